This design comes from an exercise in tuning for small area and few clock cycles per item on the open sky130 flow, not from production work. In this exercise RTL edits were held to simulation tests only and were not proved equivalent to the original. Runs are listed by start time; runs that overlapped did not see each other's results, and the first one shown may already differ from the original design. Not every run is shown, and edits may drop behaviour that the tests do not exercise. No activity file was given, so power comes from the tool's default toggle rates.

File: design/flow/run.sh
#!/bin/bash
# synth_recipe.tcl (not shown) runs the flow's synth.tcl, then flattens the netlist and writes it again
# the make line also repeats each setting of config.mk as NAME=value (left out here)
make -C /OpenROAD-flow-scripts/flow DESIGN_CONFIG=/design/flow/config.mk WORK_HOME=/design/flow/orfs CLKGATE_MAP_FILE= SYNTH_SCRIPT=/design/flow/synth_recipe.tcl finish
File: design/flow/config.mk
export PLATFORM = sky130hd
export DESIGN_NAME = gf16_affine_chunk
export DESIGN_NICKNAME = gf16_affine_chunk
export VERILOG_FILES = /design/flow/design.v
export SDC_FILE = /design/flow/constraint.sdc
export NUM_CORES = 4
export LEC_CHECK = 0
export CAP_MARGIN = 20
export CORE_MARGIN = 2
export CORE_UTILIZATION = 40
export SLEW_MARGIN = 20
File: design/flow/constraint.sdc
create_clock -name core_clock -period 5.0 [get_ports {clk}]
set_input_delay 1.0000 -clock core_clock [delete_from_list [all_inputs] [get_ports {clk}]]
set_output_delay 1.0000 -clock core_clock [all_outputs]
set_load 0.01 [all_outputs]
File: design/flow/design.v
module gf16_build_am #(
    parameter [16:0] POLY = 17'h1100B
) (
    input  wire [15:0]  a,
    output wire [255:0] cols
);
    genvar j;
    assign cols[15:0] = a;
    generate
        for (j = 1; j < 16; j = j + 1) begin : xt
            wire [15:0] prev = cols[16*(j-1) +: 16];
            assign cols[16*j +: 16] = {prev[14:0], 1'b0} ^ (POLY[15:0] & {16{prev[15]}});
        end
    endgenerate
endmodule
module gf16_affine_lane (
    input  wire [255:0] cols,
    input  wire [15:0]  s,
    input  wire [15:0]  d,
    input  wire         acc,
    output reg  [15:0]  r
);
    integer j;
    always @* begin
        r = acc ? d : 16'd0;
        for (j = 0; j < 16; j = j + 1)
            r = r ^ (cols[16*j +: 16] & {16{s[j]}});
    end
endmodule
module gf16_affine_chunk #(
    parameter        LANES = 32,
    parameter [16:0] POLY  = 17'h1100B
) (
    input  wire                  clk,
    input  wire                  rst,
    input  wire                  in_valid,
    output wire                  in_ready,
    input  wire [15:0]           in_scalar,
    input  wire                  in_acc,
    input  wire [LANES-1:0]      in_mask,
    input  wire [16*LANES-1:0]   in_src,
    input  wire [16*LANES-1:0]   in_dst,
    output wire                  out_valid,
    input  wire                  out_ready,
    output wire [16*LANES-1:0]   out_data,
    output wire [LANES-1:0]      out_mask
);
    reg         am_valid;
    reg [15:0]  am_scalar;
    reg [255:0] am_cols;
    wire [255:0] new_cols;
    gf16_build_am #(.POLY(POLY)) u_build (.a(in_scalar), .cols(new_cols));
    wire am_hit  = am_valid && (am_scalar == in_scalar);
    wire rebuild = in_valid && !am_hit;
    always @(posedge clk) begin
        if (rst)
            am_valid <= 1'b0;
        else if (rebuild)
            am_valid <= 1'b1;
    end
    always @(posedge clk) begin
        if (rebuild) begin
            am_scalar <= in_scalar;
            am_cols   <= new_cols;
        end
    end
    wire [16*LANES-1:0] lane_res;
    genvar g;
    generate
        for (g = 0; g < LANES; g = g + 1) begin : lane
            gf16_affine_lane u_lane (
                .cols (am_cols),
                .s    (in_src[16*g +: 16]),
                .d    (in_dst[16*g +: 16]),
                .acc  (in_acc),
                .r    (lane_res[16*g +: 16])
            );
        end
    endgenerate
    reg                 out_valid_q;
    reg [16*LANES-1:0]  out_data_q;
    reg [LANES-1:0]     out_mask_q;
    assign in_ready = am_hit && (!out_valid_q || out_ready);
    always @(posedge clk) begin
        if (rst) begin
            out_valid_q <= 1'b0;
        end else if (in_valid && in_ready) begin
            out_valid_q <= 1'b1;
        end else if (out_ready) begin
            out_valid_q <= 1'b0;
        end
    end
    always @(posedge clk) begin
        if (in_valid && in_ready) begin
            out_data_q <= lane_res;
            out_mask_q <= in_mask;
        end
    end
    assign out_valid = out_valid_q;
    assign out_data  = out_data_q;
    assign out_mask  = out_mask_q;
endmodule
==> results of run 1 <==
-- state kept, by name (all words and copies together), names as in the netlist --
register	cells
out_mask_q	32
out_data_q	512
am_cols	46
am_valid	1
am_scalar	15
out_valid_q	1
-- power by group through the flow --
stage / registers, mW / clock network, mW / logic [mW]
after floorplan: 7.98 / 0 / 32.7
after global placement: 8.24 / 0 / 44.0
after detailed placement: 8.20 / 0 / 44.3
after CTS: 8.09 / 7.56 / 44.7
after global routing: 8.10 / 7.70 / 47.4
final: 8.09 / 7.51 / 45.6
-- cell usage in the layout (no fill, tap or decap), types with 2 or more instances in the layout --
cell                              instances
sky130_fd_sc_hd__nand2_1               8705
sky130_fd_sc_hd__xnor2_1               5173
sky130_fd_sc_hd__xor2_1                2046
sky130_fd_sc_hd__clkdlybuf4s50_1       1621
sky130_fd_sc_hd__edfxtp_1               605
sky130_fd_sc_hd__xnor3_1                512
sky130_fd_sc_hd__buf_4                  225
sky130_fd_sc_hd__buf_12                 121
sky130_fd_sc_hd__diode_2                 99
sky130_fd_sc_hd__clkbuf_16               94
sky130_fd_sc_hd__bufinv_16               18
sky130_fd_sc_hd__clkinv_2                13
sky130_fd_sc_hd__clkinvlp_4              12
sky130_fd_sc_hd__inv_6                    9
sky130_fd_sc_hd__clkinv_1                 8
sky130_fd_sc_hd__clkbuf_1                 7
sky130_fd_sc_hd__inv_1                    6
sky130_fd_sc_hd__clkinv_4                 4
sky130_fd_sc_hd__buf_8                    4
sky130_fd_sc_hd__nand4_1                  3
sky130_fd_sc_hd__xnor2_2                  3
sky130_fd_sc_hd__xor2_2                   3
sky130_fd_sc_hd__nor2_1                   3
sky130_fd_sc_hd__xor2_4                   2
sky130_fd_sc_hd__xnor2_4                  2
sky130_fd_sc_hd__dfxtp_1                  2
-- tightest hold or removal path: stages, from the launching register on --
cell and delay, ps:
sky130_fd_sc_hd__dfxtp_1 320, sky130_fd_sc_hd__nor2_1 100, sky130_fd_sc_hd__nor2_1 50
-- cell type report --
class | instances | area share (%)
Multi-Input combinational cell | 16500 | 69.3
Timing Repair Buffer | 1973 | 13.1
Sequential cell | 607 | 11.7
Tap cell | 4515 | 3.63
Clock buffer | 101 | 1.53
Clock inverter | 65 | 0.550
Antenna cell | 99 | 0.159
Inverter | 6 | 0.0145
-- logic make-up (layout without fill, tap and decap cells) --
logic type      after synthesis  in the layout  synth area share (%)
buf+inv                    2002           2145                  6.59
flops                       607            607                  13.5
compound gates                2              2                0.0102
other cells                   0             99                     0
xor+xnor                   7741           7741                  55.6
simple gates               8716           8716                  24.3
-- through the flow --
step / hold WS, ps / cells / setup WS (ps) / cell area, sq um
after CTS: 514 / 23700 / 634 / 155000
after global routing: 546 / 23800 / 512 / 155000
after global placement: 499 / 23600 / 648 / 152000
final: 507 / 23800 / 644 / 156000
after detailed placement: 499 / 23600 / 645 / 152000
after floorplan: 438 / 19100 / -1110 / 135000
-- layer usage --
metal	part of all wire [%]	wire, um
met1	35	239000
met2	42	290000
met3	13	91000
met4	9.1	62000
met5	0.053	361
-- how the worst min path moves through the flow --
stage	startpoint	end	slack [ps]	cells after the start
after floorplan	am_valid$_SDFFE_PP0P_	am_valid$_SDFFE_PP0P_	440	2
after global placement	am_valid$_SDFFE_PP0P_	am_valid$_SDFFE_PP0P_	500	2
after detailed placement	am_valid$_SDFFE_PP0P_	am_valid$_SDFFE_PP0P_	500	2
after CTS	am_valid$_SDFFE_PP0P_	am_valid$_SDFFE_PP0P_	510	2
after global routing	am_valid$_SDFFE_PP0P_	am_valid$_SDFFE_PP0P_	550	2
final	am_valid$_SDFFE_PP0P_	am_valid$_SDFFE_PP0P_	510	2
==> flow_summary.ini, run 1 <==
[timing]
finalCritPeriodShare_pct = 87.1
final-setup-viol-count = 0
tightestPinTransition_ps = 1220
finalMaxSlewViolations = 0
period_minus_slack_ps = 4360
final.setup_skew_ps = 58.0
timing.setup.tns_ps = 0
clock.fmax_ghz = 0.230
final-hold-violation-count = 0
rsz0062_at_grt = no
maxSlewHeadroom_pct = 18.3

[clocking]
tritoncts_buffer_count = 93
clock-root-buffer = sky130_fd_sc_hd__clkbuf_16
post_cts.repair.setup_buffers = 0
holdBufCountCts = 0
clockBufferDepth = 4
clk_slew_on_worst_s_h_paths_ps = 70
post_cts_resized = 0
clk_latency_ps = 900
tritoncts = done
cts_sinks = 607
htree_levels = 3

[worst_setup_path]
timing_worst_setup_path_type = input pin to primary output
launching_point_of_the_worst_reg2reg_path = am_scalar[1]$_DFFE_PP_
timing.critical_path.required_ps = 4000
critical_path_cell_count = 6
critical_path.top_delay_family = buffers and inverters
crit_end = in_ready
critical_path.slowest_cell = sky130_fd_sc_hd__clkdlybuf4s50_1
worstSetupEndpointType = primary output
cp_num_buf_inv = 2
start_kind = input pin
worst_ep_arrival_time_ps = 3360
worstPathCellList = clkdlybuf4s50_1 > xnor2_2 > nand4_1 > nor4_2 > and3b_2 > clkdlybuf4s50_1
setup_slack_on_the_worst_flop_to_flop_path_ps = 1470
path_max_fanout = 6
r2r-end = out_data_q[113]$_DFFE_PP_
cp_common_cell = sky130_fd_sc_hd__clkdlybuf4s50_1
critPathMaxStageDelay_ps = 770
ff2ff_path_depth = 6
cp-startpoint = in_scalar[12]

[logic_synthesis]
dominantRegCellSynth = sky130_fd_sc_hd__edfxtp_1
synth.cells.most_frequent = 8,705 x sky130_fd_sc_hd__nand2_1, 5,174 x sky130_fd_sc_hd__xnor2_1, 2,046 x sky130_fd_sc_hd__xor2_1, 960 x sky130_fd_sc_hd__clkbuf_1, 802 x sky130_fd_sc_hd__buf_2
yosys_warnings = 2
synth.top_cells.by_area = sky130_fd_sc_hd__xnor2_1 34%, sky130_fd_sc_hd__nand2_1 24%, sky130_fd_sc_hd__edfxtp_1 13%, sky130_fd_sc_hd__xor2_1 13%, sky130_fd_sc_hd__xnor3_1 8.6%
share_of_synthesized_registers_carrying_an_async_set_or_reset_pct = 0
synthDominantCellAreaShare_pct = 33.6
synth.net_count = 20100
ys_seq_elements = 607
synth.cell_area_sq_um = 135000
synth_edf_count = 605
syn-mean-instance-area_sq_um = 7.07
synthDominantAreaCellType = sky130_fd_sc_hd__xnor2_1
ys_seq_area_share_pct = 13.5
netlist-cell-type-count = 26
yosys.cell_count.top_type = sky130_fd_sc_hd__nand2_1
synthCells = 19100

[status]
status = timing/DRC/antenna clean

[power]
power_mw = 61.2
power_frac_comb_pct = 74.5
power.leakage_nw = 60.4
power_density_of_the_placed_cells_nw_per_um2 = 394
p_sw_share_pct = 44.8
internal-power_mw = 33.8
vdd_drop_max_uv = 340
power.clock.fraction_pct = 12.3
switching_power_mw = 27.4
p_seq_share_pct = 13.2

[drt]
drtIter0Drc = 18200
drt_pass1_iterations = 6
wire_length_per_cell_after_detailed_routing_um = 28.6
route.final.wire_length_um = 683000
vias_per_cell = 5.56
route.detailed.drc = 0
num_vias = 133000
postRouteAntennaNets = 0

[layout]
filler_cell_count = 33100
num-nets-final = 20200
fin_util_pct = 46.3
multiInputGateArea_sq_um = 108000
area_growth_syn_to_layout_pct = 15.4
sequential_cell_area_sq_um = 18200
layout_cell_share_with_drive_strength_beyond_1_pct = 2.69

[floorplan]
die_x_um = 585
boundaryPins = 1623
placement_rows = 213
die_area_sq_um = 342000
initial_utilization_pct = 40.1
die_h_um = 585
design.core.area_sq_um = 336000

[global_route]
gr-total-overflow = 0
grt_max_degree = 110
grt.met2_usage_pct = 56.9
globalRouteTotalUtil_pct = 38.2
global_route.usage.met1_pct = 46.0
global_route.peak_usage_layer = met2
first_global_vias = 124000
antenna_found_initial = 141
met3_resource_use_gr_pct = 10.3
global_route_wire_length_before_repair_um = 948000

[run]
max-cap-violations = 0

[place]
global_placer_s_final_weighted_congestion = 0.919
port_buffers = 1622
detailed_place_hpwl_um = 428000

[worst_hold_path]
worstHoldPathType = register to register
Testbench counts, summed over its fixed seeds: cycles 12,932, beats 11,964.
==> inputs of run 2 (changes only) <==
==> design/flow/design.v (replaced) <==
module gf16_scalar_prep (
    input  wire [15:0] a,
    output wire [80:0] lm
);
    wire [30:0] h;
    assign h[0] = a[0] ^ a[1] ^ a[2];
    assign h[1] = a[0] ^ a[1];
    assign h[2] = a[0];
    assign h[3] = a[15];
    assign h[4] = a[14];
    assign h[5] = a[13];
    assign h[6] = a[12];
    assign h[7] = a[11] ^ a[15];
    assign h[8] = a[10] ^ a[14];
    assign h[9] = a[9] ^ a[13];
    assign h[10] = a[8] ^ a[12];
    assign h[11] = a[7] ^ a[11] ^ a[15];
    assign h[12] = a[6] ^ a[10] ^ a[14];
    assign h[13] = a[5] ^ a[9] ^ a[13];
    assign h[14] = a[4] ^ a[8] ^ a[12];
    assign h[15] = a[3] ^ a[7] ^ a[11] ^ a[15];
    assign h[16] = h[12] ^ h[3] ^ h[1] ^ h[0];
    assign h[17] = h[13] ^ h[4] ^ h[2] ^ h[1];
    assign h[18] = h[14] ^ h[5] ^ h[3] ^ h[2];
    assign h[19] = h[15] ^ h[6] ^ h[4] ^ h[3];
    assign h[20] = h[16] ^ h[7] ^ h[5] ^ h[4];
    assign h[21] = h[17] ^ h[8] ^ h[6] ^ h[5];
    assign h[22] = h[18] ^ h[9] ^ h[7] ^ h[6];
    assign h[23] = h[19] ^ h[10] ^ h[8] ^ h[7];
    assign h[24] = h[20] ^ h[11] ^ h[9] ^ h[8];
    assign h[25] = h[21] ^ h[12] ^ h[10] ^ h[9];
    assign h[26] = h[22] ^ h[13] ^ h[11] ^ h[10];
    assign h[27] = h[23] ^ h[14] ^ h[12] ^ h[11];
    assign h[28] = h[24] ^ h[15] ^ h[13] ^ h[12];
    assign h[29] = h[25] ^ h[16] ^ h[14] ^ h[13];
    assign h[30] = h[26] ^ h[17] ^ h[15] ^ h[14];
    wire m0 = h[30] ^ h[22];
    wire m1 = h[29] ^ h[21];
    wire m2 = h[28] ^ h[20];
    wire m3 = h[27] ^ h[19];
    wire m4 = h[26] ^ h[18];
    wire m5 = h[25] ^ h[17];
    wire m6 = h[24] ^ h[16];
    wire m7 = h[23] ^ h[15];
    wire m8 = h[22] ^ h[14];
    wire m9 = h[21] ^ h[13];
    wire m10 = h[20] ^ h[12];
    wire m11 = h[19] ^ h[11];
    wire m12 = h[18] ^ h[10];
    wire m13 = h[17] ^ h[9];
    wire m14 = h[16] ^ h[8];
    wire m15 = h[14] ^ h[22];
    wire m16 = h[13] ^ h[21];
    wire m17 = h[12] ^ h[20];
    wire m18 = h[11] ^ h[19];
    wire m19 = h[10] ^ h[18];
    wire m20 = h[9] ^ h[17];
    wire m21 = h[8] ^ h[16];
    wire m22 = h[7] ^ h[15];
    wire m23 = h[6] ^ h[14];
    wire m24 = h[5] ^ h[13];
    wire m25 = h[4] ^ h[12];
    wire m26 = h[3] ^ h[11];
    wire m27 = h[2] ^ h[10];
    wire m28 = h[1] ^ h[9];
    wire m29 = h[0] ^ h[8];
    wire m30 = h[22] ^ h[18];
    wire m31 = h[21] ^ h[17];
    wire m32 = h[20] ^ h[16];
    wire m33 = h[19] ^ h[15];
    wire m34 = h[18] ^ h[14];
    wire m35 = h[17] ^ h[13];
    wire m36 = h[16] ^ h[12];
    wire m37 = h[14] ^ h[18];
    wire m38 = h[13] ^ h[17];
    wire m39 = h[12] ^ h[16];
    wire m40 = h[11] ^ h[15];
    wire m41 = h[10] ^ h[14];
    wire m42 = h[9] ^ h[13];
    wire m43 = h[8] ^ h[12];
    wire m44 = h[18] ^ h[16];
    wire m45 = h[17] ^ h[15];
    wire m46 = h[16] ^ h[14];
    wire m47 = h[14] ^ h[16];
    wire m48 = h[13] ^ h[15];
    wire m49 = h[12] ^ h[14];
    wire m50 = m30 ^ m32;
    wire m51 = m31 ^ m33;
    wire m52 = m32 ^ m34;
    wire m53 = m34 ^ m32;
    wire m54 = m35 ^ m33;
    wire m55 = m36 ^ m34;
    wire m56 = m37 ^ m39;
    wire m57 = m38 ^ m40;
    wire m58 = m39 ^ m41;
    wire m59 = m41 ^ m39;
    wire m60 = m42 ^ m40;
    wire m61 = m43 ^ m41;
    wire m62 = m0 ^ m4;
    wire m63 = m1 ^ m5;
    wire m64 = m2 ^ m6;
    wire m65 = m3 ^ m7;
    wire m66 = m4 ^ m8;
    wire m67 = m5 ^ m9;
    wire m68 = m6 ^ m10;
    wire m69 = m8 ^ m4;
    wire m70 = m9 ^ m5;
    wire m71 = m10 ^ m6;
    wire m72 = m11 ^ m7;
    wire m73 = m12 ^ m8;
    wire m74 = m13 ^ m9;
    wire m75 = m14 ^ m10;
    wire m76 = m4 ^ m6;
    wire m77 = m5 ^ m7;
    wire m78 = m6 ^ m8;
    wire m79 = m8 ^ m6;
    wire m80 = m9 ^ m7;
    wire m81 = m10 ^ m8;
    wire m82 = m62 ^ m64;
    wire m83 = m63 ^ m65;
    wire m84 = m64 ^ m66;
    wire m85 = m66 ^ m64;
    wire m86 = m67 ^ m65;
    wire m87 = m68 ^ m66;
    wire m88 = m69 ^ m71;
    wire m89 = m70 ^ m72;
    wire m90 = m71 ^ m73;
    wire m91 = m73 ^ m71;
    wire m92 = m74 ^ m72;
    wire m93 = m75 ^ m73;
    wire m94 = m15 ^ m19;
    wire m95 = m16 ^ m20;
    wire m96 = m17 ^ m21;
    wire m97 = m18 ^ m22;
    wire m98 = m19 ^ m23;
    wire m99 = m20 ^ m24;
    wire m100 = m21 ^ m25;
    wire m101 = m23 ^ m19;
    wire m102 = m24 ^ m20;
    wire m103 = m25 ^ m21;
    wire m104 = m26 ^ m22;
    wire m105 = m27 ^ m23;
    wire m106 = m28 ^ m24;
    wire m107 = m29 ^ m25;
    wire m108 = m19 ^ m21;
    wire m109 = m20 ^ m22;
    wire m110 = m21 ^ m23;
    wire m111 = m23 ^ m21;
    wire m112 = m24 ^ m22;
    wire m113 = m25 ^ m23;
    wire m114 = m94 ^ m96;
    wire m115 = m95 ^ m97;
    wire m116 = m96 ^ m98;
    wire m117 = m98 ^ m96;
    wire m118 = m99 ^ m97;
    wire m119 = m100 ^ m98;
    wire m120 = m101 ^ m103;
    wire m121 = m102 ^ m104;
    wire m122 = m103 ^ m105;
    wire m123 = m105 ^ m103;
    wire m124 = m106 ^ m104;
    wire m125 = m107 ^ m105;
    assign lm[0] = h[16];
    assign lm[1] = h[15];
    assign lm[2] = h[14];
    assign lm[3] = m44;
    assign lm[4] = m45;
    assign lm[5] = m46;
    assign lm[6] = m47;
    assign lm[7] = m48;
    assign lm[8] = m49;
    assign lm[9] = m32;
    assign lm[10] = m33;
    assign lm[11] = m34;
    assign lm[12] = m50;
    assign lm[13] = m51;
    assign lm[14] = m52;
    assign lm[15] = m53;
    assign lm[16] = m54;
    assign lm[17] = m55;
    assign lm[18] = m39;
    assign lm[19] = m40;
    assign lm[20] = m41;
    assign lm[21] = m56;
    assign lm[22] = m57;
    assign lm[23] = m58;
    assign lm[24] = m59;
    assign lm[25] = m60;
    assign lm[26] = m61;
    assign lm[27] = m6;
    assign lm[28] = m7;
    assign lm[29] = m8;
    assign lm[30] = m76;
    assign lm[31] = m77;
    assign lm[32] = m78;
    assign lm[33] = m79;
    assign lm[34] = m80;
    assign lm[35] = m81;
    assign lm[36] = m64;
    assign lm[37] = m65;
    assign lm[38] = m66;
    assign lm[39] = m82;
    assign lm[40] = m83;
    assign lm[41] = m84;
    assign lm[42] = m85;
    assign lm[43] = m86;
    assign lm[44] = m87;
    assign lm[45] = m71;
    assign lm[46] = m72;
    assign lm[47] = m73;
    assign lm[48] = m88;
    assign lm[49] = m89;
    assign lm[50] = m90;
    assign lm[51] = m91;
    assign lm[52] = m92;
    assign lm[53] = m93;
    assign lm[54] = m21;
    assign lm[55] = m22;
    assign lm[56] = m23;
    assign lm[57] = m108;
    assign lm[58] = m109;
    assign lm[59] = m110;
    assign lm[60] = m111;
    assign lm[61] = m112;
    assign lm[62] = m113;
    assign lm[63] = m96;
    assign lm[64] = m97;
    assign lm[65] = m98;
    assign lm[66] = m114;
    assign lm[67] = m115;
    assign lm[68] = m116;
    assign lm[69] = m117;
    assign lm[70] = m118;
    assign lm[71] = m119;
    assign lm[72] = m103;
    assign lm[73] = m104;
    assign lm[74] = m105;
    assign lm[75] = m120;
    assign lm[76] = m121;
    assign lm[77] = m122;
    assign lm[78] = m123;
    assign lm[79] = m124;
    assign lm[80] = m125;
endmodule
module gf2_dot2 (input wire a, input wire b, input wire c, input wire d, output wire z);
    assign z = (a & b) ^ (c & d);
endmodule
module gf2_xor2 (input wire a, input wire b, output wire z);
    assign z = a ^ b;
endmodule
module gf16_lane_mul (
    input  wire [80:0] lm,
    input  wire [15:0] s,
    output wire [15:0] p
);
    wire v0;
    gf2_xor2 u_v0 (.a(s[0]), .b(s[8]), .z(v0));
    wire v1;
    gf2_xor2 u_v1 (.a(s[1]), .b(s[9]), .z(v1));
    wire v2;
    gf2_xor2 u_v2 (.a(s[2]), .b(s[10]), .z(v2));
    wire v3;
    gf2_xor2 u_v3 (.a(s[3]), .b(s[11]), .z(v3));
    wire v4;
    gf2_xor2 u_v4 (.a(s[4]), .b(s[12]), .z(v4));
    wire v5;
    gf2_xor2 u_v5 (.a(s[5]), .b(s[13]), .z(v5));
    wire v6;
    gf2_xor2 u_v6 (.a(s[6]), .b(s[14]), .z(v6));
    wire v7;
    gf2_xor2 u_v7 (.a(s[7]), .b(s[15]), .z(v7));
    wire v8;
    gf2_xor2 u_v8 (.a(v0), .b(v4), .z(v8));
    wire v9;
    gf2_xor2 u_v9 (.a(v1), .b(v5), .z(v9));
    wire v10;
    gf2_xor2 u_v10 (.a(v2), .b(v6), .z(v10));
    wire v11;
    gf2_xor2 u_v11 (.a(v3), .b(v7), .z(v11));
    wire v12;
    gf2_xor2 u_v12 (.a(v8), .b(v10), .z(v12));
    wire v13;
    gf2_xor2 u_v13 (.a(v9), .b(v11), .z(v13));
    wire v14;
    gf2_dot2 u_v14 (.a(lm[1]), .b(v12), .c(lm[0]), .d(v13), .z(v14));
    wire v15;
    gf2_dot2 u_v15 (.a(lm[2]), .b(v12), .c(lm[1]), .d(v13), .z(v15));
    wire v16;
    gf2_dot2 u_v16 (.a(lm[4]), .b(v10), .c(lm[3]), .d(v11), .z(v16));
    wire v17;
    gf2_dot2 u_v17 (.a(lm[5]), .b(v10), .c(lm[4]), .d(v11), .z(v17));
    wire v18;
    gf2_dot2 u_v18 (.a(lm[7]), .b(v8), .c(lm[6]), .d(v9), .z(v18));
    wire v19;
    gf2_dot2 u_v19 (.a(lm[8]), .b(v8), .c(lm[7]), .d(v9), .z(v19));
    wire v20;
    gf2_xor2 u_v20 (.a(v14), .b(v16), .z(v20));
    wire v21;
    gf2_xor2 u_v21 (.a(v15), .b(v17), .z(v21));
    wire v22;
    gf2_xor2 u_v22 (.a(v14), .b(v18), .z(v22));
    wire v23;
    gf2_xor2 u_v23 (.a(v15), .b(v19), .z(v23));
    wire v24;
    gf2_xor2 u_v24 (.a(v4), .b(v6), .z(v24));
    wire v25;
    gf2_xor2 u_v25 (.a(v5), .b(v7), .z(v25));
    wire v26;
    gf2_dot2 u_v26 (.a(lm[10]), .b(v24), .c(lm[9]), .d(v25), .z(v26));
    wire v27;
    gf2_dot2 u_v27 (.a(lm[11]), .b(v24), .c(lm[10]), .d(v25), .z(v27));
    wire v28;
    gf2_dot2 u_v28 (.a(lm[13]), .b(v6), .c(lm[12]), .d(v7), .z(v28));
    wire v29;
    gf2_dot2 u_v29 (.a(lm[14]), .b(v6), .c(lm[13]), .d(v7), .z(v29));
    wire v30;
    gf2_dot2 u_v30 (.a(lm[16]), .b(v4), .c(lm[15]), .d(v5), .z(v30));
    wire v31;
    gf2_dot2 u_v31 (.a(lm[17]), .b(v4), .c(lm[16]), .d(v5), .z(v31));
    wire v32;
    gf2_xor2 u_v32 (.a(v26), .b(v28), .z(v32));
    wire v33;
    gf2_xor2 u_v33 (.a(v27), .b(v29), .z(v33));
    wire v34;
    gf2_xor2 u_v34 (.a(v26), .b(v30), .z(v34));
    wire v35;
    gf2_xor2 u_v35 (.a(v27), .b(v31), .z(v35));
    wire v36;
    gf2_xor2 u_v36 (.a(v0), .b(v2), .z(v36));
    wire v37;
    gf2_xor2 u_v37 (.a(v1), .b(v3), .z(v37));
    wire v38;
    gf2_dot2 u_v38 (.a(lm[19]), .b(v36), .c(lm[18]), .d(v37), .z(v38));
    wire v39;
    gf2_dot2 u_v39 (.a(lm[20]), .b(v36), .c(lm[19]), .d(v37), .z(v39));
    wire v40;
    gf2_dot2 u_v40 (.a(lm[22]), .b(v2), .c(lm[21]), .d(v3), .z(v40));
    wire v41;
    gf2_dot2 u_v41 (.a(lm[23]), .b(v2), .c(lm[22]), .d(v3), .z(v41));
    wire v42;
    gf2_dot2 u_v42 (.a(lm[25]), .b(v0), .c(lm[24]), .d(v1), .z(v42));
    wire v43;
    gf2_dot2 u_v43 (.a(lm[26]), .b(v0), .c(lm[25]), .d(v1), .z(v43));
    wire v44;
    gf2_xor2 u_v44 (.a(v38), .b(v40), .z(v44));
    wire v45;
    gf2_xor2 u_v45 (.a(v39), .b(v41), .z(v45));
    wire v46;
    gf2_xor2 u_v46 (.a(v38), .b(v42), .z(v46));
    wire v47;
    gf2_xor2 u_v47 (.a(v39), .b(v43), .z(v47));
    wire v48;
    gf2_xor2 u_v48 (.a(v20), .b(v32), .z(v48));
    wire v49;
    gf2_xor2 u_v49 (.a(v21), .b(v33), .z(v49));
    wire v50;
    gf2_xor2 u_v50 (.a(v22), .b(v34), .z(v50));
    wire v51;
    gf2_xor2 u_v51 (.a(v23), .b(v35), .z(v51));
    wire v52;
    gf2_xor2 u_v52 (.a(v20), .b(v44), .z(v52));
    wire v53;
    gf2_xor2 u_v53 (.a(v21), .b(v45), .z(v53));
    wire v54;
    gf2_xor2 u_v54 (.a(v22), .b(v46), .z(v54));
    wire v55;
    gf2_xor2 u_v55 (.a(v23), .b(v47), .z(v55));
    wire v56;
    gf2_xor2 u_v56 (.a(s[8]), .b(s[12]), .z(v56));
    wire v57;
    gf2_xor2 u_v57 (.a(s[9]), .b(s[13]), .z(v57));
    wire v58;
    gf2_xor2 u_v58 (.a(s[10]), .b(s[14]), .z(v58));
    wire v59;
    gf2_xor2 u_v59 (.a(s[11]), .b(s[15]), .z(v59));
    wire v60;
    gf2_xor2 u_v60 (.a(v56), .b(v58), .z(v60));
    wire v61;
    gf2_xor2 u_v61 (.a(v57), .b(v59), .z(v61));
    wire v62;
    gf2_dot2 u_v62 (.a(lm[28]), .b(v60), .c(lm[27]), .d(v61), .z(v62));
    wire v63;
    gf2_dot2 u_v63 (.a(lm[29]), .b(v60), .c(lm[28]), .d(v61), .z(v63));
    wire v64;
    gf2_dot2 u_v64 (.a(lm[31]), .b(v58), .c(lm[30]), .d(v59), .z(v64));
    wire v65;
    gf2_dot2 u_v65 (.a(lm[32]), .b(v58), .c(lm[31]), .d(v59), .z(v65));
    wire v66;
    gf2_dot2 u_v66 (.a(lm[34]), .b(v56), .c(lm[33]), .d(v57), .z(v66));
    wire v67;
    gf2_dot2 u_v67 (.a(lm[35]), .b(v56), .c(lm[34]), .d(v57), .z(v67));
    wire v68;
    gf2_xor2 u_v68 (.a(v62), .b(v64), .z(v68));
    wire v69;
    gf2_xor2 u_v69 (.a(v63), .b(v65), .z(v69));
    wire v70;
    gf2_xor2 u_v70 (.a(v62), .b(v66), .z(v70));
    wire v71;
    gf2_xor2 u_v71 (.a(v63), .b(v67), .z(v71));
    wire v72;
    gf2_xor2 u_v72 (.a(s[12]), .b(s[14]), .z(v72));
    wire v73;
    gf2_xor2 u_v73 (.a(s[13]), .b(s[15]), .z(v73));
    wire v74;
    gf2_dot2 u_v74 (.a(lm[37]), .b(v72), .c(lm[36]), .d(v73), .z(v74));
    wire v75;
    gf2_dot2 u_v75 (.a(lm[38]), .b(v72), .c(lm[37]), .d(v73), .z(v75));
    wire v76;
    gf2_dot2 u_v76 (.a(lm[40]), .b(s[14]), .c(lm[39]), .d(s[15]), .z(v76));
    wire v77;
    gf2_dot2 u_v77 (.a(lm[41]), .b(s[14]), .c(lm[40]), .d(s[15]), .z(v77));
    wire v78;
    gf2_dot2 u_v78 (.a(lm[43]), .b(s[12]), .c(lm[42]), .d(s[13]), .z(v78));
    wire v79;
    gf2_dot2 u_v79 (.a(lm[44]), .b(s[12]), .c(lm[43]), .d(s[13]), .z(v79));
    wire v80;
    gf2_xor2 u_v80 (.a(v74), .b(v76), .z(v80));
    wire v81;
    gf2_xor2 u_v81 (.a(v75), .b(v77), .z(v81));
    wire v82;
    gf2_xor2 u_v82 (.a(v74), .b(v78), .z(v82));
    wire v83;
    gf2_xor2 u_v83 (.a(v75), .b(v79), .z(v83));
    wire v84;
    gf2_xor2 u_v84 (.a(s[8]), .b(s[10]), .z(v84));
    wire v85;
    gf2_xor2 u_v85 (.a(s[9]), .b(s[11]), .z(v85));
    wire v86;
    gf2_dot2 u_v86 (.a(lm[46]), .b(v84), .c(lm[45]), .d(v85), .z(v86));
    wire v87;
    gf2_dot2 u_v87 (.a(lm[47]), .b(v84), .c(lm[46]), .d(v85), .z(v87));
    wire v88;
    gf2_dot2 u_v88 (.a(lm[49]), .b(s[10]), .c(lm[48]), .d(s[11]), .z(v88));
    wire v89;
    gf2_dot2 u_v89 (.a(lm[50]), .b(s[10]), .c(lm[49]), .d(s[11]), .z(v89));
    wire v90;
    gf2_dot2 u_v90 (.a(lm[52]), .b(s[8]), .c(lm[51]), .d(s[9]), .z(v90));
    wire v91;
    gf2_dot2 u_v91 (.a(lm[53]), .b(s[8]), .c(lm[52]), .d(s[9]), .z(v91));
    wire v92;
    gf2_xor2 u_v92 (.a(v86), .b(v88), .z(v92));
    wire v93;
    gf2_xor2 u_v93 (.a(v87), .b(v89), .z(v93));
    wire v94;
    gf2_xor2 u_v94 (.a(v86), .b(v90), .z(v94));
    wire v95;
    gf2_xor2 u_v95 (.a(v87), .b(v91), .z(v95));
    wire v96;
    gf2_xor2 u_v96 (.a(v68), .b(v80), .z(v96));
    wire v97;
    gf2_xor2 u_v97 (.a(v69), .b(v81), .z(v97));
    wire v98;
    gf2_xor2 u_v98 (.a(v70), .b(v82), .z(v98));
    wire v99;
    gf2_xor2 u_v99 (.a(v71), .b(v83), .z(v99));
    wire v100;
    gf2_xor2 u_v100 (.a(v68), .b(v92), .z(v100));
    wire v101;
    gf2_xor2 u_v101 (.a(v69), .b(v93), .z(v101));
    wire v102;
    gf2_xor2 u_v102 (.a(v70), .b(v94), .z(v102));
    wire v103;
    gf2_xor2 u_v103 (.a(v71), .b(v95), .z(v103));
    wire v104;
    gf2_xor2 u_v104 (.a(s[0]), .b(s[4]), .z(v104));
    wire v105;
    gf2_xor2 u_v105 (.a(s[1]), .b(s[5]), .z(v105));
    wire v106;
    gf2_xor2 u_v106 (.a(s[2]), .b(s[6]), .z(v106));
    wire v107;
    gf2_xor2 u_v107 (.a(s[3]), .b(s[7]), .z(v107));
    wire v108;
    gf2_xor2 u_v108 (.a(v104), .b(v106), .z(v108));
    wire v109;
    gf2_xor2 u_v109 (.a(v105), .b(v107), .z(v109));
    wire v110;
    gf2_dot2 u_v110 (.a(lm[55]), .b(v108), .c(lm[54]), .d(v109), .z(v110));
    wire v111;
    gf2_dot2 u_v111 (.a(lm[56]), .b(v108), .c(lm[55]), .d(v109), .z(v111));
    wire v112;
    gf2_dot2 u_v112 (.a(lm[58]), .b(v106), .c(lm[57]), .d(v107), .z(v112));
    wire v113;
    gf2_dot2 u_v113 (.a(lm[59]), .b(v106), .c(lm[58]), .d(v107), .z(v113));
    wire v114;
    gf2_dot2 u_v114 (.a(lm[61]), .b(v104), .c(lm[60]), .d(v105), .z(v114));
    wire v115;
    gf2_dot2 u_v115 (.a(lm[62]), .b(v104), .c(lm[61]), .d(v105), .z(v115));
    wire v116;
    gf2_xor2 u_v116 (.a(v110), .b(v112), .z(v116));
    wire v117;
    gf2_xor2 u_v117 (.a(v111), .b(v113), .z(v117));
    wire v118;
    gf2_xor2 u_v118 (.a(v110), .b(v114), .z(v118));
    wire v119;
    gf2_xor2 u_v119 (.a(v111), .b(v115), .z(v119));
    wire v120;
    gf2_xor2 u_v120 (.a(s[4]), .b(s[6]), .z(v120));
    wire v121;
    gf2_xor2 u_v121 (.a(s[5]), .b(s[7]), .z(v121));
    wire v122;
    gf2_dot2 u_v122 (.a(lm[64]), .b(v120), .c(lm[63]), .d(v121), .z(v122));
    wire v123;
    gf2_dot2 u_v123 (.a(lm[65]), .b(v120), .c(lm[64]), .d(v121), .z(v123));
    wire v124;
    gf2_dot2 u_v124 (.a(lm[67]), .b(s[6]), .c(lm[66]), .d(s[7]), .z(v124));
    wire v125;
    gf2_dot2 u_v125 (.a(lm[68]), .b(s[6]), .c(lm[67]), .d(s[7]), .z(v125));
    wire v126;
    gf2_dot2 u_v126 (.a(lm[70]), .b(s[4]), .c(lm[69]), .d(s[5]), .z(v126));
    wire v127;
    gf2_dot2 u_v127 (.a(lm[71]), .b(s[4]), .c(lm[70]), .d(s[5]), .z(v127));
    wire v128;
    gf2_xor2 u_v128 (.a(v122), .b(v124), .z(v128));
    wire v129;
    gf2_xor2 u_v129 (.a(v123), .b(v125), .z(v129));
    wire v130;
    gf2_xor2 u_v130 (.a(v122), .b(v126), .z(v130));
    wire v131;
    gf2_xor2 u_v131 (.a(v123), .b(v127), .z(v131));
    wire v132;
    gf2_xor2 u_v132 (.a(s[0]), .b(s[2]), .z(v132));
    wire v133;
    gf2_xor2 u_v133 (.a(s[1]), .b(s[3]), .z(v133));
    wire v134;
    gf2_dot2 u_v134 (.a(lm[73]), .b(v132), .c(lm[72]), .d(v133), .z(v134));
    wire v135;
    gf2_dot2 u_v135 (.a(lm[74]), .b(v132), .c(lm[73]), .d(v133), .z(v135));
    wire v136;
    gf2_dot2 u_v136 (.a(lm[76]), .b(s[2]), .c(lm[75]), .d(s[3]), .z(v136));
    wire v137;
    gf2_dot2 u_v137 (.a(lm[77]), .b(s[2]), .c(lm[76]), .d(s[3]), .z(v137));
    wire v138;
    gf2_dot2 u_v138 (.a(lm[79]), .b(s[0]), .c(lm[78]), .d(s[1]), .z(v138));
    wire v139;
    gf2_dot2 u_v139 (.a(lm[80]), .b(s[0]), .c(lm[79]), .d(s[1]), .z(v139));
    wire v140;
    gf2_xor2 u_v140 (.a(v134), .b(v136), .z(v140));
    wire v141;
    gf2_xor2 u_v141 (.a(v135), .b(v137), .z(v141));
    wire v142;
    gf2_xor2 u_v142 (.a(v134), .b(v138), .z(v142));
    wire v143;
    gf2_xor2 u_v143 (.a(v135), .b(v139), .z(v143));
    wire v144;
    gf2_xor2 u_v144 (.a(v116), .b(v128), .z(v144));
    wire v145;
    gf2_xor2 u_v145 (.a(v117), .b(v129), .z(v145));
    wire v146;
    gf2_xor2 u_v146 (.a(v118), .b(v130), .z(v146));
    wire v147;
    gf2_xor2 u_v147 (.a(v119), .b(v131), .z(v147));
    wire v148;
    gf2_xor2 u_v148 (.a(v116), .b(v140), .z(v148));
    wire v149;
    gf2_xor2 u_v149 (.a(v117), .b(v141), .z(v149));
    wire v150;
    gf2_xor2 u_v150 (.a(v118), .b(v142), .z(v150));
    wire v151;
    gf2_xor2 u_v151 (.a(v119), .b(v143), .z(v151));
    wire v152;
    gf2_xor2 u_v152 (.a(v48), .b(v96), .z(v152));
    wire v153;
    gf2_xor2 u_v153 (.a(v49), .b(v97), .z(v153));
    wire v154;
    gf2_xor2 u_v154 (.a(v50), .b(v98), .z(v154));
    wire v155;
    gf2_xor2 u_v155 (.a(v51), .b(v99), .z(v155));
    wire v156;
    gf2_xor2 u_v156 (.a(v52), .b(v100), .z(v156));
    wire v157;
    gf2_xor2 u_v157 (.a(v53), .b(v101), .z(v157));
    wire v158;
    gf2_xor2 u_v158 (.a(v54), .b(v102), .z(v158));
    wire v159;
    gf2_xor2 u_v159 (.a(v55), .b(v103), .z(v159));
    wire v160;
    gf2_xor2 u_v160 (.a(v48), .b(v144), .z(v160));
    wire v161;
    gf2_xor2 u_v161 (.a(v49), .b(v145), .z(v161));
    wire v162;
    gf2_xor2 u_v162 (.a(v50), .b(v146), .z(v162));
    wire v163;
    gf2_xor2 u_v163 (.a(v51), .b(v147), .z(v163));
    wire v164;
    gf2_xor2 u_v164 (.a(v52), .b(v148), .z(v164));
    wire v165;
    gf2_xor2 u_v165 (.a(v53), .b(v149), .z(v165));
    wire v166;
    gf2_xor2 u_v166 (.a(v54), .b(v150), .z(v166));
    wire v167;
    gf2_xor2 u_v167 (.a(v55), .b(v151), .z(v167));
    assign p[0] = v165;
    wire v168;
    gf2_xor2 u_v168 (.a(v166), .b(v165), .z(v168));
    assign p[1] = v168;
    wire v169;
    gf2_xor2 u_v169 (.a(v167), .b(v166), .z(v169));
    assign p[2] = v169;
    wire v170;
    gf2_xor2 u_v170 (.a(v156), .b(v152), .z(v170));
    assign p[3] = v170;
    wire v171;
    gf2_xor2 u_v171 (.a(v157), .b(v153), .z(v171));
    assign p[4] = v171;
    wire v172;
    gf2_xor2 u_v172 (.a(v158), .b(v154), .z(v172));
    assign p[5] = v172;
    wire v173;
    gf2_xor2 u_v173 (.a(v159), .b(v155), .z(v173));
    assign p[6] = v173;
    wire v174;
    gf2_xor2 u_v174 (.a(v160), .b(v156), .z(v174));
    assign p[7] = v174;
    wire v175;
    gf2_xor2 u_v175 (.a(v161), .b(v157), .z(v175));
    assign p[8] = v175;
    wire v176;
    gf2_xor2 u_v176 (.a(v162), .b(v158), .z(v176));
    assign p[9] = v176;
    wire v177;
    gf2_xor2 u_v177 (.a(v163), .b(v159), .z(v177));
    assign p[10] = v177;
    wire v178;
    gf2_xor2 u_v178 (.a(v164), .b(v160), .z(v178));
    assign p[11] = v178;
    assign p[12] = v161;
    assign p[13] = v162;
    assign p[14] = v163;
    assign p[15] = v164;
endmodule
module gf16_affine_chunk #(
    parameter        LANES = 32,
    parameter [16:0] POLY  = 17'h1100B
) (
    input  wire                  clk,
    input  wire                  rst,
    input  wire                  in_valid,
    output wire                  in_ready,
    input  wire [15:0]           in_scalar,
    input  wire                  in_acc,
    input  wire [LANES-1:0]      in_mask,
    input  wire [16*LANES-1:0]   in_src,
    input  wire [16*LANES-1:0]   in_dst,
    output wire                  out_valid,
    input  wire                  out_ready,
    output wire [16*LANES-1:0]   out_data,
    output wire [LANES-1:0]      out_mask
);
    wire [80:0] lm;
    gf16_scalar_prep u_prep (.a(in_scalar), .lm(lm));
    wire [16*LANES-1:0] lane_res;
    genvar g;
    generate
        for (g = 0; g < LANES; g = g + 1) begin : lane
            wire [15:0] p;
            gf16_lane_mul u_mul (
                .lm (lm),
                .s  (in_src[16*g +: 16]),
                .p  (p)
            );
            assign lane_res[16*g +: 16] = p ^ (in_dst[16*g +: 16] & {16{in_acc}});
        end
    endgenerate
    reg                 out_valid_q;
    reg [16*LANES-1:0]  out_data_q;
    reg [LANES-1:0]     out_mask_q;
    assign in_ready = !out_valid_q || out_ready;
    always @(posedge clk) begin
        if (rst) begin
            out_valid_q <= 1'b0;
        end else if (in_valid && in_ready) begin
            out_valid_q <= 1'b1;
        end else if (out_ready) begin
            out_valid_q <= 1'b0;
        end
    end
    always @(posedge clk) begin
        if (in_ready) begin
            out_data_q <= lane_res;
            out_mask_q <= in_mask;
        end
    end
    assign out_valid = out_valid_q;
    assign out_data  = out_data_q;
    assign out_mask  = out_mask_q;
endmodule
==> design/flow/flow/run.sh (new file) <==
#!/bin/bash
# The standard layout, with each port buffered by the smallest buffer cell
# (sky130_fd_sc_hd__buf_1) instead of the one buffer_ports picks by itself.
set -euo pipefail
export BUFFER_PORTS_ARGS="-buffer_cell sky130_fd_sc_hd__buf_1"
bash standard.sh > standard.log 2>&1
==> design/flow/standard.sh (new file) <==
#!/bin/bash
# synth_recipe.tcl (not shown) runs the flow's synth.tcl, then flattens the netlist and writes it again
# the make line also repeats each setting of config.mk as NAME=value (left out here)
make -C /OpenROAD-flow-scripts/flow DESIGN_CONFIG=/design/flow/config.mk WORK_HOME=/design/flow/orfs CLKGATE_MAP_FILE= SYNTH_SCRIPT=/design/flow/synth_recipe.tcl "${@:-finish}"
--- a/design/flow/config.mk
+++ b/design/flow/config.mk
@@ -7,5 +7,7 @@
 export LEC_CHECK = 0
 export CAP_MARGIN = 20
 export CORE_MARGIN = 2
-export CORE_UTILIZATION = 40
+export CORE_UTILIZATION = 60
+export GPL_TIMING_DRIVEN = 0
 export SLEW_MARGIN = 20
+export SYNTH_HIERARCHICAL = 1
removed: design/flow/run.sh
==> run 2 against run 1 <==
Against the previous run: the run now fails in I/O pin placement (3_2_place_iop); synthesized cell count shrank 39%; synthesized area shrank 32%.
==> flow_summary.ini, run 2 <==
[logic_synthesis]
share_of_synthesized_registers_carrying_an_async_set_or_reset_pct = 0
ys_seq_elements = 545
synth_edf_count = 544
synth.top_cells.by_area = sky130_fd_sc_hd__xor2_1 55%, sky130_fd_sc_hd__edfxtp_1 18%, sky130_fd_sc_hd__nand2_1 16%, sky130_fd_sc_hd__xnor2_1 5.5%, sky130_fd_sc_hd__buf_4 4.8%
synth.net_count = 12600
yosys_warnings = 7
netlist-cell-type-count = 20
synthDominantCellAreaShare_pct = 54.7
syn-mean-instance-area_sq_um = 7.99
ys_seq_area_share_pct = 17.7
synthDominantAreaCellType = sky130_fd_sc_hd__xor2_1
synth.cells.most_frequent = 5,760 x sky130_fd_sc_hd__xor2_1, 3,968 x sky130_fd_sc_hd__nand2_1, 592 x sky130_fd_sc_hd__buf_4, 578 x sky130_fd_sc_hd__xnor2_1, 544 x sky130_fd_sc_hd__edfxtp_1
synthCells = 11500
dominantRegCellSynth = sky130_fd_sc_hd__edfxtp_1
synth.cell_area_sq_um = 92200
yosys.cell_count.top_type = sky130_fd_sc_hd__xor2_1

[status]
haltStage = I/O pin placement (3_2_place_iop)
status = stopped before the end
error = [ERROR PPL-0024] Number of IO pins (1623) exceeds maximum number of available positions (1432). Increase the die perimeter from 1584.20um to 2207.28um.

[floorplan]
die_x_um = 396
initial_utilization_pct = 60.6
placement_rows = 143
die_h_um = 396
run 2: cell families after synthesis:
family,Yosys count,synth area share (%)
XOR/XNOR,6349,60.5
AND/OR/NAND/NOR,3969,16.2
buffers and inverters,673,5.63
flip-flops,545,17.7
AO/OA/AOI/OAI,1,0.00542
run 2: modules after synthesis (local to each module, per instance):
module,cells inside,flops+latches
gf16_scalar_prep,212,0
gf16_affine_chunk,1629,545
gf2_xor2,1,0
gf2_dot2,3,0
gf16_lane_mul,16,0
Testbench counts for the RTL of run 2, summed over its fixed seeds: cycles 11,972, beats 11,964.
==> inputs of run 3 (changes only) <==
--- a/design/flow/config.mk
+++ b/design/flow/config.mk
@@ -6,8 +6,8 @@
 export NUM_CORES = 4
 export LEC_CHECK = 0
 export CAP_MARGIN = 20
-export CORE_MARGIN = 2
-export CORE_UTILIZATION = 60
+export CORE_AREA = 5 5 645 260
+export DIE_AREA = 0 0 650 265
 export GPL_TIMING_DRIVEN = 0
 export SLEW_MARGIN = 20
 export SYNTH_HIERARCHICAL = 1
==> run 3 against run 2 <==
Against the previous run: the layout now fails its checks (setup timing); synthesized cell count unchanged; synthesized area unchanged.
==> flow_summary.ini, run 3 <==
[layout]
top_register_by_number_of_flip_flops = out_data_q
num-nets-final = 14300
most_frequent_cells_in_the_layout = 5,758 x sky130_fd_sc_hd__xor2_1, 3,968 x sky130_fd_sc_hd__nand2_1, 1,607 x sky130_fd_sc_hd__buf_1, 562 x sky130_fd_sc_hd__xnor2_1, 559 x sky130_fd_sc_hd__buf_4
layout_cell_share_with_drive_strength_beyond_1_pct = 5.90
area_growth_syn_to_layout_pct = 12.6
reg_top3 = out_data_q (512), out_mask_q (32), out_valid_q (1)
layout.cells.non_filler = 15600
largest_register_ff_count = 512
most_frequent_standard_cell_in_the_layout_excluding_fill_and_tap_cells = sky130_fd_sc_hd__xor2_1

[drt]
postRouteAntennaNets = 0
route.detailed.drc = 0
wire_length_per_cell_after_detailed_routing_um = 27.2
num_vias = 87500
vias_per_cell = 5.62
drt_pass1_iterations = 12
route.final.wire_length_um = 424000
drtIter0Drc = 12800

[logic_synthesis]
synth.top_cells.by_area = sky130_fd_sc_hd__xor2_1 55%, sky130_fd_sc_hd__edfxtp_1 18%, sky130_fd_sc_hd__nand2_1 16%, sky130_fd_sc_hd__xnor2_1 5.5%, sky130_fd_sc_hd__buf_4 4.8%
synth.net_count = 12600
synthDominantCellAreaShare_pct = 54.7
synthCells = 11500
syn-mean-instance-area_sq_um = 7.99
synth.cell_area_sq_um = 92200
dominantRegCellSynth = sky130_fd_sc_hd__edfxtp_1
synth_mux_area_share_pct = 0
netlist-cell-type-count = 20
synth_edf_count = 544
share_of_synthesized_registers_carrying_an_async_set_or_reset_pct = 0
synth_adder_area_share_pct = 0
yosys.cell_count.top_type = sky130_fd_sc_hd__xor2_1
synth_compound_area_share_pct = 0.00543
largest_family_of_logic_cells_by_synthesized_area = XOR/XNOR gates
synth.cells.most_frequent = 5,760 x sky130_fd_sc_hd__xor2_1, 3,968 x sky130_fd_sc_hd__nand2_1, 592 x sky130_fd_sc_hd__buf_4, 578 x sky130_fd_sc_hd__xnor2_1, 544 x sky130_fd_sc_hd__edfxtp_1
synthSimpleGateAreaFrac_pct = 16.2
ys_seq_area_share_pct = 17.7
yosys.area_share.xor_xnor_pct = 60.5
synthDominantAreaCellType = sky130_fd_sc_hd__xor2_1
yosys_warnings = 7
ys_seq_elements = 545

[worst_setup_path]
critical_path.top_delay_family = XOR/XNOR gates
cp_num_buf_inv = 3
cp_common_cell = sky130_fd_sc_hd__xor2_1
path_max_fanout = 32
worstPathCellList = buf_1 > xor2_2 > xor3_4 > xor2_4 > buf_4 > nand2_1 > xor2_1 > xor2_1 > xor2_1 > xor2_1 > xor2_1 > buf_4 > xnor2_1
critical_path_cell_count = 13
start_kind = input pin
worstSetupEndpointType = register
critical_path.slowest_cell = sky130_fd_sc_hd__buf_4
ff2ff_path_depth = 6
timing.critical_path.required_ps = 5400
critPathMaxStageDelay_ps = 770
timing_worst_setup_path_type = input pin to register
worst_ep_arrival_time_ps = 5590

[floorplan]
initial_utilization_pct = 57.0
boundaryPins = 1623
die_x_um = 650
placement_rows = 93
die_h_um = 265
die_area_sq_um = 172000
design.core.area_sq_um = 162000

[place]
port_buffers = 1607
global_placer_s_final_weighted_congestion = 1.01
detailed_place_hpwl_um = 286000
placedCellCount = 15300

[clocking]
cts_sinks = 545
tritoncts = done
clock-root-buffer = sky130_fd_sc_hd__clkbuf_16
clk_slew_on_worst_s_h_paths_ps = 80
tritoncts_buffer_count = 52
post_cts_resized = 19
clk_latency_ps = 750
holdBufCountCts = 0
post_cts.repair.setup_buffers = 0
clockBufferDepth = 3
htree_levels = 2

[global_route]
globalRouteTotalUtil_pct = 46.2
first_global_vias = 81200
antenna_found_initial = 142
grt_max_degree = 65
gr-total-overflow = 0
global_route_wire_length_before_repair_um = 577000

[timing]
finalWorstSetupSlack_ps = -187
period_minus_slack_ps = 5190
finalCritPeriodShare_pct = 104
finalMaxSlewViolations = 0
tightestPinTransition_ps = 1380
clock.fmax_ghz = 0.193
final-setup-viol-count = 15
maxSlewHeadroom_pct = 7.72
final-hold-violation-count = 0
final.setup_skew_ps = 67.7

[worst_hold_path]
worstHoldPathType = input pin to register
whs_path_depth = 1

[run]
max-cap-violations = 0

[status]
status = failed layout checks
violations = setup timing
-- run 3: cell families after synthesis --
group                     Yosys count
and+or+nand+nor                  3969
xor gates and xnor gates         6349
buffers and inverters             673
AOI/OAI and AO/OA                   1
DFF                               545
-- run 3: worst paths after layout --
| path | from | end | slack (ps) |
|---|---|---|---|
| min | in_mask[21] | out_mask_q[21]$_DFFE_PP_ | 440 |
| max | in_scalar[6] | out_data_q[72]$_DFFE_PP_ | -190 |
| max reg2reg | out_valid_q$_SDFFE_PP0P_ | out_data_q[85]$_DFFE_PP_ | 1950 |
| min reg2reg | out_valid_q$_SDFFE_PP0P_ | out_valid_q$_SDFFE_PP0P_ | 1100 |
-- run 3: stage by stage --
| stage | hold WS [ps] | TNS [ps] | setup WS, ps | utilization [%] | instance area [sq um] |
|---|---|---|---|---|---|
| 6_report | 439 | -782 | -187 | 64.2 | 104000 |
| 2_1_floorplan | 1070 | -154520 | -740 | - | 92200 |
| 3_5_place_dp | 1090 | -158400 | -1340 | 62.8 | 102000 |
| 4_1_cts | 394 | 0 | 14.5 | 63.9 | 103000 |
| 5_1_grt | 425 | -6.16 | -6.16 | 64.1 | 104000 |
| 3_3_place_gp | 1150 | -2286750 | -3260 | 62.4 | 101000 |
-- run 3: cell type report --
class,instances,area (sq um)
Antenna cell,127,318
Buffer,663,5330
Clock buffer,64,1390
Clock inverter,31,298
Fill cell,15000,58000
Inverter,10,37.5
Multi-Input combinational cell,10300,70900
Sequential cell,545,16400
Tap cell,2185,2730
Timing Repair Buffer,1627,6580
-- run 3: modules after synthesis, one instance, submodules excluded --
module             cell area (sq um)  flip-flops and latches  cells  copies in the design
gf16_lane_mul                    120                       0     16                    32
gf2_xor2                        8.76                       0      1                  4000
gf16_scalar_prep                1830                       0    212                     1
gf2_dot2                        16.3                       0      3                  1728
gf16_affine_chunk              23400                     545   1629                     1
-- run 3: layer usage --
metal  global-route usage [%]  wire length, um  vias up
li1                         -                -    38200
met1                     58.4           159000    41200
met2                     69.4           182000     6542
met3                     14.2            55500     1571
met4                     27.6            27200       24
met5                        0              162        -
Power of run 3 is not shown: default switching activity piles up to over one toggle a cycle in this logic, so the estimate is an artifact.
==> inputs of run 4 (changes only) <==
--- a/design/flow/config.mk
+++ b/design/flow/config.mk
@@ -9,5 +9,6 @@
 export CORE_AREA = 5 5 645 260
 export DIE_AREA = 0 0 650 265
 export GPL_TIMING_DRIVEN = 0
+export SETUP_SLACK_MARGIN = 0.4
 export SLEW_MARGIN = 20
 export SYNTH_HIERARCHICAL = 1
==> run 4 against run 3 <==
Against the previous run: sequential share of layout area about the same; first-iteration DRC count down 4.5%; sequential cell count unchanged; register-to-register slack better by 350 ps; maximum frequency up 10%; global-route usage down 0.38 points; the run now finishes clean; synthesized area unchanged; cell count unchanged; final area up 0.31%; highest routed layer unchanged; via count down 0.29%; synthesized cell count unchanged; die area unchanged.
==> flow_summary.ini, run 4 <==
[status]
status = timing/DRC/antenna clean

[drt]
route.detailed.drc = 0
postRouteAntennaNets = 0
wire_length_per_cell_after_detailed_routing_um = 27.2
num_vias = 87200
route.final.wire_length_um = 423000
drt_pass1_iterations = 6
drtIter0Drc = 12200
vias_per_cell = 5.60

[clocking]
clockBufferDepth = 3
clk_slew_on_worst_s_h_paths_ps = 70
tritoncts = done
holdBufCountCts = 0
clock-root-buffer = sky130_fd_sc_hd__clkbuf_16
cts_sinks = 545
htree_levels = 2
clk_latency_ps = 730
tritoncts_buffer_count = 50

[timing]
final-hold-violation-count = 0
tightestPinTransition_ps = 1310
rsz0062_at_grt = yes
clock.fmax_ghz = 0.213
timing.setup.tns_ps = 0
period_minus_slack_ps = 4700
finalCritPeriodShare_pct = 94.0
maxSlewHeadroom_pct = 12.5
final.setup_skew_ps = 61.2
finalMaxSlewViolations = 0
final-setup-viol-count = 0

[logic_synthesis]
synth.net_count = 12600
synth.cells.most_frequent = 5,760 x sky130_fd_sc_hd__xor2_1, 3,968 x sky130_fd_sc_hd__nand2_1, 592 x sky130_fd_sc_hd__buf_4, 578 x sky130_fd_sc_hd__xnor2_1, 544 x sky130_fd_sc_hd__edfxtp_1
synthCells = 11500
synth.cell_area_sq_um = 92200
synth_compound_area_share_pct = 0.00543
synthDominantAreaCellType = sky130_fd_sc_hd__xor2_1
yosys_warnings = 7
synthDominantCellAreaShare_pct = 54.7
syn-mean-instance-area_sq_um = 7.99
synth_edf_count = 544
dominantRegCellSynth = sky130_fd_sc_hd__edfxtp_1
netlist-cell-type-count = 20
synth_adder_area_share_pct = 0
largest_family_of_logic_cells_by_synthesized_area = XOR/XNOR gates
synthSimpleGateAreaFrac_pct = 16.2
share_of_synthesized_registers_carrying_an_async_set_or_reset_pct = 0
yosys.cell_count.top_type = sky130_fd_sc_hd__xor2_1
ys_seq_area_share_pct = 17.7
yosys.area_share.xor_xnor_pct = 60.5
ys_seq_elements = 545
synth.top_cells.by_area = sky130_fd_sc_hd__xor2_1 55%, sky130_fd_sc_hd__edfxtp_1 18%, sky130_fd_sc_hd__nand2_1 16%, sky130_fd_sc_hd__xnor2_1 5.5%, sky130_fd_sc_hd__buf_4 4.8%
synth_mux_area_share_pct = 0

[layout]
filler_cell_count = 14900
largest_register_ff_count = 512
reg_top3 = out_data_q (512), out_mask_q (32), out_valid_q (1)
most_frequent_standard_cell_in_the_layout_excluding_fill_and_tap_cells = sky130_fd_sc_hd__xor2_1
most_frequent_cells_in_the_layout = 5,732 x sky130_fd_sc_hd__xor2_1, 3,968 x sky130_fd_sc_hd__nand2_1, 1,605 x sky130_fd_sc_hd__buf_1, 567 x sky130_fd_sc_hd__xnor2_1, 556 x sky130_fd_sc_hd__buf_4
area_growth_syn_to_layout_pct = 13.0
num-nets-final = 14300
layout.cells.non_filler = 15600
top_register_by_number_of_flip_flops = out_data_q
layout_cell_share_with_drive_strength_beyond_1_pct = 6.09

[worst_setup_path]
timing_worst_setup_path_type = input pin to register
worstPathCellList = buf_2 > xor2_2 > xor3_4 > xor2_4 > clkbuf_8 > nand2_1 > xor2_1 > xor2_1 > xor2_1 > xor2_1 > xor2_1 > buf_4 > xnor2_1
timing.critical_path.required_ps = 5430
cp_common_cell = sky130_fd_sc_hd__xor2_1
worstSetupEndpointType = register
critPathMaxStageDelay_ps = 640
worst_ep_arrival_time_ps = 5130
critical_path.slowest_cell = sky130_fd_sc_hd__xor3_4
start_kind = input pin
path_max_fanout = 32

[place]
port_buffers = 1607
detailed_place_hpwl_um = 280000
global_placer_s_final_weighted_congestion = 1.00
placedCellCount = 15300

[floorplan]
die_h_um = 265
boundaryPins = 1623
die_x_um = 650
initial_utilization_pct = 57.0
design.core.area_sq_um = 162000
die_area_sq_um = 172000
placement_rows = 93

[worst_hold_path]
worstHoldPathType = input pin to register

[global_route]
globalRouteTotalUtil_pct = 45.8
grt_max_degree = 65
gr-total-overflow = 0
first_global_vias = 80900
global_route_wire_length_before_repair_um = 574000
antenna_found_initial = 128

[run]
max-cap-violations = 0
[run 4: cell count changes in the layout (fill, tap and decap cells not counted), moves of 4 or more]
| cell | previous run | this run |
|---|---|---|
| sky130_fd_sc_hd__xor2_1 | 5758 | 5732 |
| sky130_fd_sc_hd__xor2_2 | 2 | 26 |
| sky130_fd_sc_hd__xnor2_1 | 562 | 567 |
| sky130_fd_sc_hd__xnor2_2 | 15 | 10 |
| sky130_fd_sc_hd__buf_12 | 6 | 10 |
| sky130_fd_sc_hd__inv_6 | 5 | 1 |
[run 4: final timing paths]
kind	startpoint	to	slack [ps]	cells after the start
max	in_scalar[10]	out_data_q[472]$_DFFE_PP_	300	13
min	in_mask[23]	out_mask_q[23]$_DFFE_PP_	470	1
max reg2reg	out_valid_q$_SDFFE_PP0P_	out_data_q[410]$_DFFE_PP_	2300	6
min reg2reg	out_valid_q$_SDFFE_PP0P_	out_valid_q$_SDFFE_PP0P_	810	2
[run 4: worst max-delay path: cells and delay by family]
| family | cells | cell delay, ps |
|---|---|---|
| XOR/XNOR | 9 | 2990 |
| buffers and inverters | 3 | 950 |
| AND/OR/NAND/NOR | 1 | 150 |
[run 4: routing by layer]
layer | vias up | part of all wire, % | global-route usage, %
met4 | 35 | 6.8 | 28.7
met3 | 1642 | 13 | 12.4
met1 | 40800 | 38 | 58.2
li1 | 38200 | - | -
met5 | - | 0.076 | 0
met2 | 6573 | 43 | 69.1
[run 4: Yosys stat by module, one instance, submodules excluded]
module | cells inside | cell area, sq um | flops+latches | times used
gf2_dot2 | 3 | 16.3 | 0 | 1728
gf16_lane_mul | 16 | 120 | 0 | 32
gf2_xor2 | 1 | 8.76 | 0 | 4000
gf16_scalar_prep | 212 | 1830 | 0 | 1
gf16_affine_chunk | 1629 | 23400 | 545 | 1
[run 4: repair_timing]
item | 4_1_cts | 5_1_grt
pin swaps | 0 | 5
setup buffers | 0 | 7
setup endpoints to repair | 188 | 178
gates resized for setup | 40 | 80
gates cloned | 0 | 4
[run 4: stage by stage]
stage / setup WS [ps] / utilization [%] / cell area, sq um / hold WS [ps]
3_5_place_dp: -1060 / 62.8 / 102000 / 792
3_3_place_gp: -3160 / 62.4 / 101000 / 1150
6_report: 298 / 64.4 / 104000 / 473
2_1_floorplan: -740 / - / 92300 / 1070
4_1_cts: 310 / 63.8 / 103000 / 423
5_1_grt: 251 / 64.3 / 104000 / 458
[run 4: area by class of cell]
type                            instances  area (sq um)  area share [%]
Timing Repair Buffer                 1639          6690            6.42
Tap cell                             2185          2730            2.62
Buffer                                663          5500            5.28
Multi-Input combinational cell      10300         71000            68.2
Antenna cell                          124           310           0.298
Sequential cell                       545         16400            15.7
Clock inverter                         25           233           0.223
Inverter                               10          37.5          0.0360
Clock buffer                           61          1310            1.26
[run 4: cell families after synthesis]
logic type / after synthesis
and+or+nand+nor: 3969
AOI/OAI and AO/OA: 1
DFF: 545
xor gates and xnor gates: 6349
buffers and inverters: 673
Power of run 4 is left out for the same reason.
==> inputs of run 5 (changes only) <==
--- a/design/flow/design.v
+++ b/design/flow/design.v
@@ -646,15 +646,16 @@
     output wire [16*LANES-1:0]   out_data,
     output wire [LANES-1:0]      out_mask
 );
-    wire [80:0] lm;
-    gf16_scalar_prep u_prep (.a(in_scalar), .lm(lm));
+    wire [80:0] lm_lo, lm_hi;
+    gf16_scalar_prep u_prep_lo (.a(in_scalar), .lm(lm_lo));
+    gf16_scalar_prep u_prep_hi (.a(in_scalar), .lm(lm_hi));
     wire [16*LANES-1:0] lane_res;
     genvar g;
     generate
         for (g = 0; g < LANES; g = g + 1) begin : lane
             wire [15:0] p;
             gf16_lane_mul u_mul (
-                .lm (lm),
+                .lm (g < LANES/2 ? lm_lo : lm_hi),
                 .s  (in_src[16*g +: 16]),
                 .p  (p)
             );
==> run 5 against run 4 <==
Against the previous run: critical path type unchanged; sequential cell count stayed put; non-clock buffer count rose by 85; cell count up 1.3%; final area increased by 1.1%; clock skew down 24 ps; first-iteration DRC count decreased by 5.8%.
==> flow_summary.ini, run 5 <==
[global_route]
gr-total-overflow = 0
antenna_found_initial = 112
globalRouteTotalUtil_pct = 44.4
first_global_vias = 80700
global_route_wire_length_before_repair_um = 560000
grt_max_degree = 56

[drt]
wire_length_per_cell_after_detailed_routing_um = 25.8
postRouteAntennaNets = 0
drtIter0Drc = 11500
drt_pass1_iterations = 8
route.final.wire_length_um = 406000
route.detailed.drc = 0
num_vias = 86100
vias_per_cell = 5.46

[worst_setup_path]
setup_slack_on_the_worst_flop_to_flop_path_ps = 2200
ff2ff_path_depth = 7
start_kind = input pin
launching_point_of_the_worst_reg2reg_path = out_valid_q$_SDFFE_PP0P_
timing_worst_setup_path_type = input pin to register
timing.critical_path.required_ps = 5430
crit_end = out_data_q[501]$_DFFE_PP_
r2r-end = out_data_q[495]$_DFFE_PP_
worst_ep_arrival_time_ps = 5030
path_max_fanout = 32
cp-startpoint = in_scalar[14]
worstSetupEndpointType = register

[logic_synthesis]
synth.cell_area_sq_um = 94100
yosys.cell_count.top_type = sky130_fd_sc_hd__xor2_1
synthDominantCellAreaShare_pct = 53.9
synth.cells.most_frequent = 5,792 x sky130_fd_sc_hd__xor2_1, 3,968 x sky130_fd_sc_hd__nand2_1, 672 x sky130_fd_sc_hd__buf_4, 644 x sky130_fd_sc_hd__xnor2_1, 544 x sky130_fd_sc_hd__edfxtp_1
netlist-cell-type-count = 20
synth.net_count = 12800
synth_edf_count = 544
dominantRegCellSynth = sky130_fd_sc_hd__edfxtp_1
syn-mean-instance-area_sq_um = 8.00
yosys_warnings = 7
synthCells = 11700
ys_seq_elements = 545
ys_seq_area_share_pct = 17.4
share_of_synthesized_registers_carrying_an_async_set_or_reset_pct = 0
synth.top_cells.by_area = sky130_fd_sc_hd__xor2_1 54%, sky130_fd_sc_hd__edfxtp_1 17%, sky130_fd_sc_hd__nand2_1 16%, sky130_fd_sc_hd__xnor2_1 6.0%, sky130_fd_sc_hd__buf_4 5.4%
synthDominantAreaCellType = sky130_fd_sc_hd__xor2_1

[floorplan]
design.core.area_sq_um = 162000
boundaryPins = 1623
die_area_sq_um = 172000
placement_rows = 93
die_x_um = 650
initial_utilization_pct = 58.1
die_h_um = 265

[layout]
top_register_by_number_of_flip_flops = out_data_q
layout.cells.non_filler = 15800
most_frequent_standard_cell_in_the_layout_excluding_fill_and_tap_cells = sky130_fd_sc_hd__xor2_1
largest_register_ff_count = 512
most_frequent_cells_in_the_layout = 5,787 x sky130_fd_sc_hd__xor2_1, 3,968 x sky130_fd_sc_hd__nand2_1, 1,605 x sky130_fd_sc_hd__buf_1, 671 x sky130_fd_sc_hd__buf_4, 640 x sky130_fd_sc_hd__xnor2_1
num-nets-final = 14500
post_route_standard_cell_area_excluding_fillers_sq_um = 105000
reg_top3 = out_data_q (512), out_mask_q (32), out_valid_q (1)
layout_cell_share_with_drive_strength_beyond_1_pct = 6.50
area_growth_syn_to_layout_pct = 12.1

[worst_hold_path]
worstHoldPathType = input pin to register

[clocking]
clk_latency_ps = 730
cts_sinks = 545
tritoncts = done
clk_slew_on_worst_s_h_paths_ps = 70
clock-root-buffer = sky130_fd_sc_hd__clkbuf_16
htree_levels = 2
holdBufCountCts = 0
tritoncts_buffer_count = 52
clockBufferDepth = 3

[timing]
final.setup_skew_ps = 36.7
finalCritPeriodShare_pct = 92.1
finalMaxSlewViolations = 0
period_minus_slack_ps = 4600
clock.fmax_ghz = 0.217
maxSlewHeadroom_pct = 41.6
final-hold-violation-count = 0
final-setup-viol-count = 0
tightestPinTransition_ps = 875
rsz0062_at_grt = no

[place]
placedCellCount = 15600
port_buffers = 1607
place_area_sq_um = 103000
detailed_place_hpwl_um = 284000
global_placer_s_final_weighted_congestion = 1.01

[status]
status = timing/DRC/antenna clean

[run]
max-cap-violations = 0
-- run 5: what timing repair did --
action | CTS | global route
setup endpoints to repair | 175 | 19
pin swaps | 0 | 0
setup buffers | 1 | 5
resized for setup | 9 | 7
cloned | 2 | 1
-- run 5: area by class of cell --
type,instances,area (sq um)
Clock inverter,33,352
Buffer,757,5860
Timing Repair Buffer,1630,6480
Clock buffer,65,1370
Multi-Input combinational cell,10400,71900
Tap cell,2185,2730
Fill cell,14800,56500
Inverter,19,71.3
Sequential cell,545,16400
Antenna cell,108,270
-- run 5: metrics by stage --
stage                     util (%)  setup TNS, ps  setup slack (ps)  hold slack (ps)
after global placement        63.5       -1887980             -3200             1150
after global routing          65.1              0               439              427
final                         65.1              0               397              449
after detailed placement      63.8        -143520              -826             1130
after floorplan                  -        -154520              -740             1070
after CTS                     64.9              0               458              404
-- run 5: worst min path at each step --
stage / depth (start not counted) / endpoint / startpoint / slack [ps]
floorplan: 1 / out_valid_q$_SDFFE_PP0P_ / rst / 1070
global placement: 2 / out_valid_q$_SDFFE_PP0P_ / rst / 1150
detailed placement: 1 / out_data_q[75]$_DFFE_PP_ / out_valid_q$_SDFFE_PP0P_ / 1130
CTS: 1 / out_mask_q[13]$_DFFE_PP_ / in_mask[13] / 400
global route: 2 / out_valid_q$_SDFFE_PP0P_ / rst / 430
finish: 2 / out_valid_q$_SDFFE_PP0P_ / rst / 450
-- run 5: routing by layer --
metal / vias to the layer above / track usage (%) / wire (um)
met3: 1333 / 12.7 / 49000
met5: - / 0.296 / 250
li1: 38700 / - / -
met2: 5644 / 66.8 / 174000
met1: 40400 / 55.7 / 153000
met4: 28 / 29.0 / 29400
-- run 5: worst max-delay path: stages --
cell                      delay, ps
sky130_fd_sc_hd__buf_2          290
sky130_fd_sc_hd__xor2_2         390
sky130_fd_sc_hd__xnor2_1        230
sky130_fd_sc_hd__xnor2_1        460
sky130_fd_sc_hd__xnor2_1        210
sky130_fd_sc_hd__buf_6          480
sky130_fd_sc_hd__nand2_1        130
sky130_fd_sc_hd__xor2_1         180
sky130_fd_sc_hd__xor2_1         270
sky130_fd_sc_hd__xor2_1         240
sky130_fd_sc_hd__xor2_1         270
sky130_fd_sc_hd__xor2_1         100
sky130_fd_sc_hd__buf_4          140
sky130_fd_sc_hd__xnor2_1        570
-- run 5: logic make-up (layout without fill, tap and decap cells) --
| kind of cell | count (synthesis) | after routing | share of synthesized area, % |
|---|---|---|---|
| xor gates and xnor gates | 6458 | 6458 | 60.5 |
| buffers and inverters | 776 | 2504 | 6.28 |
| AOI/OAI and AO/OA | 1 | 1 | 0.00532 |
| DFF | 545 | 545 | 17.4 |
| and+or+nand+nor | 3969 | 3971 | 15.8 |
| other | 0 | 108 | 0 |
-- run 5: modules after synthesis (local to each module, per instance) --
module,cell area (sq um),cells
gf16_affine_chunk,23400,1629
gf2_dot2,16.3,3
gf16_lane_mul,120,16
gf16_scalar_prep,1830,212
gf2_xor2,8.76,1
Testbench counts for the RTL of run 5, summed over its fixed seeds: cycles 11,972, beats 11,964.
Power of run 5 is left out for the same reason.
==> inputs of run 6 (changes only) <==
--- a/design/flow/design.v
+++ b/design/flow/design.v
@@ -575,58 +575,26 @@
     gf2_xor2 u_v159 (.a(v55), .b(v103), .z(v159));
     wire v160;
     gf2_xor2 u_v160 (.a(v48), .b(v144), .z(v160));
-    wire v161;
-    gf2_xor2 u_v161 (.a(v49), .b(v145), .z(v161));
-    wire v162;
-    gf2_xor2 u_v162 (.a(v50), .b(v146), .z(v162));
-    wire v163;
-    gf2_xor2 u_v163 (.a(v51), .b(v147), .z(v163));
-    wire v164;
-    gf2_xor2 u_v164 (.a(v52), .b(v148), .z(v164));
-    wire v165;
-    gf2_xor2 u_v165 (.a(v53), .b(v149), .z(v165));
+    gf2_xor2 u_v161 (.a(v49), .b(v145), .z(p[12]));
+    gf2_xor2 u_v162 (.a(v50), .b(v146), .z(p[13]));
+    gf2_xor2 u_v163 (.a(v51), .b(v147), .z(p[14]));
+    gf2_xor2 u_v164 (.a(v52), .b(v148), .z(p[15]));
+    gf2_xor2 u_v165 (.a(v53), .b(v149), .z(p[0]));
     wire v166;
     gf2_xor2 u_v166 (.a(v54), .b(v150), .z(v166));
     wire v167;
     gf2_xor2 u_v167 (.a(v55), .b(v151), .z(v167));
-    assign p[0] = v165;
-    wire v168;
-    gf2_xor2 u_v168 (.a(v166), .b(v165), .z(v168));
-    assign p[1] = v168;
-    wire v169;
-    gf2_xor2 u_v169 (.a(v167), .b(v166), .z(v169));
-    assign p[2] = v169;
-    wire v170;
-    gf2_xor2 u_v170 (.a(v156), .b(v152), .z(v170));
-    assign p[3] = v170;
-    wire v171;
-    gf2_xor2 u_v171 (.a(v157), .b(v153), .z(v171));
-    assign p[4] = v171;
-    wire v172;
-    gf2_xor2 u_v172 (.a(v158), .b(v154), .z(v172));
-    assign p[5] = v172;
-    wire v173;
-    gf2_xor2 u_v173 (.a(v159), .b(v155), .z(v173));
-    assign p[6] = v173;
-    wire v174;
-    gf2_xor2 u_v174 (.a(v160), .b(v156), .z(v174));
-    assign p[7] = v174;
-    wire v175;
-    gf2_xor2 u_v175 (.a(v161), .b(v157), .z(v175));
-    assign p[8] = v175;
-    wire v176;
-    gf2_xor2 u_v176 (.a(v162), .b(v158), .z(v176));
-    assign p[9] = v176;
-    wire v177;
-    gf2_xor2 u_v177 (.a(v163), .b(v159), .z(v177));
-    assign p[10] = v177;
-    wire v178;
-    gf2_xor2 u_v178 (.a(v164), .b(v160), .z(v178));
-    assign p[11] = v178;
-    assign p[12] = v161;
-    assign p[13] = v162;
-    assign p[14] = v163;
-    assign p[15] = v164;
+    gf2_xor2 u_v168 (.a(v166), .b(p[0]), .z(p[1]));
+    gf2_xor2 u_v169 (.a(v167), .b(v166), .z(p[2]));
+    gf2_xor2 u_v170 (.a(v156), .b(v152), .z(p[3]));
+    gf2_xor2 u_v171 (.a(v157), .b(v153), .z(p[4]));
+    gf2_xor2 u_v172 (.a(v158), .b(v154), .z(p[5]));
+    gf2_xor2 u_v173 (.a(v159), .b(v155), .z(p[6]));
+    gf2_xor2 u_v174 (.a(v160), .b(v156), .z(p[7]));
+    gf2_xor2 u_v175 (.a(p[12]), .b(v157), .z(p[8]));
+    gf2_xor2 u_v176 (.a(p[13]), .b(v158), .z(p[9]));
+    gf2_xor2 u_v177 (.a(p[14]), .b(v159), .z(p[10]));
+    gf2_xor2 u_v178 (.a(p[15]), .b(v160), .z(p[11]));
 endmodule
 module gf16_affine_chunk #(
     parameter        LANES = 32,
==> run 6 against run 5 <==
Against the previous run: now fails the layout checks on antenna rules; synthesized area down 4.1%; final area shrank 3.7%; via count decreased by 1.5%; non-clock buffer count shrank 514.
==> flow_summary.ini, run 6 <==
[status]
status = failed layout checks
violations = antenna rules

[worst_setup_path]
worstPathCellList = buf_2 > xor2_2 > xor3_4 > xor2_4 > buf_4 > nand2_1 > xor2_1 > xor2_1 > xor2_1 > xor2_1 > xor2_1 > xnor2_1
path_max_fanout = 16
worstSetupEndpointType = register
ff2ff_path_depth = 6
critPathMaxStageDelay_ps = 600
critical_path.slowest_cell = sky130_fd_sc_hd__xor3_4
timing_worst_setup_path_type = input pin to register
launching_point_of_the_worst_reg2reg_path = out_valid_q$_SDFFE_PP0P_
start_kind = input pin
timing.critical_path.required_ps = 5430
worst_ep_arrival_time_ps = 5140
r2r-end = out_data_q[313]$_DFFE_PP_
cp_common_cell = sky130_fd_sc_hd__xor2_1
setup_slack_on_the_worst_flop_to_flop_path_ps = 2080

[place]
port_buffers = 1607
detailed_place_hpwl_um = 287000
global_placer_s_final_weighted_congestion = 0.978

[layout]
num-nets-final = 14000
most_frequent_standard_cell_in_the_layout_excluding_fill_and_tap_cells = sky130_fd_sc_hd__xor2_1
fin_util_pct = 62.7
filler_cell_count = 15000
top_register_by_number_of_flip_flops = out_data_q
largest_register_ff_count = 512
layout_cell_share_with_drive_strength_beyond_1_pct = 2.86
area_growth_syn_to_layout_pct = 12.6
most_frequent_cells_in_the_layout = 5,780 x sky130_fd_sc_hd__xor2_1, 3,968 x sky130_fd_sc_hd__nand2_1, 1,605 x sky130_fd_sc_hd__buf_1, 640 x sky130_fd_sc_hd__xnor2_1, 544 x sky130_fd_sc_hd__edfxtp_1
reg_top3 = out_data_q (512), out_mask_q (32), out_valid_q (1)

[worst_hold_path]
worstHoldPathType = input pin to register
worstHoldStart = in_mask[29]
whs_path_depth = 1
min_delay_worst_endpoint = out_mask_q[29]$_DFFE_PP_

[drt]
num_vias = 84800
drt_pass1_iterations = 8
postRouteAntennaNets = 1
drtIter0Drc = 12300
wire_length_per_cell_after_detailed_routing_um = 26.9
route.detailed.drc = 0
route.final.wire_length_um = 411000
vias_per_cell = 5.56

[run]
max-cap-violations = 0

[logic_synthesis]
share_of_synthesized_registers_carrying_an_async_set_or_reset_pct = 0
yosys_warnings = 7
dominantRegCellSynth = sky130_fd_sc_hd__edfxtp_1
yosys.cell_count.top_type = sky130_fd_sc_hd__xor2_1
netlist-cell-type-count = 20
ys_seq_elements = 545
synth.top_cells.by_area = sky130_fd_sc_hd__xor2_1 56%, sky130_fd_sc_hd__edfxtp_1 18%, sky130_fd_sc_hd__nand2_1 17%, sky130_fd_sc_hd__xnor2_1 6.3%, sky130_fd_sc_hd__buf_4 1.3%
syn-mean-instance-area_sq_um = 8.03
synthCells = 11200
synth.cells.most_frequent = 5,792 x sky130_fd_sc_hd__xor2_1, 3,968 x sky130_fd_sc_hd__nand2_1, 644 x sky130_fd_sc_hd__xnor2_1, 544 x sky130_fd_sc_hd__edfxtp_1, 160 x sky130_fd_sc_hd__buf_4
synthDominantCellAreaShare_pct = 56.2
ys_seq_area_share_pct = 18.1
synth.cell_area_sq_um = 90200
synth_edf_count = 544
synth.net_count = 12300
synthDominantAreaCellType = sky130_fd_sc_hd__xor2_1

[floorplan]
initial_utilization_pct = 55.7
boundaryPins = 1623
die_x_um = 650
placement_rows = 93
die_h_um = 265
die_area_sq_um = 172000
design.core.area_sq_um = 162000

[global_route]
grt_max_degree = 57
gr-total-overflow = 0
antenna_found_initial = 101
globalRouteTotalUtil_pct = 44.9
first_global_vias = 79600
global_route_wire_length_before_repair_um = 562000

[timing]
finalCritPeriodShare_pct = 94.2
maxSlewHeadroom_pct = 43.9
final.setup_skew_ps = 39.3
final-setup-viol-count = 0
rsz0062_at_grt = no
tightestPinTransition_ps = 836
final-hold-violation-count = 0
period_minus_slack_ps = 4710
finalMaxSlewViolations = 0
clock.fmax_ghz = 0.212

[clocking]
holdBufCountCts = 0
clock-root-buffer = sky130_fd_sc_hd__clkbuf_16
cts_sinks = 545
tritoncts = done
clockBufferDepth = 3
clk_latency_ps = 730
htree_levels = 2
tritoncts_buffer_count = 52
clk_slew_on_worst_s_h_paths_ps = 70
==> run 6: critical path, delay by kind of cell <==
kind | cells | cell delay [ps]
xor+xnor | 9 | 3130
buf+inv | 2 | 840
simple gates | 1 | 130
==> run 6: worst max path at each step <==
stage / startpoint / end
6_report: in_scalar[6] / out_data_q[18]$_DFFE_PP_
5_1_grt: in_scalar[6] / out_data_q[18]$_DFFE_PP_
4_1_cts: in_scalar[6] / out_data_q[501]$_DFFE_PP_
3_5_place_dp: in_scalar[6] / out_data_q[249]$_DFFE_PP_
3_3_place_gp: out_ready / in_ready
2_1_floorplan: out_ready / in_ready
==> run 6: per-layer routing <==
layer  global-route usage (%)  routed length, um
met1                     58.2             158000
met2                     68.0             176000
met3                     11.3              49300
met4                     25.9              27000
met5                        0                 88
==> run 6: modules after synthesis, one instance, submodules excluded, excerpt <==
module	cells inside	flops+latches
gf2_dot2	3	0
gf16_scalar_prep	212	0
gf16_affine_chunk	1629	545
gf2_xor2	1	0
==> run 6: layout make-up <==
| type | instances | area [sq um] | share of cell area, % |
|---|---|---|---|
| multi-input combinational | 10400 | 71900 | 70.9 |
| sequential | 545 | 16400 | 16.1 |
| timing repair buffer | 1628 | 6450 | 6.35 |
| tap | 2185 | 2730 | 2.69 |
| buffer | 245 | 2020 | 1.99 |
| clock buffer | 63 | 1380 | 1.36 |
| clock inverter | 35 | 304 | 0.299 |
| antenna | 111 | 278 | 0.274 |
| inverter | 19 | 71.3 | 0.0702 |
==> run 6: stage by stage <==
step / hold slack, ps / instance area [sq um] / instances / setup slack [ps] / TNS [ps]
2_1_floorplan: 1070 / 90200 / 11200 / -740 / -154520
3_3_place_gp: 1150 / 99000 / 15000 / -3000 / -1953820
3_5_place_dp: 1030 / 99400 / 15000 / -938 / -157920
4_1_cts: 411 / 101000 / 15100 / 456 / 0
5_1_grt: 425 / 101000 / 15200 / 378 / 0
6_report: 456 / 102000 / 15300 / 291 / 0
==> run 6: logic make-up after synthesis <==
group / after synthesis / synth area share (%)
buf+inv: 264 / 2.28
compound gates: 1 / 0.00554
xor+xnor: 6458 / 63.1
flops: 545 / 18.1
simple gates: 3969 / 16.5
==> run 6: repair_timing <==
item / in CTS / in global routing
resized for setup: 11 / 13
endpoints found under the setup margin: 240 / 33
pin swaps: 1 / 0
setup buffers: 1 / 3
Testbench counts for the RTL of run 6, summed over its fixed seeds: cycles 11,972, beats 11,964.
Power of run 6 is left out for the same reason.
==> inputs of run 7 (changes only) <==
--- a/design/flow/config.mk
+++ b/design/flow/config.mk
@@ -9,6 +9,6 @@
 export CORE_AREA = 5 5 645 260
 export DIE_AREA = 0 0 650 265
 export GPL_TIMING_DRIVEN = 0
-export SETUP_SLACK_MARGIN = 0.4
+export SETUP_SLACK_MARGIN = 0.45
 export SLEW_MARGIN = 20
 export SYNTH_HIERARCHICAL = 1
==> run 7 against run 6 <==
Against the previous run: now clean on timing, DRC and antenna; first-iteration DRC count increased by 0.47%; cell count barely moved; die area unchanged; worst hold slack improved by 1.9 ps; critical path depth unchanged; global-route usage is the same; sequential cell count unchanged; count of clock-buffer cells in the layout stayed put; highest routed layer unchanged.
==> flow_summary.ini, run 7 <==
[status]
status = timing/DRC/antenna clean

[worst_hold_path]
worstHoldPathType = input pin to register
worstHoldStart = in_mask[29]
whs_path_depth = 1
min_delay_worst_endpoint = out_mask_q[29]$_DFFE_PP_

[logic_synthesis]
ys_seq_elements = 545
synthCells = 11200
synthDominantCellAreaShare_pct = 56.2
synthDominantAreaCellType = sky130_fd_sc_hd__xor2_1
synth.cell_area_sq_um = 90200
ys_seq_area_share_pct = 18.1
synth.cells.most_frequent = 5,792 x sky130_fd_sc_hd__xor2_1, 3,968 x sky130_fd_sc_hd__nand2_1, 644 x sky130_fd_sc_hd__xnor2_1, 544 x sky130_fd_sc_hd__edfxtp_1, 160 x sky130_fd_sc_hd__buf_4
synth.top_cells.by_area = sky130_fd_sc_hd__xor2_1 56%, sky130_fd_sc_hd__edfxtp_1 18%, sky130_fd_sc_hd__nand2_1 17%, sky130_fd_sc_hd__xnor2_1 6.3%, sky130_fd_sc_hd__buf_4 1.3%
netlist-cell-type-count = 20
synth_edf_count = 544
yosys.cell_count.top_type = sky130_fd_sc_hd__xor2_1
syn-mean-instance-area_sq_um = 8.03
synth.net_count = 12300
dominantRegCellSynth = sky130_fd_sc_hd__edfxtp_1
yosys_warnings = 7
share_of_synthesized_registers_carrying_an_async_set_or_reset_pct = 0

[worst_setup_path]
r2r-end = out_data_q[304]$_DFFE_PP_
critical_path.slowest_cell = sky130_fd_sc_hd__xnor2_1
worstSetupEndpointType = register
cp_common_cell = sky130_fd_sc_hd__xor2_1
critPathMaxStageDelay_ps = 640
cp-startpoint = in_scalar[6]
timing.critical_path.required_ps = 5390
worstPathCellList = buf_2 > xor2_2 > xor3_4 > xor2_4 > buf_4 > nand2_1 > xor2_1 > xor2_1 > xor2_1 > xor2_1 > xor2_1 > xnor2_1
path_max_fanout = 16
ff2ff_path_depth = 6
timing_worst_setup_path_type = input pin to register
setup_slack_on_the_worst_flop_to_flop_path_ps = 2080
worst_ep_arrival_time_ps = 5030
launching_point_of_the_worst_reg2reg_path = out_valid_q$_SDFFE_PP0P_
start_kind = input pin

[timing]
final.setup_skew_ps = 37.1
final-setup-viol-count = 0
finalMaxSlewViolations = 0
clock.fmax_ghz = 0.215
finalCritPeriodShare_pct = 93.0
timing.setup.tns_ps = 0
rsz0062_at_grt = yes
final-hold-violation-count = 0
maxSlewHeadroom_pct = 43.9
tightestPinTransition_ps = 842
period_minus_slack_ps = 4650

[floorplan]
design.core.area_sq_um = 162000
placement_rows = 93
initial_utilization_pct = 55.7
die_h_um = 265
die_area_sq_um = 172000
boundaryPins = 1623
die_x_um = 650

[drt]
num_vias = 84700
wire_length_per_cell_after_detailed_routing_um = 26.9
postRouteAntennaNets = 0
drtIter0Drc = 12300
route.final.wire_length_um = 411000
vias_per_cell = 5.56
route.detailed.drc = 0
drt_pass1_iterations = 6

[global_route]
globalRouteTotalUtil_pct = 44.9
gr-total-overflow = 0
global_route_wire_length_before_repair_um = 562000
antenna_found_initial = 101
first_global_vias = 79600
grt_max_degree = 57

[clocking]
tritoncts_buffer_count = 52
clk_latency_ps = 730
clock-root-buffer = sky130_fd_sc_hd__clkbuf_16
clk_slew_on_worst_s_h_paths_ps = 60
tritoncts = done
cts_sinks = 545
htree_levels = 2
clockBufferDepth = 3
holdBufCountCts = 0

[layout]
top_register_by_number_of_flip_flops = out_data_q
post_route_standard_cell_area_excluding_fillers_sq_um = 102000
num-nets-final = 14000
largest_register_ff_count = 512
most_frequent_standard_cell_in_the_layout_excluding_fill_and_tap_cells = sky130_fd_sc_hd__xor2_1
reg_top3 = out_data_q (512), out_mask_q (32), out_valid_q (1)
layout_cell_share_with_drive_strength_beyond_1_pct = 2.88
area_growth_syn_to_layout_pct = 12.6
most_frequent_cells_in_the_layout = 5,778 x sky130_fd_sc_hd__xor2_1, 3,968 x sky130_fd_sc_hd__nand2_1, 1,605 x sky130_fd_sc_hd__buf_1, 640 x sky130_fd_sc_hd__xnor2_1, 544 x sky130_fd_sc_hd__edfxtp_1
layout.cells.non_filler = 15300

[place]
port_buffers = 1607
global_placer_s_final_weighted_congestion = 0.978
place_area_sq_um = 99400
detailed_place_hpwl_um = 287000
placedCellCount = 15000

[run]
max-cap-violations = 0
## run 7: worst max-delay path by stage
stage	endpoint	cells past startpoint	slack, ps
global placement	in_ready	3	-3000
floorplan	in_ready	1	-740
detailed placement	out_data_q[249]$_DFFE_PP_	12	-940
finish	out_data_q[501]$_DFFE_PP_	12	350
global route	out_data_q[356]$_DFFE_PP_	13	440
CTS	out_data_q[501]$_DFFE_PP_	12	460
## run 7: layout make-up
cell class | instances | area, sq um
Antenna cell | 107 | 268
Sequential cell | 545 | 16400
Tap cell | 2185 | 2730
Timing Repair Buffer | 1628 | 6450
Fill cell | 15000 | 60300
Multi-Input combinational cell | 10400 | 72000
Buffer | 245 | 2030
Clock buffer | 63 | 1380
Clock inverter | 35 | 304
Inverter | 19 | 71.3
## run 7: repair_timing
| item | 4_1_cts | 5_1_grt |
|---|---|---|
| cloned | 0 | 0 |
| pin swaps | 1 | 0 |
| gates resized for setup | 11 | 20 |
| endpoints found under the setup margin | 288 | 49 |
| setup buffers | 1 | 3 |
## run 7: modules after synthesis, one instance, submodules excluded, excerpt
| module | area (sq um) | cells |
|---|---|---|
| gf2_xor2 | 8.76 | 1 |
| gf16_affine_chunk | 23400 | 1629 |
| gf2_dot2 | 16.3 | 3 |
| gf16_scalar_prep | 1830 | 212 |
## run 7: critical path, delay by kind of cell
kind                   cells  cell delay [ps]
AND/OR/NAND/NOR            1              120
buffers and inverters      2              780
XOR/XNOR                   9             3090
## run 7: cell families (layout without fill, tap and decap cells)
family	after synthesis	after routing	share of synthesized area, %
xor+xnor	6458	6458	63.1
flops	545	545	18.1
simple gates	3969	3969	16.5
other cells	0	107	0
buf+inv	264	1990	2.28
compound gates	1	1	0.00554
## run 7: layer usage
layer / vias up / part of all wire (%) / GRT usage, % / routed length [um]
li1: 37600 / - / - / -
met1: 40100 / 38 / 58.2 / 158000
met2: 5736 / 43 / 68.0 / 177000
met3: 1257 / 12 / 11.3 / 49100
met4: 12 / 6.4 / 25.9 / 26500
met5: - / 0.021 / 0 / 88
## run 7: stage by stage
stage	utilization, %	hold WS, ps	setup WS (ps)
floorplan	-	1070	-740
global placement	61.2	1150	-3000
detailed placement	61.4	1030	-938
CTS	62.5	411	456
global route	62.7	425	442
finish	62.8	458	352
Power of run 7 is left out for the same reason.
==> inputs of run 8 (changes only) <==
--- a/design/flow/config.mk
+++ b/design/flow/config.mk
@@ -7,8 +7,9 @@
 export LEC_CHECK = 0
 export CAP_MARGIN = 20
 export CORE_AREA = 5 5 645 260
+export CTS_CLUSTER_DIAMETER = 30
 export DIE_AREA = 0 0 650 265
 export GPL_TIMING_DRIVEN = 0
-export SETUP_SLACK_MARGIN = 0.45
+export SETUP_SLACK_MARGIN = 0.4
 export SLEW_MARGIN = 20
 export SYNTH_HIERARCHICAL = 1
==> run 8 against run 7 <==
Against the previous run: still clean on timing, DRC and antenna; global-route usage is 0.052 points higher; critical path depth stayed put; worst hold slack better by 8.2 ps; die area stayed put; maximum frequency is 0.26% lower; via count is 0.17% higher; worst setup slack worse by 12 ps; non-clock buffer count stayed put; core utilization is 0.61 points higher; clock skew is 15 ps lower; routed wire length hardly changed; highest routed layer unchanged.
==> flow_summary.ini, run 8 <==
[drt]
vias_per_cell = 5.55
route.detailed.drc = 0
wire_length_per_cell_after_detailed_routing_um = 26.9
drt_pass1_iterations = 9
route.final.wire_length_um = 411000
num_vias = 84900
drtIter0Drc = 12100
postRouteAntennaNets = 0

[logic_synthesis]
synth.cell_area_sq_um = 90200
yosys.area_share.xor_xnor_pct = 63.1
share_of_synthesized_registers_carrying_an_async_set_or_reset_pct = 0
syn-mean-instance-area_sq_um = 8.03
synthDominantAreaCellType = sky130_fd_sc_hd__xor2_1
synth.net_count = 12300
synthDominantCellAreaShare_pct = 56.2
yosys.cell_count.top_type = sky130_fd_sc_hd__xor2_1
ys_seq_elements = 545
synth.top_cells.by_area = sky130_fd_sc_hd__xor2_1 56%, sky130_fd_sc_hd__edfxtp_1 18%, sky130_fd_sc_hd__nand2_1 17%, sky130_fd_sc_hd__xnor2_1 6.3%, sky130_fd_sc_hd__buf_4 1.3%
netlist-cell-type-count = 20
synth_mux_area_share_pct = 0
synth.cells.most_frequent = 5,792 x sky130_fd_sc_hd__xor2_1, 3,968 x sky130_fd_sc_hd__nand2_1, 644 x sky130_fd_sc_hd__xnor2_1, 544 x sky130_fd_sc_hd__edfxtp_1, 160 x sky130_fd_sc_hd__buf_4
synthSimpleGateAreaFrac_pct = 16.5
synth_edf_count = 544
synth_adder_area_share_pct = 0
ys_seq_area_share_pct = 18.1
synthCells = 11200
largest_family_of_logic_cells_by_synthesized_area = XOR/XNOR gates
yosys_warnings = 7
synth_compound_area_share_pct = 0.00555
dominantRegCellSynth = sky130_fd_sc_hd__edfxtp_1

[worst_setup_path]
start_kind = input pin
worst_ep_arrival_time_ps = 5040
timing_worst_setup_path_type = input pin to register
worstSetupEndpointType = register
timing.critical_path.required_ps = 5380
path_max_fanout = 16

[clocking]
clockBufferDepth = 3
holdBufCountCts = 0
tritoncts = done
clk_latency_ps = 700
htree_levels = 3
clock-root-buffer = sky130_fd_sc_hd__clkbuf_16
cts_sinks = 545
clk_slew_on_worst_s_h_paths_ps = 70
tritoncts_buffer_count = 75

[timing]
tightestPinTransition_ps = 899
rsz0062_at_grt = yes
maxSlewHeadroom_pct = 39.6
finalMaxSlewViolations = 0
finalCritPeriodShare_pct = 93.2
final-setup-viol-count = 0
clock.fmax_ghz = 0.215
finalWorstSetupSlack_ps = 340
period_minus_slack_ps = 4660
final-hold-violation-count = 0
final.setup_skew_ps = 22.5

[place]
dp_worst_setup_slack_ps = -938
placedCellCount = 15000
global_placer_s_final_weighted_congestion = 0.978
place_area_sq_um = 99400
detailed_place_hpwl_um = 287000
port_buffers = 1607

[layout]
layout_cell_share_with_drive_strength_beyond_1_pct = 3.28
layout.cells.non_filler = 15300
reg_top3 = out_data_q (512), out_mask_q (32), out_valid_q (1)
top_register_by_number_of_flip_flops = out_data_q
area_growth_syn_to_layout_pct = 13.7
num-nets-final = 14000
most_frequent_standard_cell_in_the_layout_excluding_fill_and_tap_cells = sky130_fd_sc_hd__xor2_1
largest_register_ff_count = 512
filler_cell_count = 15000
post_route_standard_cell_area_excluding_fillers_sq_um = 103000
most_frequent_cells_in_the_layout = 5,778 x sky130_fd_sc_hd__xor2_1, 3,968 x sky130_fd_sc_hd__nand2_1, 1,605 x sky130_fd_sc_hd__buf_1, 640 x sky130_fd_sc_hd__xnor2_1, 544 x sky130_fd_sc_hd__edfxtp_1

[floorplan]
die_h_um = 265
initial_utilization_pct = 55.7
placement_rows = 93
die_area_sq_um = 172000
design.core.area_sq_um = 162000
boundaryPins = 1623
die_x_um = 650

[global_route]
global_route_wire_length_before_repair_um = 563000
grt_max_degree = 57
globalRouteTotalUtil_pct = 44.9
gr-total-overflow = 0
first_global_vias = 79700
antenna_found_initial = 100

[run]
max-cap-violations = 0

[status]
status = timing/DRC/antenna clean

[worst_hold_path]
worstHoldPathType = input pin to register
run 8: cell counts after synthesis:
Identical to the previous run, type by type.
run 8: what timing repair did:
| item | 4_1_cts | 5_1_grt |
|---|---|---|
| setup endpoints to repair | 261 | 35 |
| pin swaps | 1 | 0 |
| cloned | 0 | 0 |
| setup buffers | 1 | 3 |
| resized for setup | 12 | 16 |
run 8: cell families after synthesis:
logic type      after synthesis
compound gates                1
xor+xnor                   6458
buf+inv                     264
flops                       545
simple gates               3969
run 8: worst paths after layout:
kind / start / end / slack [ps] / cells after the start
max: in_scalar[6] / out_data_q[501]$_DFFE_PP_ / 340 / 12
min: in_mask[24] / out_mask_q[24]$_DFFE_PP_ / 470 / 1
max reg2reg: out_valid_q$_SDFFE_PP0P_ / out_data_q[313]$_DFFE_PP_ / 2070 / 6
min reg2reg: out_valid_q$_SDFFE_PP0P_ / out_data_q[154]$_DFFE_PP_ / 1030 / 1
run 8: per-stage QoR:
step / util (%) / setup TNS, ps / hold slack [ps]
floorplan: - / -154520 / 1070
CTS: 63.1 / 0 / 437
finish: 63.4 / 0 / 466
global placement: 61.2 / -1953820 / 1150
detailed placement: 61.4 / -157920 / 1030
global route: 63.3 / 0 / 451
run 8: layout make-up:
class                      instances  area (sq um)  share of cell area, %
multi-input combinational      10400         72000                   70.2
sequential                       545         16400                   15.9
timing repair buffer            1628          6450                   6.29
tap                             2185          2730                   2.67
clock buffer                      84          2040                   1.99
buffer                           245          2020                   1.97
clock inverter                    55           664                  0.648
antenna                           99           248                  0.242
inverter                          19          71.3                 0.0695
run 8: layer usage:
layer	global-route usage, %	share of wire, %	wire length, um
met5	0	0.028	114
met3	12.1	12	49300
met2	68.1	43	177000
met1	57.8	38	158000
met4	26.1	6.4	26300
run 8: per-module statistics from Yosys, one instance, submodules excluded, a selection:
module             cells  area [sq um]  copies in the design  flops+latches
gf2_dot2               3          16.3                  1728              0
gf16_scalar_prep     212          1830                     2              0
gf16_affine_chunk   1629         23400                     1            545
gf2_xor2               1          8.76                  4000              0
run 8: worst max-delay path: stages:
cell and delay, ps:
sky130_fd_sc_hd__buf_2 330, sky130_fd_sc_hd__xor2_2 290, sky130_fd_sc_hd__xor3_4 500, sky130_fd_sc_hd__xor2_4 300, sky130_fd_sc_hd__buf_4 450, sky130_fd_sc_hd__nand2_1 120, sky130_fd_sc_hd__xor2_1 190, sky130_fd_sc_hd__xor2_1 280
sky130_fd_sc_hd__xor2_1 390, sky130_fd_sc_hd__xor2_1 340, sky130_fd_sc_hd__xor2_1 130, sky130_fd_sc_hd__xnor2_1 680
Power of run 8 is left out for the same reason.
==> inputs of run 9 (changes only) <==
--- a/design/flow/design.v
+++ b/design/flow/design.v
@@ -614,16 +614,15 @@
     output wire [16*LANES-1:0]   out_data,
     output wire [LANES-1:0]      out_mask
 );
-    wire [80:0] lm_lo, lm_hi;
-    gf16_scalar_prep u_prep_lo (.a(in_scalar), .lm(lm_lo));
-    gf16_scalar_prep u_prep_hi (.a(in_scalar), .lm(lm_hi));
+    wire [80:0] lm;
+    gf16_scalar_prep u_prep (.a(in_scalar), .lm(lm));
     wire [16*LANES-1:0] lane_res;
     genvar g;
     generate
         for (g = 0; g < LANES; g = g + 1) begin : lane
             wire [15:0] p;
             gf16_lane_mul u_mul (
-                .lm (g < LANES/2 ? lm_lo : lm_hi),
+                .lm (lm),
                 .s  (in_src[16*g +: 16]),
                 .p  (p)
             );
--- a/design/flow/config.mk
+++ b/design/flow/config.mk
@@ -7,7 +7,6 @@
 export LEC_CHECK = 0
 export CAP_MARGIN = 20
 export CORE_AREA = 5 5 645 260
-export CTS_CLUSTER_DIAMETER = 30
 export DIE_AREA = 0 0 650 265
 export GPL_TIMING_DRIVEN = 0
 export SETUP_SLACK_MARGIN = 0.4
==> run 9 against run 8 <==
Against the previous run: worst setup slack lost 210 ps; clock skew grew 28 ps; critical endpoint is now out_data_q[377]$_DFFE_PP_; largest cell class unchanged; count of clock-buffer cells in the layout shrank 19; still clean on timing, DRC and antenna.
==> flow_summary.ini, run 9 <==
[status]
status = timing/DRC/antenna clean

[worst_setup_path]
timing.critical_path.required_ps = 5390
critical_path.slowest_cell = sky130_fd_sc_hd__buf_4
setup_slack_on_the_worst_flop_to_flop_path_ps = 2340
worstSetupEndpointType = register
critPathMaxStageDelay_ps = 1010
start_kind = input pin
worstPathCellList = buf_2 > xor2_1 > xnor2_2 > xnor2_1 > buf_4 > nand2_1 > xor2_1 > xor2_1 > xor2_1 > xor2_1 > xor2_1 > xnor2_1
cp_common_cell = sky130_fd_sc_hd__xor2_1
ff2ff_path_depth = 6
path_max_fanout = 32
timing_worst_setup_path_type = input pin to register
r2r-end = out_data_q[399]$_DFFE_PP_
worst_ep_arrival_time_ps = 5260
launching_point_of_the_worst_reg2reg_path = out_valid_q$_SDFFE_PP0P_

[logic_synthesis]
netlist-cell-type-count = 20
synth_edf_count = 544
ys_seq_elements = 545
synth.cell_area_sq_um = 88400
share_of_synthesized_registers_carrying_an_async_set_or_reset_pct = 0
synthDominantAreaCellType = sky130_fd_sc_hd__xor2_1
yosys.cell_count.top_type = sky130_fd_sc_hd__xor2_1
synthDominantCellAreaShare_pct = 57.1
syn-mean-instance-area_sq_um = 8.02
synth.net_count = 12100
synth.top_cells.by_area = sky130_fd_sc_hd__xor2_1 57%, sky130_fd_sc_hd__edfxtp_1 18%, sky130_fd_sc_hd__nand2_1 17%, sky130_fd_sc_hd__xnor2_1 5.7%, sky130_fd_sc_hd__buf_4 0.68%
dominantRegCellSynth = sky130_fd_sc_hd__edfxtp_1
synth.cells.most_frequent = 5,760 x sky130_fd_sc_hd__xor2_1, 3,968 x sky130_fd_sc_hd__nand2_1, 578 x sky130_fd_sc_hd__xnor2_1, 544 x sky130_fd_sc_hd__edfxtp_1, 80 x sky130_fd_sc_hd__buf_4
yosys_warnings = 7
synthCells = 11000
ys_seq_area_share_pct = 18.5

[timing]
timing.setup.tns_ps = 0
rsz0062_at_grt = yes
final-hold-violation-count = 0
clock.fmax_ghz = 0.206
final.setup_skew_ps = 50.9
maxSlewHeadroom_pct = 9.48
finalCritPeriodShare_pct = 97.3
period_minus_slack_ps = 4870
tightestPinTransition_ps = 1360
final-setup-viol-count = 0
finalMaxSlewViolations = 0

[layout]
most_frequent_standard_cell_in_the_layout_excluding_fill_and_tap_cells = sky130_fd_sc_hd__xor2_1
area_growth_syn_to_layout_pct = 14.2
largest_register_ff_count = 512
num-nets-final = 13800
reg_top3 = out_data_q (512), out_mask_q (32), out_valid_q (1)
top_register_by_number_of_flip_flops = out_data_q
most_frequent_cells_in_the_layout = 5,721 x sky130_fd_sc_hd__xor2_1, 3,968 x sky130_fd_sc_hd__nand2_1, 1,606 x sky130_fd_sc_hd__buf_1, 560 x sky130_fd_sc_hd__xnor2_1, 544 x sky130_fd_sc_hd__edfxtp_1
layout_cell_share_with_drive_strength_beyond_1_pct = 2.59

[global_route]
first_global_vias = 79500
antenna_found_initial = 138
gr-total-overflow = 0
global_route_wire_length_before_repair_um = 593000
globalRouteTotalUtil_pct = 48.0
grt_max_degree = 65

[drt]
drtIter0Drc = 13700
drt_pass1_iterations = 7
vias_per_cell = 5.73
wire_length_per_cell_after_detailed_routing_um = 29.2
postRouteAntennaNets = 0
num_vias = 86400
route.final.wire_length_um = 440000
route.detailed.drc = 0

[worst_hold_path]
worstHoldStart = in_mask[24]
worstHoldPathType = input pin to register
min_delay_worst_endpoint = out_mask_q[24]$_DFFE_PP_
whs_path_depth = 1

[clocking]
htree_levels = 2
clk_slew_on_worst_s_h_paths_ps = 70
tritoncts_buffer_count = 55
clock-root-buffer = sky130_fd_sc_hd__clkbuf_16
tritoncts = done
cts_sinks = 545
clk_latency_ps = 750
clockBufferDepth = 3

[floorplan]
design.core.area_sq_um = 162000
placement_rows = 93
die_area_sq_um = 172000
initial_utilization_pct = 54.6
die_h_um = 265
die_x_um = 650
boundaryPins = 1623

[place]
port_buffers = 1607
global_placer_s_final_weighted_congestion = 1.00
detailed_place_hpwl_um = 296000

[run]
max-cap-violations = 0
run 9: changes by cell type after synthesis, sizes merged:
cell    before   now
buf        233   143
xnor2      646   579
xor3         4     2
xnor3        8     4
inv         19    10
xor2      5800  5764
clkbuf      12     8
run 9: layer usage:
metal  part of all wire (%)  up-vias  global-route usage (%)
li1                       -    37200                       -
met1                     38    41000                    62.7
met2                     41     6704                    67.6
met3                     14     1522                    17.0
met4                    6.8       40                    29.4
met5                  0.063        -                       0
run 9: final cells by class:
cell class | count | area, sq um
Clock inverter | 36 | 392
Tap cell | 2185 | 2730
Buffer | 151 | 1690
Clock buffer | 65 | 1450
Fill cell | 15200 | 60900
Timing Repair Buffer | 1637 | 6760
Inverter | 10 | 37.5
Multi-Input combinational cell | 10300 | 71200
Antenna cell | 125 | 313
Sequential cell | 545 | 16400
run 9: through the flow:
stage | cells | hold WS [ps] | cell area [sq um] | utilization, % | setup slack (ps)
finish | 15100 | 421 | 101000 | 62.4 | 135
global route | 15000 | 413 | 101000 | 62.3 | 309
CTS | 14900 | 396 | 100000 | 61.8 | 301
detailed placement | 14800 | 758 | 97900 | 60.5 | -1280
global placement | 14800 | 1150 | 97200 | 60.0 | -3180
floorplan | 11000 | 1070 | 88400 | - | -740
run 9: worst max-delay path, delay by kind of cell:
family / cells / cell delay [ps]
XOR/XNOR: 9 / 2790
buffers and inverters: 2 / 1230
AND/OR/NAND/NOR: 1 / 160
run 9: what timing repair did:
action,CTS,global route
endpoints found under the setup margin,318,114
hold buffers,0,0
setup buffers,2,2
gates resized for setup,56,79
pin swaps,4,5
gates cloned,1,2
endpoints found under the hold margin,0,0
run 9: worst max path at each step:
stage	cells after the start	end	from	slack, ps
detailed placement	14	out_data_q[379]$_DFFE_PP_	in_scalar[6]	-1280
global route	13	out_data_q[475]$_DFFE_PP_	in_scalar[14]	310
CTS	14	out_data_q[475]$_DFFE_PP_	in_scalar[10]	300
floorplan	1	in_ready	out_ready	-740
finish	12	out_data_q[377]$_DFFE_PP_	in_scalar[12]	130
global placement	13	out_data_q[475]$_DFFE_PP_	in_scalar[4]	-3180
run 9: cell families after synthesis:
family / Yosys count / synth area share [%]
compound gates: 1 / 0.00566
xor+xnor: 6349 / 63.1
buf+inv: 161 / 1.53
flops: 545 / 18.5
simple gates: 3969 / 16.9
run 9: Yosys stat by module, one instance, submodules excluded, a selection:
module | flip-flops and latches | cell area, sq um | cells
gf16_affine_chunk | 545 | 23400 | 1629
gf16_scalar_prep | 0 | 1830 | 212
gf2_dot2 | 0 | 16.3 | 3
gf2_xor2 | 0 | 8.76 | 1
Testbench counts for the RTL of run 9, summed over its fixed seeds: cycles 11,972, beats 11,964.
Power of run 9 is left out for the same reason.
==> inputs of run 10 (changes only) <==
--- a/design/flow/config.mk
+++ b/design/flow/config.mk
@@ -9,6 +9,6 @@
 export CORE_AREA = 5 5 645 260
 export DIE_AREA = 0 0 650 265
 export GPL_TIMING_DRIVEN = 0
-export SETUP_SLACK_MARGIN = 0.4
+export SETUP_SLACK_MARGIN = 0.45
 export SLEW_MARGIN = 20
 export SYNTH_HIERARCHICAL = 1
==> run 10 against run 9 <==
Against the previous run: cell count hardly changed; maximum frequency is 1.3% higher; synthesized cell count stayed put; worst setup slack better by 60 ps; synthesized area stayed put; worst hold slack better by 7.0 ps; routed wire length hardly changed; critical endpoint is now out_data_q[9]$_DFFE_PP_.
==> flow_summary.ini, run 10 <==
[clocking]
clock-root-buffer = sky130_fd_sc_hd__clkbuf_16
clk_slew_on_worst_s_h_paths_ps = 70
cts_sinks = 545
tritoncts = done
clk_latency_ps = 750
holdBufCountCts = 0
tritoncts_buffer_count = 55
htree_levels = 2
clockBufferDepth = 3

[timing]
finalCritPeriodShare_pct = 96.1
rsz0062_at_grt = yes
final-setup-viol-count = 0
period_minus_slack_ps = 4810
final.setup_skew_ps = 41.9
maxSlewHeadroom_pct = 8.40
clock.fmax_ghz = 0.208
finalMaxSlewViolations = 0
tightestPinTransition_ps = 1370
final-hold-violation-count = 0

[floorplan]
initial_utilization_pct = 54.6
design.core.area_sq_um = 162000
die_x_um = 650
die_h_um = 265
boundaryPins = 1623
placement_rows = 93
die_area_sq_um = 172000

[place]
detailed_place_hpwl_um = 296000
placedCellCount = 14800
port_buffers = 1607
global_placer_s_final_weighted_congestion = 1.00

[layout]
reg_top3 = out_data_q (512), out_mask_q (32), out_valid_q (1)
num-nets-final = 13800
layout.cells.non_filler = 15100
area_growth_syn_to_layout_pct = 14.3
layout_cell_share_with_drive_strength_beyond_1_pct = 2.73
most_frequent_cells_in_the_layout = 5,712 x sky130_fd_sc_hd__xor2_1, 3,968 x sky130_fd_sc_hd__nand2_1, 1,606 x sky130_fd_sc_hd__buf_1, 558 x sky130_fd_sc_hd__xnor2_1, 544 x sky130_fd_sc_hd__edfxtp_1
top_register_by_number_of_flip_flops = out_data_q
largest_register_ff_count = 512
most_frequent_standard_cell_in_the_layout_excluding_fill_and_tap_cells = sky130_fd_sc_hd__xor2_1

[global_route]
grt_max_degree = 65
antenna_found_initial = 139
first_global_vias = 79500
global_route.usage.met1_pct = 62.5
global_route_wire_length_before_repair_um = 593000
gr-total-overflow = 0
grt.met2_usage_pct = 67.5
global_route.peak_usage_layer = met2
met3_resource_use_gr_pct = 17.2
globalRouteTotalUtil_pct = 48.0

[logic_synthesis]
synthDominantCellAreaShare_pct = 57.1
syn-mean-instance-area_sq_um = 8.02
ys_seq_area_share_pct = 18.5
synth.cell_area_sq_um = 88400
share_of_synthesized_registers_carrying_an_async_set_or_reset_pct = 0
synthDominantAreaCellType = sky130_fd_sc_hd__xor2_1
yosys_warnings = 7
netlist-cell-type-count = 20
ys_seq_elements = 545
synthCells = 11000
synth.top_cells.by_area = sky130_fd_sc_hd__xor2_1 57%, sky130_fd_sc_hd__edfxtp_1 18%, sky130_fd_sc_hd__nand2_1 17%, sky130_fd_sc_hd__xnor2_1 5.7%, sky130_fd_sc_hd__buf_4 0.68%
yosys.cell_count.top_type = sky130_fd_sc_hd__xor2_1
synth.net_count = 12100
synth.cells.most_frequent = 5,760 x sky130_fd_sc_hd__xor2_1, 3,968 x sky130_fd_sc_hd__nand2_1, 578 x sky130_fd_sc_hd__xnor2_1, 544 x sky130_fd_sc_hd__edfxtp_1, 80 x sky130_fd_sc_hd__buf_4
synth_edf_count = 544
dominantRegCellSynth = sky130_fd_sc_hd__edfxtp_1

[worst_setup_path]
worst_ep_arrival_time_ps = 5260
path_max_fanout = 34
worstSetupEndpointType = register
start_kind = input pin
timing.critical_path.required_ps = 5450
timing_worst_setup_path_type = input pin to register

[worst_hold_path]
worstHoldPathType = input pin to register

[drt]
drtIter0Drc = 13700
route.detailed.drc = 0
postRouteAntennaNets = 0
num_vias = 86200
wire_length_per_cell_after_detailed_routing_um = 29.2
vias_per_cell = 5.72
drt_pass1_iterations = 8
route.final.wire_length_um = 440000

[run]
max-cap-violations = 0

[status]
status = timing/DRC/antenna clean
-- run 10: cell types whose count changed in the layout (fill, tap and decap cells not counted), moves of 2 or more --
| cell | delta |
|---|---|
| sky130_fd_sc_hd__xnor2_1 | -2 |
| sky130_fd_sc_hd__buf_6 | +2 |
| sky130_fd_sc_hd__buf_4 | +6 |
| sky130_fd_sc_hd__xor2_2 | +9 |
| sky130_fd_sc_hd__clkbuf_16 | +2 |
| sky130_fd_sc_hd__diode_2 | -2 |
| sky130_fd_sc_hd__xnor2_2 | +2 |
| sky130_fd_sc_hd__bufbuf_16 | -2 |
| sky130_fd_sc_hd__xor2_1 | -9 |
-- run 10: cell families after synthesis --
group	after synthesis	share of synthesized area [%]
compound gates	1	0.00566
xor+xnor	6349	63.1
buf+inv	161	1.53
flops	545	18.5
simple gates	3969	16.9
-- run 10: through the flow --
stage               worst slack, ps  TNS (ps)  cell area [sq um]  hold WS (ps)  util (%)
floorplan                      -740   -154520              88400          1070         -
global placement              -3180  -2285300              97200          1150      60.0
detailed placement            -1280   -218590              97900           758      60.5
CTS                             397         0             100000           396      61.9
global route                    246         0             101000           413      62.4
finish                          195         0             101000           428      62.4
-- run 10: worst max-delay path, stage by stage --
cell and delay [ps]:
sky130_fd_sc_hd__buf_1 290, sky130_fd_sc_hd__xor2_1 220, sky130_fd_sc_hd__xnor2_1 470, sky130_fd_sc_hd__xnor2_1 220, sky130_fd_sc_hd__inv_1 110, sky130_fd_sc_hd__buf_6 730, sky130_fd_sc_hd__nand2_1 150, sky130_fd_sc_hd__xor2_1 300
sky130_fd_sc_hd__xor2_1 290, sky130_fd_sc_hd__xor2_1 230, sky130_fd_sc_hd__xor2_1 360, sky130_fd_sc_hd__xor2_1 190, sky130_fd_sc_hd__xnor2_1 590
-- run 10: worst paths after layout --
kind,from,end,slack (ps),cells past startpoint
max,in_scalar[14],out_data_q[9]$_DFFE_PP_,190,13
min reg2reg,out_valid_q$_SDFFE_PP0P_,out_mask_q[15]$_DFFE_PP_,770,1
min,in_mask[24],out_mask_q[24]$_DFFE_PP_,430,1
max reg2reg,out_valid_q$_SDFFE_PP0P_,out_data_q[399]$_DFFE_PP_,2330,6
-- run 10: repair_timing --
| action | in CTS | in global routing |
|---|---|---|
| pin swaps | 5 | 6 |
| resized for setup | 78 | 76 |
| cloned | 1 | 3 |
| setup buffers | 2 | 8 |
| setup endpoints to repair | 353 | 125 |
-- run 10: layer usage --
metal / up-vias / share of wire [%]
met5: - / 0.058
met4: 42 / 6.7
met3: 1526 / 15
met2: 6759 / 41
met1: 40800 / 38
li1: 37200 / -
-- run 10: area by class of cell --
type                       count  area [sq um]
multi-input combinational  10300         71300
fill                       15200         60800
sequential                   545         16400
tap                         2185          2730
timing repair buffer        1644          6810
antenna                      123           308
inverter                      10          37.5
buffer                       151          1680
clock inverter                36           392
clock buffer                  65          1450
-- run 10: per-module statistics from Yosys, one instance, submodules excluded, excerpt --
module	cells	flops+latches	times used	area (sq um)
gf16_affine_chunk	1629	545	1	23400
gf16_scalar_prep	212	0	1	1830
gf2_xor2	1	0	4000	8.76
gf2_dot2	3	0	1728	16.3
Power of run 10 is left out for the same reason.
==> inputs of run 11 (changes only) <==
--- a/design/flow/config.mk
+++ b/design/flow/config.mk
@@ -7,8 +7,9 @@
 export LEC_CHECK = 0
 export CAP_MARGIN = 20
 export CORE_AREA = 5 5 645 260
+export CTS_CLUSTER_DIAMETER = 30
 export DIE_AREA = 0 0 650 265
 export GPL_TIMING_DRIVEN = 0
-export SETUP_SLACK_MARGIN = 0.45
+export SETUP_SLACK_MARGIN = 0.5
 export SLEW_MARGIN = 20
 export SYNTH_HIERARCHICAL = 1
==> run 11 against run 10 <==
Against the previous run: first-iteration DRC count is 14% lower; synthesized area unchanged; die area is the same.
==> flow_summary.ini, run 11 <==
[status]
status = timing/DRC/antenna clean

[clocking]
clk_latency_ps = 710
htree_levels = 3
cts_sinks = 545
clockBufferDepth = 3
clk_slew_on_worst_s_h_paths_ps = 70
clock-root-buffer = sky130_fd_sc_hd__clkbuf_16
tritoncts = done
tritoncts_buffer_count = 78

[logic_synthesis]
synthCells = 11000
yosys_warnings = 7
synthDominantAreaCellType = sky130_fd_sc_hd__xor2_1
yosys.cell_count.top_type = sky130_fd_sc_hd__xor2_1
synth.cells.most_frequent = 5,760 x sky130_fd_sc_hd__xor2_1, 3,968 x sky130_fd_sc_hd__nand2_1, 578 x sky130_fd_sc_hd__xnor2_1, 544 x sky130_fd_sc_hd__edfxtp_1, 80 x sky130_fd_sc_hd__buf_4
syn-mean-instance-area_sq_um = 8.02
synthDominantCellAreaShare_pct = 57.1
synth.top_cells.by_area = sky130_fd_sc_hd__xor2_1 57%, sky130_fd_sc_hd__edfxtp_1 18%, sky130_fd_sc_hd__nand2_1 17%, sky130_fd_sc_hd__xnor2_1 5.7%, sky130_fd_sc_hd__buf_4 0.68%
dominantRegCellSynth = sky130_fd_sc_hd__edfxtp_1
synth.cell_area_sq_um = 88400
ys_seq_elements = 545
ys_seq_area_share_pct = 18.5
share_of_synthesized_registers_carrying_an_async_set_or_reset_pct = 0
synth_edf_count = 544
netlist-cell-type-count = 20
synth.net_count = 12100

[floorplan]
die_x_um = 650
boundaryPins = 1623
die_h_um = 265
initial_utilization_pct = 54.6
design.core.area_sq_um = 162000
die_area_sq_um = 172000
placement_rows = 93

[place]
global_placer_s_final_weighted_congestion = 1.03
dp_worst_setup_slack_ps = -945
port_buffers = 1607
detailed_place_hpwl_um = 289000

[layout]
reg_top3 = out_data_q (512), out_mask_q (32), out_valid_q (1)
fin_util_pct = 62.7
most_frequent_standard_cell_in_the_layout_excluding_fill_and_tap_cells = sky130_fd_sc_hd__xor2_1
layout_cell_share_with_drive_strength_beyond_1_pct = 3.00
num-nets-final = 13800
area_growth_syn_to_layout_pct = 14.9
largest_register_ff_count = 512
most_frequent_cells_in_the_layout = 5,703 x sky130_fd_sc_hd__xor2_1, 3,968 x sky130_fd_sc_hd__nand2_1, 1,606 x sky130_fd_sc_hd__buf_1, 566 x sky130_fd_sc_hd__xnor2_1, 544 x sky130_fd_sc_hd__edfxtp_1
top_register_by_number_of_flip_flops = out_data_q

[worst_setup_path]
r2r-end = out_data_q[390]$_DFFE_PP_
setup_slack_on_the_worst_flop_to_flop_path_ps = 2240
path_max_fanout = 32
ff2ff_path_depth = 6
timing_worst_setup_path_type = input pin to register
timing.critical_path.required_ps = 5450
worstSetupEndpointType = register
launching_point_of_the_worst_reg2reg_path = out_valid_q$_SDFFE_PP0P_
start_kind = input pin
worst_ep_arrival_time_ps = 5290

[timing]
maxSlewHeadroom_pct = 14.0
final-hold-violation-count = 0
final.setup_skew_ps = 29.9
rsz0062_at_grt = yes
final-setup-viol-count = 0
finalCritPeriodShare_pct = 96.9
timing.setup.tns_ps = 0
clock.fmax_ghz = 0.206
finalMaxSlewViolations = 0
finalWorstSetupSlack_ps = 157
period_minus_slack_ps = 4840
tightestPinTransition_ps = 1290

[drt]
route.detailed.drc = 0
drt_pass1_iterations = 6
drtIter0Drc = 11800
vias_per_cell = 5.65
num_vias = 85200
route.final.wire_length_um = 426000
wire_length_per_cell_after_detailed_routing_um = 28.2
postRouteAntennaNets = 0

[global_route]
global_route_wire_length_before_repair_um = 578000
first_global_vias = 79200
gr-total-overflow = 0
antenna_found_initial = 108
grt_max_degree = 65
globalRouteTotalUtil_pct = 46.5

[run]
max-cap-violations = 0

[worst_hold_path]
worstHoldStart = in_mask[27]
whs_path_depth = 1
min_delay_worst_endpoint = out_mask_q[27]$_DFFE_PP_
worstHoldPathType = input pin to register
## run 11: cell counts after synthesis
No cell type changed its count.
## run 11: worst max path at each step
stage / startpoint / to / slack [ps] / cells after the start
after floorplan: out_ready / in_ready / -740 / 1
after global placement: out_ready / in_ready / -3140 / 3
after detailed placement: in_scalar[11] / out_data_q[475]$_DFFE_PP_ / -940 / 13
after CTS: in_scalar[14] / out_data_q[475]$_DFFE_PP_ / 410 / 13
after global routing: in_scalar[15] / out_data_q[154]$_DFFE_PP_ / 300 / 12
final: in_scalar[15] / out_data_q[154]$_DFFE_PP_ / 160 / 12
## run 11: repair_timing
item                                    in CTS  in global routing
pin swaps                                    0                  5
setup buffers                                0                  6
endpoints found under the setup margin     290                171
hold buffers                                 0                  0
resized for setup                           77                 68
## run 11: cell type report
cell class / count / area (sq um)
antenna: 97 / 243
clock inverter: 62 / 667
fill: 14900 / 60300
tap: 2185 / 2730
timing repair buffer: 1633 / 6610
sequential: 545 / 16400
clock buffer: 81 / 1960
buffer: 151 / 1660
inverter: 10 / 37.5
multi-input combinational: 10300 / 71200
## run 11: critical path: stages
cell                      delay (ps)
sky130_fd_sc_hd__buf_6           150
sky130_fd_sc_hd__xnor3_4         600
sky130_fd_sc_hd__xor2_1          280
sky130_fd_sc_hd__xor2_1          300
sky130_fd_sc_hd__buf_6           750
sky130_fd_sc_hd__nand2_1         150
sky130_fd_sc_hd__xor2_1          190
sky130_fd_sc_hd__xor2_1          190
sky130_fd_sc_hd__xor2_1          400
sky130_fd_sc_hd__xor2_1          520
sky130_fd_sc_hd__xor2_1          550
sky130_fd_sc_hd__xnor2_1         140
## run 11: per-layer routing
layer / global-route usage, % / share of wire (%) / vias up
li1: - / - / 37200
met1: 58.7 / 38 / 40300
met2: 69.1 / 43 / 6177
met3: 15.1 / 13 / 1489
met4: 28.3 / 6.7 / 22
met5: 0.296 / 0.033 / -
## run 11: logic make-up (layout without fill, tap and decap cells)
logic type,after synthesis,count (layout),share of synthesized area [%]
AO/OA/AOI/OAI,1,1,0.00566
flip-flops,545,545,18.5
other,0,97,0
XOR/XNOR,6349,6349,63.1
AND/OR/NAND/NOR,3969,3969,16.9
buffers and inverters,161,1937,1.53
## run 11: per-module statistics from Yosys (local to each module, per instance), excerpt
module             cell area [sq um]  cells inside
gf16_scalar_prep                1830           212
gf2_xor2                        8.76             1
gf16_affine_chunk              23400          1629
gf2_dot2                        16.3             3
## run 11: stage by stage
| step | cells | area (sq um) | hold slack (ps) |
|---|---|---|---|
| 2_1_floorplan | 11000 | 88400 | 1070 |
| 6_report | 15100 | 102000 | 437 |
| 3_3_place_gp | 14800 | 97200 | 1150 |
| 3_5_place_dp | 14800 | 97800 | 734 |
| 5_1_grt | 15100 | 101000 | 421 |
| 4_1_cts | 15000 | 101000 | 398 |
Power of run 11 is left out for the same reason.

==> port drivers added, routing unchanged <==
The results above use ideal ports. As a check the final layouts listed here were re-extracted and re-timed, cells and wires unchanged.
Step 1 assumes that a clkbuf_16 drives the clock port and a buf_2 every other input.
Step 2 moves the port delays by t, midway between the first and last clock arrival at a register: inputs arrive t later, outputs are due t later. That takes back most of the time a late clock gives input paths.
Slacks: ideal / step 1 / step 2; pairs: ideal / step 1.
| run | t (ns) | setup WS [ns] | worst slew at a driven data input, ns |
|---|---|---|---|
| run 1 | 0.980 | 0.644 / 0.599 / 0.570 | 0.44 |
| run 3 | 0.819 | -0.187 / -0.171 / -0.990 | 0.21 |
| run 4 | 0.805 | 0.298 / 0.295 / -0.510 | 0.22 |
| run 5 | 0.808 | 0.397 / 0.359 / -0.450 | 0.24 |
| run 6 | 0.796 | 0.291 / 0.230 / -0.566 | 0.22 |
| run 7 | 0.796 | 0.352 / 0.297 / -0.500 | 0.20 |
| run 8 | 0.778 | 0.340 / 0.292 / -0.486 | 0.21 |
| run 9 | 0.810 | 0.135 / 0.120 / -0.690 | 0.21 |
| run 10 | 0.815 | 0.195 / 0.185 / -0.630 | 0.21 |
| run 11 | 0.795 | 0.157 / 0.121 / -0.674 | 0.18 |
The setup slack of run 6, which loses most, moves by -0.061 ns with the drivers and by -0.857 ns with both steps.
